This design comes from an exercise in tuning for small area on the open sky130 flow, not from production work. At most, simulation tests tie the RTL to the original design; equivalence was not proved. Order is by start time. A run may have started before the one above it ended, and the first run may already hold edits. The series may have gaps, and a smaller design here may also do less where the tests do not look. Only the layout flow was run in runs 2 and 3; the RTL was not checked for function there. Power and IR drop assume default switching activity. The flow treats the clock pin as an ideal source, which a real chip does not have.

==> design.v <==
module emtb_rx (
    input  wire        clk,
    input  wire        rst,             
    input  wire        in_valid,
    input  wire [7:0]  in_data,
    output reg         snap_valid,
    output reg         snap_upd,
    output reg  [31:0] current_motor,
    output reg  [31:0] current_in,
    output reg  [15:0] duty,
    output reg  [31:0] rpm,
    output reg  [15:0] v_in,
    output reg  [31:0] ah,
    output reg  [31:0] ah_charged,
    output reg  [31:0] tach_abs,
    output reg         err_upd,
    output reg  [3:0]  err_code,
    output reg  [1:0]  err_sub,
    output reg  [15:0] err_info,
    output reg  [15:0] cnt_overflow,
    output reg  [15:0] cnt_checksum,
    output reg  [15:0] cnt_incomplete,
    output reg  [15:0] cnt_unknown_id
);
    localparam [7:0]  MARKER_SHORT   = 8'h02;
    localparam [7:0]  TERM           = 8'h03;
    localparam [7:0]  ID_GET_VALUES  = 8'h04;
    localparam [8:0]  SHORT_OVERHEAD = 9'd5;
    localparam [8:0]  RX_CAP         = 9'd256;
    localparam [7:0]  MIN_TELEM_LEN  = 8'd55;
    localparam [15:0] CRC_POLY       = 16'h1021;
    localparam [15:0] CNT_MAX        = 16'hFFFF;
    localparam [3:0]  E_OVERFLOW     = 4'd1;
    localparam [3:0]  E_CHECKSUM     = 4'd2;
    localparam [3:0]  E_INCOMPLETE   = 4'd3;
    localparam [3:0]  E_UNKNOWN_ID   = 4'd4;
    function [15:0] crc16_byte;
        input [15:0] c_in;
        input [7:0]  b;
        reg   [15:0] c;
        integer      k;
        begin
            c = c_in ^ {b, 8'h00};
            for (k = 0; k < 8; k = k + 1)
                c = c[15] ? ({c[14:0], 1'b0} ^ CRC_POLY) : {c[14:0], 1'b0};
            crc16_byte = c;
        end
    endfunction
    reg  [8:0]  rx_cnt;        
    reg         marker_ok;     
    reg         end_known;     
    reg  [8:0]  rx_end;        
    reg  [7:0]  pay_len;       
    reg  [15:0] crc;           
    reg  [15:0] rx_crc;        
    reg  [7:0]  pkt_id;        
    reg  [31:0] sh_current_motor;
    reg  [31:0] sh_current_in;
    reg  [15:0] sh_duty;
    reg  [31:0] sh_rpm;
    reg  [15:0] sh_v_in;
    reg  [31:0] sh_ah;
    reg  [31:0] sh_ah_charged;
    reg  [31:0] sh_tach_abs;
    wire [8:0]  cnt_next   = rx_cnt + 9'd1;
    wire [8:0]  pay_idx    = rx_cnt - 9'd2;                
    wire        in_payload = end_known && (rx_cnt >= 9'd2) &&
                             (rx_cnt < {1'b0, pay_len} + 9'd2);
    wire        is_crc_hi  = end_known && (rx_cnt == {1'b0, pay_len} + 9'd2);
    wire        is_crc_lo  = end_known && (rx_cnt == {1'b0, pay_len} + 9'd3);
    wire        complete   = in_valid && end_known && (cnt_next == rx_end) && (in_data == TERM);
    wire        overflow   = in_valid && !complete && (cnt_next == RX_CAP);
    wire        crc_bad    = (crc != rx_crc);
    wire        too_short  = (pay_len <= MIN_TELEM_LEN);
    wire        bad_id     = (pkt_id != ID_GET_VALUES);
    always @(posedge clk) begin
        if (rst) begin
            rx_cnt           <= 9'd0;
            marker_ok        <= 1'b0;
            end_known        <= 1'b0;
            rx_end           <= 9'd0;
            pay_len          <= 8'd0;
            crc              <= 16'h0000;
            rx_crc           <= 16'h0000;
            pkt_id           <= 8'd0;
            sh_current_motor <= 32'd0;
            sh_current_in    <= 32'd0;
            sh_duty          <= 16'd0;
            sh_rpm           <= 32'd0;
            sh_v_in          <= 16'd0;
            sh_ah            <= 32'd0;
            sh_ah_charged    <= 32'd0;
            sh_tach_abs      <= 32'd0;
            snap_valid       <= 1'b0;
            snap_upd         <= 1'b0;
            current_motor    <= 32'd0;
            current_in       <= 32'd0;
            duty             <= 16'd0;
            rpm              <= 32'd0;
            v_in             <= 16'd0;
            ah               <= 32'd0;
            ah_charged       <= 32'd0;
            tach_abs         <= 32'd0;
            err_upd          <= 1'b0;
            err_code         <= 4'd0;
            err_sub          <= 2'd0;
            err_info         <= 16'd0;
            cnt_overflow     <= 16'd0;
            cnt_checksum     <= 16'd0;
            cnt_incomplete   <= 16'd0;
            cnt_unknown_id   <= 16'd0;
        end else begin
            snap_upd <= 1'b0;
            err_upd  <= 1'b0;
            if (in_valid) begin
                if (rx_cnt == 9'd0)
                    marker_ok <= (in_data == MARKER_SHORT);
                if (rx_cnt == 9'd1 && marker_ok) begin
                    end_known <= 1'b1;
                    pay_len   <= in_data;
                    rx_end    <= {1'b0, in_data} + SHORT_OVERHEAD;
                end
                if (in_payload) begin
                    crc <= crc16_byte(crc, in_data);
                    case (pay_idx)
                        9'd0:  pkt_id                  <= in_data;
                        9'd15: sh_current_motor[31:24] <= in_data;
                        9'd16: sh_current_motor[23:16] <= in_data;
                        9'd17: sh_current_motor[15:8]  <= in_data;
                        9'd18: sh_current_motor[7:0]   <= in_data;
                        9'd19: sh_current_in[31:24]    <= in_data;
                        9'd20: sh_current_in[23:16]    <= in_data;
                        9'd21: sh_current_in[15:8]     <= in_data;
                        9'd22: sh_current_in[7:0]      <= in_data;
                        9'd23: sh_duty[15:8]           <= in_data;
                        9'd24: sh_duty[7:0]            <= in_data;
                        9'd25: sh_rpm[31:24]           <= in_data;
                        9'd26: sh_rpm[23:16]           <= in_data;
                        9'd27: sh_rpm[15:8]            <= in_data;
                        9'd28: sh_rpm[7:0]             <= in_data;
                        9'd29: sh_v_in[15:8]           <= in_data;
                        9'd30: sh_v_in[7:0]            <= in_data;
                        9'd31: sh_ah[31:24]            <= in_data;
                        9'd32: sh_ah[23:16]            <= in_data;
                        9'd33: sh_ah[15:8]             <= in_data;
                        9'd34: sh_ah[7:0]              <= in_data;
                        9'd35: sh_ah_charged[31:24]    <= in_data;
                        9'd36: sh_ah_charged[23:16]    <= in_data;
                        9'd37: sh_ah_charged[15:8]     <= in_data;
                        9'd38: sh_ah_charged[7:0]      <= in_data;
                        9'd51: sh_tach_abs[31:24]      <= in_data;
                        9'd52: sh_tach_abs[23:16]      <= in_data;
                        9'd53: sh_tach_abs[15:8]       <= in_data;
                        9'd54: sh_tach_abs[7:0]        <= in_data;
                        default: ;
                    endcase
                end
                if (is_crc_hi) rx_crc[15:8] <= in_data;
                if (is_crc_lo) rx_crc[7:0]  <= in_data;
                rx_cnt <= cnt_next;
                if (complete || overflow) begin
                    rx_cnt    <= 9'd0;
                    marker_ok <= 1'b0;
                    end_known <= 1'b0;
                    rx_end    <= 9'd0;
                    pay_len   <= 8'd0;
                    crc       <= 16'h0000;
                    rx_crc    <= 16'h0000;
                end
                if (overflow) begin
                    err_upd  <= 1'b1;
                    err_code <= E_OVERFLOW;
                    err_sub  <= 2'd0;
                    err_info <= {7'd0, RX_CAP};
                    if (cnt_overflow != CNT_MAX)
                        cnt_overflow <= cnt_overflow + 16'd1;
                end
                if (complete) begin
                    if (crc_bad) begin
                        err_upd  <= 1'b1;
                        err_code <= E_CHECKSUM;
                        err_sub  <= 2'd0;
                        err_info <= rx_crc;
                        if (cnt_checksum != CNT_MAX)
                            cnt_checksum <= cnt_checksum + 16'd1;
                    end else if (too_short) begin
                        err_upd  <= 1'b1;
                        err_code <= E_INCOMPLETE;
                        err_sub  <= 2'd2;
                        err_info <= {8'd0, pay_len};
                        if (cnt_incomplete != CNT_MAX)
                            cnt_incomplete <= cnt_incomplete + 16'd1;
                    end else if (bad_id) begin
                        err_upd  <= 1'b1;
                        err_code <= E_UNKNOWN_ID;
                        err_sub  <= 2'd0;
                        err_info <= {8'd0, pkt_id};
                        if (cnt_unknown_id != CNT_MAX)
                            cnt_unknown_id <= cnt_unknown_id + 16'd1;
                    end else begin
                        snap_valid    <= 1'b1;
                        snap_upd      <= 1'b1;
                        current_motor <= sh_current_motor;
                        current_in    <= sh_current_in;
                        duty          <= sh_duty;
                        rpm           <= sh_rpm;
                        v_in          <= sh_v_in;
                        ah            <= sh_ah;
                        ah_charged    <= sh_ah_charged;
                        tach_abs      <= sh_tach_abs;
                    end
                end
            end
        end
    end
endmodule
==> run.sh <==
#!/bin/bash
# synth_recipe.tcl (not shown) runs the flow's synth.tcl, then flattens the netlist and writes it again
# the make line also repeats each setting of config.mk as NAME=value (left out here)
make -C /OpenROAD-flow-scripts/flow DESIGN_CONFIG=/design/flow/config.mk WORK_HOME=/design/flow/orfs CLKGATE_MAP_FILE= SYNTH_SCRIPT=/design/flow/synth_recipe.tcl finish
==> config.mk <==
export PLATFORM = sky130hd
export DESIGN_NAME = emtb_rx
export DESIGN_NICKNAME = emtb_rx
export VERILOG_FILES = /design/flow/design.v
export SDC_FILE = /design/flow/constraint.sdc
export NUM_CORES = 4
export LEC_CHECK = 0
export CAP_MARGIN = 20
export CORE_MARGIN = 2
export CORE_UTILIZATION = 40
export PLACE_DENSITY = 0.6
export SLEW_MARGIN = 20
==> constraint.sdc <==
create_clock -name core_clock -period 10.0 [get_ports {clk}]
set_input_delay 2.0000 -clock core_clock [delete_from_list [all_inputs] [get_ports {clk}]]
set_output_delay 2.0000 -clock core_clock [all_outputs]
set_load 0.01 [all_outputs]
==> flow_summary.toml, run 1 <==
[power_and_ir_drop]
power_frac_clock_pct = 49.1
max_rail_drop_vdd_mv = 0.1145
seqPwrFrac_pct = 48.1
p_leak_nw = 9.905
power.switching_fraction_pct = 22.08
switchingPower_mw = 1.108
internal_power_mw = 3.909
power.density_nw_per_um2 = 164.9
part_of_the_total_power_dissipated_in_combinational_logic_pct = 2.7

[clock_network]
clock-root-buffer = "sky130_fd_sc_hd__clkbuf_16"
postCtsHoldBufs = 0
path_clk_slew_ps = 60
cts-buffers-inserted = 66
cts_tree = "built"
cts_sink_cnt = 605
max-clock-path-buffers = 3
clk_lat_worst_skew_ps = 610
htree_levels = 3
cts_post_setup_buffers_inserted = 0
post_cts_resize_count = 0

[global_routing]
total_global_routing_overflow = 0
wire_length_of_the_first_global_routing_pass_mm = 112.8
pin_count_of_the_biggest_net_entering_global_routing = 226
grt.total_usage_pct = 22.30
first_global_vias = 20030
antenna_found_initial = 0

[floorplan]
floorplan.initialDensity_pct = 40.50
floorplan.io_pins = 324
dieHeight_um = 251.5
die_w_um = 251.5
die_area_um2 = 63230
standard_cell_core_area_um2 = 60470
floorplan.rows = 90

[detailed_routing]
detail_route.iter0.violations = 1314
vias_per_cell = 5.330
vias = 20680
remaining_drc_errors = 0
drt-pass1-iter-count = 5
wl_per_cell_um = 18.68
drt.antenna.violating_nets = 0
finalWirelength_mm = 72.48

[sta]
timing.final.crit_share_pct = 57.50
max_freq_mhz = 173.9
hold_violations = 0
grt_setup_unrepaired = "no"
final.setup_skew_ps = 25.68
holdWs_ps = 442.8
finalWorstPathRequiredPeriod_ps = 5750
timing.max_slew.rel_slack_pct = 26.43
maxSlewViolCount = 0
setup_viol = 0
worst_slew_pin_slew_ps = 1104
tns_ps = 0

[run_status]
run_status = "complete, no violations"

[placed_design]
dp_hpwl_mm = 46.40
placement.io_buffers = 323
place_area_um2 = 28210
routabilityCongestion = 0.8175

[worst_hold_path]
holdCritStartpoint = "sh_current_motor[15]"
hold-path-cell-count = 2
timing.hold.worst.class = "register to register"

[worst_setup_path]
timing.rr.end = "ah[13]"
critical-path-max-stage-delay_ps = 890
worstSetupPathType = "input pin to register"
cp_max_fo = 99
timing.critical_path.from_type = "input pin"
critPathArrivalTime_ps = 6180
rr_worst_depth = 8
setup.worst_path.end_class = "register"
worstSetupEndpoint = "ah[13]"
path_cells = "clkdlybuf4s50_1, or4_4, nor3_2, o2111a_2, nand4_4, or3_4, buf_4, nand2_1, a21oi_1"
worst-r2r-setup-slack_ps = 5420
worstReg2RegStart = "rx_cnt[2]"
timing.critical_path.slowest_stage_cell = "sky130_fd_sc_hd__or3_4"
worstPathRequired_ps = 10430
crit_start = "in_data[4]"

[synthesis]
syn_avg_cell_area_um2 = 8.658
synth-warning-count = 1
syn-cell-area_um2 = 24490
ys_ff_latch = 605
ys_dominant_reg_cell = "sky130_fd_sc_hd__dfxtp_1"
post_synth_inst_count = 2829
asyncSetResetFlopFracSynth_pct = 0
ys_types = 76
library_cell_with_the_largest_summed_area_after_synthesis = "sky130_fd_sc_hd__dfxtp_1"
synth_seq_area_share_pct = 49.45
leading_cell_types_by_total_area_after_synthesis = "sky130_fd_sc_hd__dfxtp_1 49%, sky130_fd_sc_hd__nand2_1 11%, sky130_fd_sc_hd__mux2i_1 9.1%, sky130_fd_sc_hd__a21oi_1 5.5%, sky130_fd_sc_hd__xnor2_1 2.7%"
synth-edff-count = 0
synth_top_area_share_pct = 49.45

[finish]
flow.area_growth_from_synthesis_pct = 24.18
fraction_of_final_layout_cells_sized_beyond_drive_strength_1_pct = 6.040
stdcell_area_um2 = 30410
final.fill_count = 5612
final_nets = 3086

[job]
max-cap-violations = 0
cell families (layout without fill, tap and decap cells):
group	after synthesis	after routing	share of synthesized area (%)
adder cells (fa/ha/maj)	25	25	1.277
flip-flops	605	605	49.45
other	0	1	0
AND/OR/NAND/NOR	1192	1192	22.18
AO/OA/AOI/OAI	448	448	10.32
XOR/XNOR	103	103	3.683
buffers and inverters	229	496	3.791
multiplexers	227	227	9.298
per-stage QoR:
step	setup WS (ps)	total power, mW	instances	util [%]
CTS	4300	5.070	3878	50.29
detailed placement	3651	2.605	3764	46.65
finish	4250	5.017	3879	50.30
global route	4052	5.176	3878	50.29
floorplan	5719	2.558	2829	-
global placement	3746	2.604	3764	46.65
synth_stat cells (all sizes together), types with 3 or more instances:
master   instances
xnor2           76
and4            10
or4             21
xor2            27
nand2b           4
and3            14
mux2             4
nor4b            7
inv             27
a211o            3
nand4           31
buf             57
o21ai           84
o311ai           3
clkbuf         145
or3             16
o2111ai          3
or4b             4
dfxtp          605
ha              25
nor4            34
nor3b            6
nor3            26
a211oi          10
o31a             6
nor2           150
a21o             3
o21a             7
and2             8
o211ai          11
nor2b           13
mux2i          223
a31oi           13
nand2          736
a21oi          271
nand3           96
a22o             5
or2              7
o31ai            8
cell type report:
| type | count | area, um2 | area share (%) |
|---|---|---|---|
| Inverter | 27 | 108.9 | 0.3579 |
| Clock inverter | 15 | 229.0 | 0.7528 |
| Multi-Input combinational cell | 1995 | 11520 | 37.89 |
| Clock buffer | 99 | 1968 | 6.471 |
| Antenna cell | 1 | 2.502 | 0.008228 |
| Sequential cell | 605 | 12110 | 39.82 |
| Tap cell | 782 | 978.4 | 3.217 |
| Timing Repair Buffer | 355 | 3491 | 11.48 |
power groups by stage:
stage	clock network, mW	logic, mW	registers (mW)
after floorplan	0	0.0922	2.47
after global placement	0	0.135	2.47
after detailed placement	0	0.137	2.47
after CTS	2.52	0.138	2.41
after global routing	2.62	0.147	2.41
final	2.46	0.137	2.42
registers in the layout, indices dropped and copies added (netlist names), 32 cells and up:
name and count:
sh_current_motor 32, ah_charged 32, current_in 32, sh_rpm 32, rpm 32, ah 32
sh_tach_abs 32, sh_ah 32, sh_current_in 32, sh_ah_charged 32, current_motor 32, tach_abs 32
worst max-delay path, delay by kind of cell:
| kind | cells | cell delay [ps] |
|---|---|---|
| AO/OA/AOI/OAI | 2 | 370 |
| buffers and inverters | 2 | 1240 |
| AND/OR/NAND/NOR | 5 | 2450 |
placed cells by master (no fill, tap or decap), types with 14 or more instances in the layout:
cell,instances
sky130_fd_sc_hd__clkbuf_8,15
sky130_fd_sc_hd__nor3_1,21
sky130_fd_sc_hd__or3_1,15
sky130_fd_sc_hd__o21ai_0,82
sky130_fd_sc_hd__clkdlybuf4s50_1,322
sky130_fd_sc_hd__buf_4,31
sky130_fd_sc_hd__nand3_1,95
sky130_fd_sc_hd__nor2_1,135
sky130_fd_sc_hd__nand2_1,735
sky130_fd_sc_hd__a21oi_1,271
sky130_fd_sc_hd__nand4_1,30
sky130_fd_sc_hd__xnor2_1,76
sky130_fd_sc_hd__clkbuf_16,68
sky130_fd_sc_hd__dfxtp_1,605
sky130_fd_sc_hd__or4_1,20
sky130_fd_sc_hd__clkbuf_1,16
sky130_fd_sc_hd__nor4_1,26
sky130_fd_sc_hd__mux2i_1,223
sky130_fd_sc_hd__inv_1,26
sky130_fd_sc_hd__and3_1,14
sky130_fd_sc_hd__xor2_1,27
sky130_fd_sc_hd__ha_1,25
worst min-delay path by stage:
stage and end:
6_report current_motor[15], 5_1_grt current_motor[13], 4_1_cts current_motor[15], 3_5_place_dp ah[15]
3_3_place_gp current_motor[4], 2_1_floorplan sh_ah[24]
per-layer routing:
| layer | global-route usage [%] | up-vias | share of wire, % |
|---|---|---|---|
| met5 | 0 | - | 0 |
| met4 | 7.619 | 0 | 2.6 |
| met3 | 3.167 | 107 | 4.6 |
| met2 | 37.51 | 527 | 48 |
| met1 | 29.38 | 10000 | 45 |
| li1 | - | 10040 | - |
==> run 2: changes to the inputs <==
==> design.v (replaced) <==
module emtb_rx (
    input  wire        clk,
    input  wire        rst,             
    input  wire        in_valid,
    input  wire [7:0]  in_data,
    output reg         snap_valid,
    output reg         snap_upd,
    output reg  [31:0] current_motor,
    output reg  [31:0] current_in,
    output reg  [15:0] duty,
    output reg  [31:0] rpm,
    output reg  [15:0] v_in,
    output reg  [31:0] ah,
    output reg  [31:0] ah_charged,
    output reg  [31:0] tach_abs,
    output reg         err_upd,
    output wire [3:0]  err_code,
    output wire [1:0]  err_sub,
    output reg  [15:0] err_info,
    output reg  [15:0] cnt_overflow,
    output reg  [15:0] cnt_checksum,
    output reg  [15:0] cnt_incomplete,
    output reg  [15:0] cnt_unknown_id
);
    localparam [2:0] S_B0   = 3'd0;    
    localparam [2:0] S_B1   = 3'd1;    
    localparam [2:0] S_PAY  = 3'd2;    
    localparam [2:0] S_CL   = 3'd3;    
    localparam [2:0] S_T    = 3'd4;    
    localparam [2:0] S_DEAD = 3'd5;    
    reg  [2:0]   st;
    reg  [7:0]   pos;
    reg  [7:0]   pay_len;
    reg  [15:0]  crc;           
    reg          crc_match;     
    reg  [7:0]   pkt_id;
    reg  [223:0] sh;            
    reg  [2:0]   ec;            
    assign err_code = {1'b0, ec};
    assign err_sub  = {ec[1] & ec[0], 1'b0};
    wire        at_len   = (pos == pay_len);
    wire        st_pay   = (st == S_PAY);
    wire        crc_hi   = st_pay & at_len;
    wire        crc_lo   = (st == S_CL);
    wire        complete = in_valid & (st == S_T) & (in_data == 8'h03);
    wire        overflow = in_valid & (pos == 8'd253) & ~complete;
    wire [7:0]  x        = crc[15:8] ^ in_data;
    wire        x_zero   = (x == 8'h00);
    wire [7:0]  y        = x ^ {4'h0, x[7:4]};
    wire [15:0] y16      = {8'h00, y};
    wire [15:0] crc_tab  = (y16 << 12) ^ (y16 << 5) ^ y16;
    wire [15:0] crc_upd  = {crc[7:0], 8'h00} ^ crc_tab;
    wire [15:0] crc_shft = {crc[7:0], in_data};
    wire        win      = ((pos >= 8'd15) & (pos <= 8'd38)) |
                           ((pos >= 8'd51) & (pos <= 8'd54));
    wire        sh_ld    = in_valid & win;
    wire        sh_hd    = ~(in_valid & win) | rst;
    wire        crc_bad   = ~crc_match;
    wire        too_short = (pay_len <= 8'd55);
    wire        bad_id    = (pkt_id != 8'h04);
    wire        e_chk    = complete & crc_bad;
    wire        e_inc    = complete & ~crc_bad & too_short;
    wire        e_uid    = complete & ~crc_bad & ~too_short & bad_id;
    wire        good     = complete & ~crc_bad & ~too_short & ~bad_id;
    wire        err      = overflow | e_chk | e_inc | e_uid;
    always @(posedge clk) begin
        if (in_valid) begin
            if (st == S_B1)
                pay_len <= in_data;
            if (pos == 8'd0)
                pkt_id <= in_data;
            if (st == S_B1)
                crc <= 16'h0000;
            else if (crc_hi | crc_lo)
                crc <= crc_shft;
            else
                crc <= crc_upd;
            if (crc_hi)
                crc_match <= x_zero;
            else if (crc_lo)
                crc_match <= crc_match & x_zero;
        end
        sh <= ({224{sh_ld}} & {sh[215:0], in_data}) | ({224{sh_hd}} & sh);
    end
    wire         sn_ld = good & ~rst;
    wire         sn_hd = ~good & ~rst;
    wire [223:0] snap  = {current_motor, current_in, duty, rpm, v_in, ah, ah_charged, tach_abs};
    always @(posedge clk)
        {current_motor, current_in, duty, rpm, v_in, ah, ah_charged, tach_abs} <=
            ({224{sn_ld}} & sh) | ({224{sn_hd}} & snap);
    always @(posedge clk) begin
        if (rst) begin
            st             <= S_B0;
            pos            <= 8'd254;
            snap_valid     <= 1'b0;
            snap_upd       <= 1'b0;
            err_upd        <= 1'b0;
            ec             <= 3'd0;
            err_info       <= 16'd0;
            cnt_overflow   <= 16'd0;
            cnt_checksum   <= 16'd0;
            cnt_incomplete <= 16'd0;
            cnt_unknown_id <= 16'd0;
        end else begin
            snap_upd <= good;
            err_upd  <= err;
            if (in_valid) begin
                pos <= pos + 8'd1;
                case (st)
                    S_B0:    st <= (in_data == 8'h02) ? S_B1 : S_DEAD;
                    S_B1:    st <= S_PAY;
                    S_PAY:   if (at_len) st <= S_CL;
                    S_CL:    st <= S_T;
                    S_T:     st <= S_DEAD;
                    default: ;
                endcase
                if (complete | overflow) begin
                    st  <= S_B0;
                    pos <= 8'd254;
                end
            end
            if (overflow) begin
                ec       <= 3'd1;
                err_info <= 16'h0100;
                if (cnt_overflow != 16'hFFFF)
                    cnt_overflow <= cnt_overflow + 16'd1;
            end
            if (e_chk) begin
                ec       <= 3'd2;
                err_info <= crc;
                if (cnt_checksum != 16'hFFFF)
                    cnt_checksum <= cnt_checksum + 16'd1;
            end
            if (e_inc) begin
                ec       <= 3'd3;
                err_info <= {8'd0, pay_len};
                if (cnt_incomplete != 16'hFFFF)
                    cnt_incomplete <= cnt_incomplete + 16'd1;
            end
            if (e_uid) begin
                ec       <= 3'd4;
                err_info <= {8'd0, pkt_id};
                if (cnt_unknown_id != 16'hFFFF)
                    cnt_unknown_id <= cnt_unknown_id + 16'd1;
            end
            if (good) begin
                snap_valid    <= 1'b1;
            end
        end
    end
endmodule
--- a/config.mk
+++ b/config.mk
@@ -7,6 +7,7 @@
 export LEC_CHECK = 0
 export CAP_MARGIN = 20
 export CORE_MARGIN = 2
-export CORE_UTILIZATION = 40
-export PLACE_DENSITY = 0.6
+export CORE_UTILIZATION = 65
+export CTS_BUF_LIST = sky130_fd_sc_hd__clkbuf_4
+export PLACE_DENSITY = 0.75
 export SLEW_MARGIN = 20
==> run 2 against run 1 <==
Compared with the run above:
- synthesized cell count decreased by 39%
- first-iteration DRC count decreased by 3.5%
- utilization increased by 32 points
- power decreased by 8.3%
- flip-flop and latch count decreased by 27
- design area decreased by 18%
- largest power group is now registers
- highest routed layer unchanged
==> flow_summary.toml, run 2 <==
[worst_setup_path]
path_cells = "clkdlybuf4s50_1, buf_4, nor3b_1, nand2_1, a211oi_4, buf_12, nand2_8, buf_6, a22o_1"
critPathArrivalTime_ps = 5880
worst-r2r-setup-slack_ps = 6300
setup.worst_path.end_class = "register"
timing.critical_path.slowest_stage_cell = "sky130_fd_sc_hd__buf_12"
worstSetupPathType = "input pin to register"
critical-path-max-stage-delay_ps = 570
worstReg2RegStart = "pos[1]"
cp_max_fo = 225
timing.critical_path.from_type = "input pin"
worstPathRequired_ps = 10620
timing.rr.end = "sh[198]"
rr_worst_depth = 7

[run_status]
run_status = "complete, no violations"

[synthesis]
leading_cell_types_by_total_area_after_synthesis = "sky130_fd_sc_hd__dfxtp_1 55%, sky130_fd_sc_hd__a22o_1 20%, sky130_fd_sc_hd__edfxtp_1 5.0%, sky130_fd_sc_hd__buf_2 1.9%, sky130_fd_sc_hd__a21oi_1 1.6%"
ys_types = 72
post_synth_xor_area_fraction_pct = 1.929
synth-warning-count = 1
post_synth_inst_count = 1714
syn_avg_cell_area_um2 = 11.66
synth_compound_gate_area_share_pct = 25.33
synth.top_cells.by_count = "545 x sky130_fd_sc_hd__dfxtp_1, 454 x sky130_fd_sc_hd__a22o_1, 76 x sky130_fd_sc_hd__buf_2, 65 x sky130_fd_sc_hd__a21oi_1, 61 x sky130_fd_sc_hd__nand2_1"
synth.area.mux_share_pct = 0.9019
synthMostInstantiatedCell = "sky130_fd_sc_hd__dfxtp_1"
asyncSetResetFlopFracSynth_pct = 0
library_cell_with_the_largest_summed_area_after_synthesis = "sky130_fd_sc_hd__dfxtp_1"
synth-edff-count = 33
synth-simple-area-share_pct = 8.236
yosys.area_share.adder_pct = 0.5010
syn-cell-area_um2 = 19980
synth_seq_area_share_pct = 59.57
synth_top_area_share_pct = 54.61
dominant_combinational_cell_family_by_area_after_synthesis = "compound AO/OA/AOI/OAI gates"
ys_dominant_reg_cell = "sky130_fd_sc_hd__dfxtp_1"
ys_ff_latch = 578

[finish]
largest-register = "sh"
largest_register_ffs = 224
area_used_by_multi_input_combinational_logic_um2 = 7420
final.fill_count = 1836
layout.area.seq_um2 = 11900
final_nets = 2070
flow.area_growth_from_synthesis_pct = 24.89
mostFrequentLayoutCell = "sky130_fd_sc_hd__dfxtp_1"
fraction_of_final_layout_cells_sized_beyond_drive_strength_1_pct = 11.99
commonest_cells_after_routing_fill_and_taps_aside = "545 x sky130_fd_sc_hd__dfxtp_1, 454 x sky130_fd_sc_hd__a22o_1, 320 x sky130_fd_sc_hd__clkdlybuf4s50_1"

[clock_network]
clk_lat_worst_skew_ps = 810
htree_levels = 4
max-clock-path-buffers = 3
path_clk_slew_ps = 60
cts-buffers-inserted = 140
cts_post_setup_buffers_inserted = 0
post_cts_resize_count = 0
cts_tree = "built"
postCtsHoldBufs = 0
cts_sink_cnt = 578
clock-root-buffer = "sky130_fd_sc_hd__clkbuf_4"

[global_routing]
grt.total_usage_pct = 29.42
total_global_routing_overflow = 0
antenna_found_initial = 1
first_global_vias = 14690
pin_count_of_the_biggest_net_entering_global_routing = 226
wire_length_of_the_first_global_routing_pass_mm = 76.38

[floorplan]
floorplan.rows = 64
dieHeight_um = 179.3
floorplan.initialDensity_pct = 65.65
floorplan.io_pins = 324
die_w_um = 179.3
standard_cell_core_area_um2 = 30430
die_area_um2 = 32150

[sta]
max_freq_mhz = 190.0
setup_viol = 0
finalWorstPathRequiredPeriod_ps = 5264
maxSlewViolCount = 0
timing.max_slew.rel_slack_pct = 23.75
timing.final.crit_share_pct = 52.64
tns_ps = 0
worst_slew_pin_slew_ps = 1144
grt_setup_unrepaired = "no"
final.setup_skew_ps = 91.71
hold_violations = 0

[detailed_routing]
finalWirelength_mm = 48.80
vias = 15520
wl_per_cell_um = 19.15
drt.antenna.violating_nets = 0
remaining_drc_errors = 0
detail_route.iter0.violations = 1268
vias_per_cell = 6.091
drt-pass1-iter-count = 5

[job]
max-cap-violations = 0

[power_and_ir_drop]
p_leak_nw = 9.247
fin_total_pwr_mw = 4.600
power.density_nw_per_um2 = 184.4
max_rail_drop_vdd_mv = 0.1459

[placed_design]
routabilityCongestion = 0.9166
dp_hpwl_mm = 30.27
placement.io_buffers = 321

[worst_hold_path]
timing.hold.worst.class = "register to register"
holdCritStartpoint = "err_info[14]"
hold-path-cell-count = 2
min_to = "err_info[14]"
## run 2: changes by cell type after synthesis, sizes merged, moves of 52 or more
| cell | before | now |
|---|---|---|
| o21ai | 84 | 32 |
| a21oi | 271 | 66 |
| a22o | 5 | 454 |
| nand3 | 96 | 38 |
| dfxtp | 605 | 545 |
| clkbuf | 145 | 49 |
| mux2i | 223 | 9 |
| nor2 | 150 | 53 |
| nand2 | 736 | 61 |
## run 2: worst max path at each step
stage	cells past startpoint	startpoint	to
floorplan	7	in_data[5]	cnt_unknown_id[15]
global placement	9	in_valid	sh[203]
detailed placement	9	in_valid	sh[178]
CTS	9	in_valid	sh[189]
global route	9	in_valid	sh[182]
finish	9	in_valid	sh[198]
## run 2: cell families after synthesis
family	Yosys count
AOI/OAI and AO/OA	614
muxes	17
buffers and inverters	151
DFF	578
xor gates and xnor gates	44
adders and majority gates	8
and+or+nand+nor	301
other	1
## run 2: where the power goes
group / switching [mW] / total, mW / leakage, nW / internal, mW
logic: 0.163 / 0.272 / 3.51 / 0.109
registers: 0.0446 / 2.43 / 4.70 / 2.38
clock network: 0.923 / 1.90 / 1.03 / 0.976
total: 1.13 / 4.60 / 9.25 / 3.47
## run 2: layout make-up
cell class                      count  area share (%)
Clock inverter                     44           1.113
Inverter                           13          0.1956
Timing Repair Buffer              332           13.30
Antenna cell                        1         0.01003
Multi-Input combinational cell    986           29.74
Clock buffer                      198           5.957
Sequential cell                   578           47.70
Tap cell                          396           1.986
## run 2: worst max-delay path: cells and delay by family
kind | cells | cell delay, ps
simple gates | 3 | 1040
buf+inv | 4 | 1910
compound gates | 2 | 550
## run 2: per-layer routing
layer  GRT usage [%]  share of wire [%]
met1           41.27                 45
met2           44.60                 46
met3           6.340                6.7
met4           11.69                2.7
met5               0                  0
## run 2: per-stage QoR
step / setup slack [ps] / hold slack (ps) / utilization (%) / cell area, um2 / std cells
2_1_floorplan: 6356 / 443.1 / - / 19980 / 1715
3_3_place_gp: 3700 / 452.9 / 76.13 / 23160 / 2304
3_5_place_dp: 3619 / 457.5 / 76.13 / 23160 / 2304
4_1_cts: 4412 / 466.4 / 81.92 / 24930 / 2546
5_1_grt: 4620 / 484.3 / 82.00 / 24950 / 2548
6_report: 4736 / 467.5 / 82.00 / 24950 / 2548
==> run 3: changes to the inputs <==
==> flow/run.sh (new file) <==
#!/bin/bash
# Standard layout with two changes: the port buffers are the smallest buffer
# (buf_1) and clock tree synthesis inserts no dummy loads.
set -euo pipefail
export BUFFER_PORTS_ARGS="-buffer_cell sky130_fd_sc_hd__buf_1"
export CTS_ARGS="-sink_clustering_enable -repair_clock_nets -dont_use_dummy_load -buf_list sky130_fd_sc_hd__clkbuf_4"
bash standard.sh > standard_make.log 2>&1
==> standard.sh (new file) <==
#!/bin/bash
# synth_recipe.tcl (not shown) runs the flow's synth.tcl, then flattens the netlist and writes it again
# the make line also repeats each setting of config.mk as NAME=value (left out here)
make -C /OpenROAD-flow-scripts/flow DESIGN_CONFIG=/design/flow/config.mk WORK_HOME=/design/flow/orfs CLKGATE_MAP_FILE= SYNTH_SCRIPT=/design/flow/synth_recipe.tcl "${@:-finish}"
--- a/config.mk
+++ b/config.mk
@@ -8,6 +8,5 @@
 export CAP_MARGIN = 20
 export CORE_MARGIN = 2
 export CORE_UTILIZATION = 65
-export CTS_BUF_LIST = sky130_fd_sc_hd__clkbuf_4
 export PLACE_DENSITY = 0.75
 export SLEW_MARGIN = 20
removed: run.sh
==> run 3 against run 2 <==
Compared with the run above:
- sequential power about the same
- maximum frequency grew 11%
- design area shrank 11%
- via count decreased by 1.0%
- die area did not move
- first-iteration DRC count up 4.0%
- flip-flop and latch count unchanged
- count of clock-buffer cells in the layout shrank 56
- hold slack got worse by 44 ps
==> flow_summary.toml, run 3 <==
[finish]
stdcell_area_um2 = 22260
final_core_utilization_pct = 73.17
mostFrequentLayoutCell = "sky130_fd_sc_hd__dfxtp_1"
commonest_cells_after_routing_fill_and_taps_aside = "545 x sky130_fd_sc_hd__dfxtp_1, 454 x sky130_fd_sc_hd__a22o_1, 320 x sky130_fd_sc_hd__buf_1"
final_nets = 2075
largest_register_ffs = 224
instances_no_fill = 2451
fraction_of_final_layout_cells_sized_beyond_drive_strength_1_pct = 9.202
flow.area_growth_from_synthesis_pct = 11.44
largest-register = "sh"

[synthesis]
synthMostInstantiatedCell = "sky130_fd_sc_hd__dfxtp_1"
synth.top_cells.by_count = "545 x sky130_fd_sc_hd__dfxtp_1, 454 x sky130_fd_sc_hd__a22o_1, 76 x sky130_fd_sc_hd__buf_2, 65 x sky130_fd_sc_hd__a21oi_1, 61 x sky130_fd_sc_hd__nand2_1"
synth_seq_area_share_pct = 59.57
synth-warning-count = 1
library_cell_with_the_largest_summed_area_after_synthesis = "sky130_fd_sc_hd__dfxtp_1"
post_synth_inst_count = 1714
syn-cell-area_um2 = 19980
synth-edff-count = 33
ys_types = 72
leading_cell_types_by_total_area_after_synthesis = "sky130_fd_sc_hd__dfxtp_1 55%, sky130_fd_sc_hd__a22o_1 20%, sky130_fd_sc_hd__edfxtp_1 5.0%, sky130_fd_sc_hd__buf_2 1.9%, sky130_fd_sc_hd__a21oi_1 1.6%"
ys_ff_latch = 578
synth_top_area_share_pct = 54.61
syn_avg_cell_area_um2 = 11.66
ys_dominant_reg_cell = "sky130_fd_sc_hd__dfxtp_1"
asyncSetResetFlopFracSynth_pct = 0

[worst_hold_path]
hold-path-cell-count = 1
holdCritStartpoint = "sh[217]"
min_to = "current_motor[25]"
timing.hold.worst.class = "register to register"

[placed_design]
placement.io_buffers = 321
dp_hpwl_mm = 29.98
dp_slack_ps = 4630
routabilityCongestion = 0.9039
place_area_um2 = 21190
placed_cells = 2308

[global_routing]
antenna_found_initial = 1
grt.total_usage_pct = 28.58
total_global_routing_overflow = 0
first_global_vias = 14000
wire_length_of_the_first_global_routing_pass_mm = 73.80
pin_count_of_the_biggest_net_entering_global_routing = 225

[job]
max-cap-violations = 0

[detailed_routing]
vias_per_cell = 6.269
routed_met1_length_mm = 21.87
wl_per_cell_um = 19.53
wl_met2_mm = 21.28
met3RoutedLength_mm = 3.429
vias = 15370
drt-pass1-iter-count = 7
finalWirelength_mm = 47.86
top_routing_layer_in_use = "met4"
remaining_drc_errors = 0
drt.antenna.violating_nets = 0
detail_route.iter0.violations = 1319

[worst_setup_path]
worstSetupPathType = "input pin to register"
setup.worst_path.end_class = "register"
worst-r2r-setup-slack_ps = 6220
cp_max_fo = 94
timing.rr.end = "ah_charged[29]"
timing.critical_path.from_type = "input pin"
worstPathRequired_ps = 10700
worstReg2RegStart = "crc_match"
critPathArrivalTime_ps = 5430
rr_worst_depth = 7

[sta]
worst_slew_pin_slew_ps = 1214
finalWorstPathRequiredPeriod_ps = 4738
holdWs_ps = 423.1
timing.max_slew.rel_slack_pct = 19.06
grt_setup_unrepaired = "no"
max_freq_mhz = 211.0
setup_viol = 0
timing.final.crit_share_pct = 47.38
tns_ps = 0
final.setup_skew_ps = 101.3
hold_violations = 0
maxSlewViolCount = 0
postLayoutSetupSlackWorst_ps = 5262

[clock_network]
max-clock-path-buffers = 3
clock-root-buffer = "sky130_fd_sc_hd__clkbuf_4"
postCtsHoldBufs = 0
cts_sink_cnt = 578
htree_levels = 4
clk_lat_worst_skew_ps = 810
path_clk_slew_ps = 60
cts_tree = "built"
post_cts_resize_count = 0
cts_post_setup_buffers_inserted = 0
cts-buffers-inserted = 142

[floorplan]
dieHeight_um = 179.3
floorplan.rows = 64
standard_cell_core_area_um2 = 30430
floorplan.initialDensity_pct = 65.65
die_w_um = 179.3
floorplan.io_pins = 324
die_area_um2 = 32150

[run_status]
run_status = "complete, no violations"

[power_and_ir_drop]
power.density_nw_per_um2 = 185.8
fin_total_pwr_mw = 4.136
power_frac_clock_pct = 34.5
part_of_the_total_power_dissipated_in_combinational_logic_pct = 6.6
max_rail_drop_vdd_mv = 0.1159
power.switching_fraction_pct = 24.11
seqPwrFrac_pct = 58.9
p_leak_nw = 8.180
switchingPower_mw = 0.9975
internal_power_mw = 3.139
-- run 3: cell counts after synthesis --
Identical to the previous run, type by type.
-- run 3: how the worst max path moves through the flow --
stage / startpoint / endpoint / slack, ps / cells past startpoint
6_report: in_data[0] / ah_charged[29] / 5260 / 7
5_1_grt: in_data[1] / ah_charged[26] / 5100 / 7
4_1_cts: in_data[1] / ah_charged[3] / 5390 / 7
3_5_place_dp: in_data[0] / ah_charged[29] / 4630 / 7
3_3_place_gp: in_valid / ah_charged[13] / 4650 / 9
2_1_floorplan: in_data[5] / cnt_unknown_id[15] / 6360 / 7
-- run 3: cell families after synthesis --
kind of cell               after synthesis  share of synthesized area (%)
and+or+nand+nor                        301                          8.236
muxes                                   17                         0.9019
other                                    1                        0.01877
DFF                                    578                          59.57
buffers and inverters                  151                          3.513
xor gates and xnor gates                44                          1.929
AOI/OAI and AO/OA                      614                          25.33
adders and majority gates                8                         0.5011
-- run 3: power groups by stage --
stage	combinational, mW	clock [mW]	sequential, mW
final	0.273	1.43	2.44
after global routing	0.302	1.58	2.44
after CTS	0.267	1.46	2.43
after detailed placement	0.266	0	2.48
after global placement	0.256	0	2.48
after floorplan	0.212	0	2.46
-- run 3: final cells by class --
cell class	count	area [um2]
timing repair buffer	335	1339
sequential	578	11900
multi-input combinational	986	7411
inverter	13	48.80
antenna	1	2.502
fill	2285	8165
clock buffer	142	1066
tap	396	495.5
-- run 3: critical path, cell delays in order --
cell and delay, ps:
sky130_fd_sc_hd__buf_1 330, sky130_fd_sc_hd__nor4bb_1 430, sky130_fd_sc_hd__nand4_1 250, sky130_fd_sc_hd__nor2_2 300, sky130_fd_sc_hd__and3_4 950, sky130_fd_sc_hd__buf_4 800
sky130_fd_sc_hd__a22o_1 240
-- run 3: metal layers --
| metal | vias to the layer above | global-route usage [%] |
|---|---|---|
| li1 | 7236 | - |
| met1 | 7428 | 41.08 |
| met2 | 599 | 41.49 |
| met3 | 103 | 7.019 |
| met4 | 0 | 11.22 |
| met5 | - | 0 |
==> run 4: changes to the inputs <==
--- a/design.v
+++ b/design.v
@@ -36,6 +36,18 @@
     reg  [7:0]   pkt_id;
     reg  [223:0] sh;            
     reg  [2:0]   ec;            
+    function [15:0] sat_inc;
+        input [15:0] v;
+        input        en;
+        reg   [16:0] c;
+        integer      i;
+        begin
+            c[0] = en & ~(&v);
+            for (i = 0; i < 16; i = i + 1)
+                c[i+1] = c[i] & v[i];
+            sat_inc = v ^ c[15:0];
+        end
+    endfunction
     assign err_code = {1'b0, ec};
     assign err_sub  = {ec[1] & ec[0], 1'b0};
     wire        at_len   = (pos == pay_len);
@@ -89,6 +101,12 @@
         {current_motor, current_in, duty, rpm, v_in, ah, ah_charged, tach_abs} <=
             ({224{sn_ld}} & sh) | ({224{sn_hd}} & snap);
     always @(posedge clk) begin
+        cnt_overflow   <= rst ? 16'd0 : sat_inc(cnt_overflow,   overflow);
+        cnt_checksum   <= rst ? 16'd0 : sat_inc(cnt_checksum,   e_chk);
+        cnt_incomplete <= rst ? 16'd0 : sat_inc(cnt_incomplete, e_inc);
+        cnt_unknown_id <= rst ? 16'd0 : sat_inc(cnt_unknown_id, e_uid);
+    end
+    always @(posedge clk) begin
         if (rst) begin
             st             <= S_B0;
             pos            <= 8'd254;
@@ -97,10 +115,6 @@
             err_upd        <= 1'b0;
             ec             <= 3'd0;
             err_info       <= 16'd0;
-            cnt_overflow   <= 16'd0;
-            cnt_checksum   <= 16'd0;
-            cnt_incomplete <= 16'd0;
-            cnt_unknown_id <= 16'd0;
         end else begin
             snap_upd <= good;
             err_upd  <= err;
@@ -122,26 +136,18 @@
             if (overflow) begin
                 ec       <= 3'd1;
                 err_info <= 16'h0100;
-                if (cnt_overflow != 16'hFFFF)
-                    cnt_overflow <= cnt_overflow + 16'd1;
             end
             if (e_chk) begin
                 ec       <= 3'd2;
                 err_info <= crc;
-                if (cnt_checksum != 16'hFFFF)
-                    cnt_checksum <= cnt_checksum + 16'd1;
             end
             if (e_inc) begin
                 ec       <= 3'd3;
                 err_info <= {8'd0, pay_len};
-                if (cnt_incomplete != 16'hFFFF)
-                    cnt_incomplete <= cnt_incomplete + 16'd1;
             end
             if (e_uid) begin
                 ec       <= 3'd4;
                 err_info <= {8'd0, pkt_id};
-                if (cnt_unknown_id != 16'hFFFF)
-                    cnt_unknown_id <= cnt_unknown_id + 16'd1;
             end
             if (good) begin
                 snap_valid    <= 1'b1;
==> flow/run.sh (replaced) <==
#!/bin/bash
# Standard layout with two changes: the port buffers are the smallest buffer
# (buf_1) and clock tree synthesis inserts no dummy loads.
set -euo pipefail
export BUFFER_PORTS_ARGS="-buffer_cell sky130_fd_sc_hd__buf_1"
export CTS_ARGS="-sink_clustering_enable -repair_clock_nets -dont_use_dummy_load -buf_list sky130_fd_sc_hd__clkbuf_4 -sink_clustering_size 10 -sink_clustering_max_diameter 60"
bash standard.sh > standard_make.log 2>&1
==> run 4 against run 3 <==
Compared with the run above:
- design area fell by 3.2%
- via count fell by 8.7%
- setup slack got worse by 1200 ps
- flip-flop and latch count did not move
- count of clock-buffer cells in the layout fell by 75
- critical path type unchanged
- highest routed layer unchanged
==> flow_summary.toml, run 4 <==
[run_status]
run_status = "complete, no violations"

[global_routing]
pin_count_of_the_biggest_net_entering_global_routing = 225
grt.total_usage_pct = 26.71
antenna_found_initial = 1
total_global_routing_overflow = 0
wire_length_of_the_first_global_routing_pass_mm = 69.21
first_global_vias = 12700

[detailed_routing]
drt.antenna.violating_nets = 0
finalWirelength_mm = 45.02
drt-pass1-iter-count = 5
wl_per_cell_um = 19.67
vias = 14030
vias_per_cell = 6.131
detail_route.iter0.violations = 1194
remaining_drc_errors = 0

[sta]
postLayoutSetupSlackWorst_ps = 4016
timing.final.crit_share_pct = 59.84
grt_setup_unrepaired = "no"
hold_violations = 0
setup_viol = 0
maxSlewViolCount = 0
max_freq_mhz = 167.1
timing.max_slew.rel_slack_pct = 8.396
worst_slew_pin_slew_ps = 1374
finalWorstPathRequiredPeriod_ps = 5984
final.setup_skew_ps = 93.13
holdWs_ps = 420.0
tns_ps = 0

[floorplan]
die_w_um = 179.4
dieHeight_um = 179.4
floorplan.rows = 64
floorplan.initialDensity_pct = 65.71
standard_cell_core_area_um2 = 30430
die_area_um2 = 32180
floorplan.io_pins = 324

[synthesis]
synth-edff-count = 33
syn_avg_cell_area_um2 = 12.24
library_cell_with_the_largest_summed_area_after_synthesis = "sky130_fd_sc_hd__dfxtp_1"
ys_dominant_reg_cell = "sky130_fd_sc_hd__dfxtp_1"
ys_ff_latch = 578
ys_types = 60
synth_seq_area_share_pct = 59.52
synth.top_cells.by_count = "545 x sky130_fd_sc_hd__dfxtp_1, 454 x sky130_fd_sc_hd__a22o_1, 64 x sky130_fd_sc_hd__ha_1, 63 x sky130_fd_sc_hd__nor2b_1, 55 x sky130_fd_sc_hd__nor2_1"
synthMostInstantiatedCell = "sky130_fd_sc_hd__dfxtp_1"
asyncSetResetFlopFracSynth_pct = 0
syn-cell-area_um2 = 19990
post_synth_inst_count = 1633
leading_cell_types_by_total_area_after_synthesis = "sky130_fd_sc_hd__dfxtp_1 55%, sky130_fd_sc_hd__a22o_1 20%, sky130_fd_sc_hd__edfxtp_1 5.0%, sky130_fd_sc_hd__ha_1 4.0%, sky130_fd_sc_hd__nor2b_1 2.0%"
synth_top_area_share_pct = 54.57
synth-warning-count = 1

[clock_network]
clock-root-buffer = "sky130_fd_sc_hd__clkbuf_4"
cts_tree = "built"
clk_lat_worst_skew_ps = 710
cts_post_setup_buffers_inserted = 0
postCtsHoldBufs = 0
path_clk_slew_ps = 100
cts_sink_cnt = 578
max-clock-path-buffers = 3
htree_levels = 3
post_cts_resize_count = 0
cts-buffers-inserted = 67

[finish]
final.fill_count = 2303
final_nets = 1969
largest-register = "sh"
mostFrequentLayoutCell = "sky130_fd_sc_hd__dfxtp_1"
largest_register_ffs = 224
final_core_utilization_pct = 70.82
layout.area.seq_um2 = 11900
instances_no_fill = 2289
flow.area_growth_from_synthesis_pct = 7.785
area_used_by_multi_input_combinational_logic_um2 = 7305
stdcell_area_um2 = 21550
commonest_cells_after_routing_fill_and_taps_aside = "545 x sky130_fd_sc_hd__dfxtp_1, 454 x sky130_fd_sc_hd__a22o_1, 320 x sky130_fd_sc_hd__buf_1"
fraction_of_final_layout_cells_sized_beyond_drive_strength_1_pct = 4.968

[worst_setup_path]
timing.rr.end = "cnt_unknown_id[14]"
setup.worst_path.end_class = "register"
worst-r2r-setup-slack_ps = 5040
rr_worst_depth = 21
cp_max_fo = 14
worstSetupPathType = "input pin to register"
timing.critical_path.from_type = "input pin"
critPathArrivalTime_ps = 6550
worstPathRequired_ps = 10570
worstReg2RegStart = "pay_len[4]"

[power_and_ir_drop]
fin_total_pwr_mw = 3.791
power.switching_fraction_pct = 25.32
part_of_the_total_power_dissipated_in_combinational_logic_pct = 9.0
max_rail_drop_vdd_mv = 0.1233
power_frac_clock_pct = 26.3
seqPwrFrac_pct = 64.7
p_leak_nw = 8.450
power.density_nw_per_um2 = 175.9
switchingPower_mw = 0.9599
internal_power_mw = 2.831

[placed_design]
dp_slack_ps = 3272
dp_hpwl_mm = 28.81
routabilityCongestion = 0.8978
placement.io_buffers = 321
placed_cells = 2221
place_area_um2 = 21020

[worst_hold_path]
hold-path-cell-count = 1
holdCritStartpoint = "sh[223]"
timing.hold.worst.class = "register to register"
min_to = "current_motor[31]"

[job]
max-cap-violations = 0
[run 4: changes by cell type in the layout (fill, tap and decap cells not counted), sizes merged, moves of 9 or more]
| cell | previous run | this run |
|---|---|---|
| a21oi | 66 | 16 |
| and4 | 10 | 1 |
| clkbuf | 143 | 68 |
| ha | 8 | 64 |
| nand2 | 61 | 36 |
| nand3 | 38 | 14 |
| nor2b | 8 | 63 |
| o211ai | 2 | 13 |
| o21ai | 32 | 11 |
| o31ai | 19 | 4 |
| or3 | 27 | 1 |
| or4 | 18 | 5 |
| xnor2 | 28 | 18 |
[run 4: area by class of cell]
type	instances	area share, %
Antenna cell	1	0.01161
Clock buffer	67	2.334
Inverter	6	0.1045
Multi-Input combinational cell	910	33.89
Sequential cell	578	55.23
Tap cell	396	2.299
Timing Repair Buffer	331	6.131
[run 4: critical path, stage by stage]
cell                      delay [ps]
sky130_fd_sc_hd__buf_1           220
sky130_fd_sc_hd__nor4_4          400
sky130_fd_sc_hd__nand4_1         590
sky130_fd_sc_hd__nand2_1         370
sky130_fd_sc_hd__nor2_1           80
sky130_fd_sc_hd__ha_1            190
sky130_fd_sc_hd__ha_1            180
sky130_fd_sc_hd__ha_1            180
sky130_fd_sc_hd__ha_1            180
sky130_fd_sc_hd__ha_1            180
sky130_fd_sc_hd__ha_1            180
sky130_fd_sc_hd__ha_1            170
sky130_fd_sc_hd__ha_1            170
sky130_fd_sc_hd__ha_1            180
sky130_fd_sc_hd__ha_1            180
sky130_fd_sc_hd__ha_1            180
sky130_fd_sc_hd__ha_1            180
sky130_fd_sc_hd__ha_1            180
sky130_fd_sc_hd__ha_1            180
sky130_fd_sc_hd__ha_1            260
sky130_fd_sc_hd__nor2b_1         120
[run 4: power by group through the flow]
stage,clock network [mW],registers [mW],logic (mW)
floorplan,0,2.46,0.289
global placement,0,2.50,0.325
detailed placement,0,2.50,0.336
CTS,1.02,2.45,0.340
global route,1.11,2.46,0.384
finish,0.997,2.45,0.343
[run 4: cells by family after synthesis]
family | after synthesis | share of synthesized area [%]
other | 1 | 0.01876
AO/OA/AOI/OAI | 541 | 22.99
buffers and inverters | 146 | 4.068
XOR/XNOR | 37 | 1.809
AND/OR/NAND/NOR | 260 | 7.278
flip-flops | 578 | 59.52
multiplexers | 6 | 0.3066
adder cells (fa/ha/maj) | 64 | 4.005
[run 4: worst max path at each step]
| stage | startpoint | end | cells after the start |
|---|---|---|---|
| floorplan | in_data[2] | cnt_unknown_id[14] | 23 |
| global placement | in_data[4] | cnt_overflow[15] | 22 |
| detailed placement | in_data[4] | cnt_overflow[14] | 21 |
| CTS | in_data[4] | cnt_overflow[14] | 21 |
| global route | in_data[1] | cnt_overflow[15] | 22 |
| finish | in_data[4] | cnt_overflow[14] | 21 |
[run 4: per-layer routing]
metal | vias up | part of all wire (%) | global-route usage [%]
li1 | 6687 | - | -
met1 | 6772 | 45 | 37.98
met2 | 488 | 46 | 41.38
met3 | 87 | 6.5 | 4.684
met4 | 0 | 3.0 | 9.140
met5 | - | 0 | 0
==> run 5: changes to the inputs <==
==> flow/run.sh (replaced) <==
#!/bin/bash
# Standard layout with two changes: the port buffers are the smallest buffer
# (buf_1) and clock tree synthesis inserts no dummy loads.
set -euo pipefail
export BUFFER_PORTS_ARGS="-buffer_cell sky130_fd_sc_hd__buf_1"
export CTS_ARGS="-sink_clustering_enable -repair_clock_nets -dont_use_dummy_load -buf_list sky130_fd_sc_hd__clkbuf_16 -sink_clustering_size 35 -sink_clustering_max_diameter 100"
bash standard.sh > standard_make.log 2>&1
==> run 5 against run 4 <==
Compared with the run above:
- area after synthesis unchanged
- synthesized cell count unchanged
- clock power barely moved
- critical endpoint unchanged
- largest cell class unchanged
- highest routed layer unchanged
==> flow_summary.toml, run 5 <==
[run_status]
run_status = "complete, no violations"

[sta]
max_freq_mhz = 164.2
grt_setup_unrepaired = "no"
finalWorstPathRequiredPeriod_ps = 6092
hold_violations = 0
maxSlewViolCount = 0
timing.max_slew.rel_slack_pct = 11.56
worst_slew_pin_slew_ps = 1327
setup_viol = 0
tns_ps = 0
final.setup_skew_ps = 45.08
timing.final.crit_share_pct = 60.92

[global_routing]
grt-busiest-layer = "met2"
grt_use_met3_pct = 3.692
use_met2_pct = 41.33
total_global_routing_overflow = 0
wire_length_of_the_first_global_routing_pass_mm = 68.19
antenna_found_initial = 0
first_global_vias = 12310
pin_count_of_the_biggest_net_entering_global_routing = 225
grt.total_usage_pct = 26.13
global_route_met1_utilization_pct = 37.74

[floorplan]
floorplan.io_pins = 324
die_area_um2 = 32180
floorplan.rows = 64
dieHeight_um = 179.4
standard_cell_core_area_um2 = 30430
die_w_um = 179.4
floorplan.initialDensity_pct = 65.71

[worst_setup_path]
critPathArrivalTime_ps = 6520
setup.worst_path.end_class = "register"
cp_max_fo = 14
worstPathRequired_ps = 10430
timing.critical_path.from_type = "input pin"
rr_worst_depth = 21
worstSetupPathType = "input pin to register"

[synthesis]
asyncSetResetFlopFracSynth_pct = 0
syn-cell-area_um2 = 19990
synth_seq_area_share_pct = 59.52
syn_avg_cell_area_um2 = 12.24
ys_ff_latch = 578
synth-warning-count = 1
library_cell_with_the_largest_summed_area_after_synthesis = "sky130_fd_sc_hd__dfxtp_1"
synthMostInstantiatedCell = "sky130_fd_sc_hd__dfxtp_1"
synth.top_cells.by_count = "545 x sky130_fd_sc_hd__dfxtp_1, 454 x sky130_fd_sc_hd__a22o_1, 64 x sky130_fd_sc_hd__ha_1, 63 x sky130_fd_sc_hd__nor2b_1, 55 x sky130_fd_sc_hd__nor2_1"
ys_types = 60
ys_dominant_reg_cell = "sky130_fd_sc_hd__dfxtp_1"
post_synth_inst_count = 1633
leading_cell_types_by_total_area_after_synthesis = "sky130_fd_sc_hd__dfxtp_1 55%, sky130_fd_sc_hd__a22o_1 20%, sky130_fd_sc_hd__edfxtp_1 5.0%, sky130_fd_sc_hd__ha_1 4.0%, sky130_fd_sc_hd__nor2b_1 2.0%"
synth_top_area_share_pct = 54.57
synth-edff-count = 33

[clock_network]
max-clock-path-buffers = 3
cts-buffers-inserted = 20
cts_post_setup_buffers_inserted = 0
postCtsHoldBufs = 0
post_cts_resize_count = 0
htree_levels = 1
clk_lat_worst_skew_ps = 550
cts_tree = "built"
path_clk_slew_ps = 120
cts_sink_cnt = 578
clock-root-buffer = "sky130_fd_sc_hd__clkbuf_16"

[power_and_ir_drop]
power.density_nw_per_um2 = 176.5
max_rail_drop_vdd_mv = 0.1583
p_leak_nw = 8.388

[finish]
largest_register_ffs = 224
flow.area_growth_from_synthesis_pct = 7.760
num_antenna_cells = 0
mostFrequentLayoutCell = "sky130_fd_sc_hd__dfxtp_1"
commonest_cells_after_routing_fill_and_taps_aside = "545 x sky130_fd_sc_hd__dfxtp_1, 454 x sky130_fd_sc_hd__a22o_1, 320 x sky130_fd_sc_hd__buf_1"
final_core_utilization_pct = 70.81
final_nets = 1922
largest-register = "sh"
fraction_of_final_layout_cells_sized_beyond_drive_strength_1_pct = 2.547

[detailed_routing]
remaining_drc_errors = 0
vias = 13700
wl_per_cell_um = 19.73
drt.antenna.violating_nets = 0
detail_route.iter0.violations = 1262
drt-pass1-iter-count = 5
vias_per_cell = 6.113
finalWirelength_mm = 44.22

[placed_design]
placement.io_buffers = 321
routabilityCongestion = 0.8978
dp_hpwl_mm = 28.81

[worst_hold_path]
timing.hold.worst.class = "register to register"
hold-path-cell-count = 2

[job]
max-cap-violations = 0
run 5: cell types whose count changed in the layout (fill, tap and decap cells not counted), sizes merged:
cell / delta
diode: -1
clkbuf: -47
run 5: path summary, 6_finish.rpt:
check	startpoint	end	slack, ps
worst max register to register	pay_len[4]	cnt_unknown_id[14]	5090
worst min register to register	ec[2]	ec[2]	490
worst min-delay path	ec[2]	ec[2]	490
worst max-delay path	in_data[4]	cnt_overflow[14]	3910
run 5: cell families after synthesis:
kind of cell	share of synthesized area (%)
adder cells (fa/ha/maj)	4.005
buffers and inverters	4.068
XOR/XNOR	1.809
other	0.01876
flip-flops	59.52
AO/OA/AOI/OAI	22.99
multiplexers	0.3066
AND/OR/NAND/NOR	7.278
run 5: final cells by class:
class | count | area, um2
multi-input cells | 910 | 7305
well taps | 396 | 495.5
clock buffers | 20 | 500.5
repair buffers | 331 | 1321
fillers | 2288 | 8884
inverters | 6 | 22.52
flip-flops and latches | 578 | 11900
run 5: where the power goes:
group	total, mW	internal, mW	switching [mW]
clock network	1.01	0.366	0.641
logic	0.344	0.139	0.205
registers	2.45	2.38	0.0692
total	3.80	2.89	0.916
run 5: critical path: stages:
cell,delay (ps)
sky130_fd_sc_hd__buf_1,230
sky130_fd_sc_hd__nor4_4,390
sky130_fd_sc_hd__nand4_1,570
sky130_fd_sc_hd__nand2_1,360
sky130_fd_sc_hd__nor2_1,80
sky130_fd_sc_hd__ha_1,190
sky130_fd_sc_hd__ha_1,180
sky130_fd_sc_hd__ha_1,180
sky130_fd_sc_hd__ha_1,180
sky130_fd_sc_hd__ha_1,180
sky130_fd_sc_hd__ha_1,180
sky130_fd_sc_hd__ha_1,170
sky130_fd_sc_hd__ha_1,170
sky130_fd_sc_hd__ha_1,180
sky130_fd_sc_hd__ha_1,180
sky130_fd_sc_hd__ha_1,180
sky130_fd_sc_hd__ha_1,180
sky130_fd_sc_hd__ha_1,180
sky130_fd_sc_hd__ha_1,170
sky130_fd_sc_hd__ha_1,260
sky130_fd_sc_hd__nor2b_1,120
run 5: routing by layer:
layer  share of wire [%]  wire (um)
met3                 5.7       2503
met4                 2.7       1175
met2                  46      20500
met5                   0          0
met1                  45      20040
run 5: through the flow:
stage	power (mW)	cells	area [um2]	hold slack (ps)	setup WS, ps
6_report	3.803	2241	21550	488.2	3908
5_1_grt	3.946	2241	21550	505.4	3476
4_1_cts	3.819	2241	21520	489.1	3863
3_5_place_dp	2.839	2221	21020	460.1	3272
3_3_place_gp	2.827	2221	21020	451.7	3413
2_1_floorplan	2.750	1634	20000	443.1	4033
==> run 6: changes to the inputs <==
==> flow/run.sh (replaced) <==
#!/bin/bash
# Standard layout with two changes: the port buffers are the smallest buffer
# (buf_1) and clock tree synthesis inserts no dummy loads.
set -euo pipefail
export BUFFER_PORTS_ARGS="-buffer_cell sky130_fd_sc_hd__buf_1"
export CTS_ARGS="-sink_clustering_enable -repair_clock_nets -dont_use_dummy_load -buf_list sky130_fd_sc_hd__clkbuf_16 -sink_clustering_size 25 -sink_clustering_max_diameter 60"
bash standard.sh > standard_make.log 2>&1
==> run 6 against run 5 <==
Compared with the run above:
- wire length rose by 1.7%
- critical path type unchanged
- power is 8.1% higher
- area after synthesis unchanged
- design area increased by 1.7%
- highest routed layer unchanged
==> flow_summary.toml, run 6 <==
[run_status]
run_status = "complete, no violations"

[worst_hold_path]
holdCritStartpoint = "sh[223]"
min_to = "current_motor[31]"
timing.hold.worst.class = "register to register"
hold-path-cell-count = 1

[worst_setup_path]
worst-r2r-setup-slack_ps = 5110
critPathArrivalTime_ps = 6550
timing.rr.end = "cnt_unknown_id[14]"
rr_worst_depth = 21
worstReg2RegStart = "pay_len[4]"
setup.worst_path.end_class = "register"
worstSetupPathType = "input pin to register"
timing.critical_path.from_type = "input pin"
worstPathRequired_ps = 10370
cp_max_fo = 31

[global_routing]
grt.total_usage_pct = 26.56
antenna_found_initial = 0
first_global_vias = 12560
wire_length_of_the_first_global_routing_pass_mm = 69.01
total_global_routing_overflow = 0
pin_count_of_the_biggest_net_entering_global_routing = 225

[sta]
worst_slew_pin_slew_ps = 1249
hold_violations = 0
timing.max_slew.rel_slack_pct = 16.70
postLayoutSetupSlackWorst_ps = 3812
timing.final.crit_share_pct = 61.88
tns_ps = 0
grt_setup_unrepaired = "no"
finalWorstPathRequiredPeriod_ps = 6188
max_freq_mhz = 161.6
maxSlewViolCount = 0
setup_viol = 0
final.setup_skew_ps = 53.98

[finish]
largest-register = "sh"
final_nets = 1937
final.fill_count = 2220
mostFrequentLayoutCell = "sky130_fd_sc_hd__dfxtp_1"
final_core_utilization_pct = 72.04
layout.area.seq_um2 = 11900
largest_register_ffs = 224
commonest_cells_after_routing_fill_and_taps_aside = "545 x sky130_fd_sc_hd__dfxtp_1, 454 x sky130_fd_sc_hd__a22o_1, 320 x sky130_fd_sc_hd__buf_1"
fraction_of_final_layout_cells_sized_beyond_drive_strength_1_pct = 3.333
area_used_by_multi_input_combinational_logic_um2 = 7305
num_antenna_cells = 0
flow.area_growth_from_synthesis_pct = 9.637

[power_and_ir_drop]
switchingPower_mw = 0.9688
part_of_the_total_power_dissipated_in_combinational_logic_pct = 8.4
power.switching_fraction_pct = 23.56
p_leak_nw = 8.573
seqPwrFrac_pct = 59.6
power.density_nw_per_um2 = 187.6
power_frac_clock_pct = 32.0
max_rail_drop_vdd_mv = 0.1424
internal_power_mw = 3.144

[clock_network]
cts-buffers-inserted = 35
htree_levels = 2
cts_post_setup_buffers_inserted = 0
clock-root-buffer = "sky130_fd_sc_hd__clkbuf_16"
clk_lat_worst_skew_ps = 530
postCtsHoldBufs = 0
cts_tree = "built"
path_clk_slew_ps = 70
max-clock-path-buffers = 3
cts_sink_cnt = 578
post_cts_resize_count = 0

[detailed_routing]
vias = 13910
finalWirelength_mm = 44.97
wl_per_cell_um = 19.94
vias_per_cell = 6.164
remaining_drc_errors = 0
detail_route.iter0.violations = 1161
drt-pass1-iter-count = 6
drt.antenna.violating_nets = 0

[floorplan]
die_area_um2 = 32180
standard_cell_core_area_um2 = 30430
dieHeight_um = 179.4
floorplan.io_pins = 324
die_w_um = 179.4
floorplan.rows = 64
floorplan.initialDensity_pct = 65.71

[synthesis]
post_synth_inst_count = 1633
synthMostInstantiatedCell = "sky130_fd_sc_hd__dfxtp_1"
synth-edff-count = 33
asyncSetResetFlopFracSynth_pct = 0
library_cell_with_the_largest_summed_area_after_synthesis = "sky130_fd_sc_hd__dfxtp_1"
leading_cell_types_by_total_area_after_synthesis = "sky130_fd_sc_hd__dfxtp_1 55%, sky130_fd_sc_hd__a22o_1 20%, sky130_fd_sc_hd__edfxtp_1 5.0%, sky130_fd_sc_hd__ha_1 4.0%, sky130_fd_sc_hd__nor2b_1 2.0%"
synth.top_cells.by_count = "545 x sky130_fd_sc_hd__dfxtp_1, 454 x sky130_fd_sc_hd__a22o_1, 64 x sky130_fd_sc_hd__ha_1, 63 x sky130_fd_sc_hd__nor2b_1, 55 x sky130_fd_sc_hd__nor2_1"
syn_avg_cell_area_um2 = 12.24
synth-warning-count = 1
ys_dominant_reg_cell = "sky130_fd_sc_hd__dfxtp_1"
synth_top_area_share_pct = 54.57
synth_seq_area_share_pct = 59.52
ys_ff_latch = 578
ys_types = 60
syn-cell-area_um2 = 19990

[placed_design]
dp_hpwl_mm = 28.81
routabilityCongestion = 0.8978
dp_slack_ps = 3272
placement.io_buffers = 321

[job]
max-cap-violations = 0
[run 6: cell type report]
cell class,count,share of cell area (%)
Sequential cell,578,54.29
Multi-Input combinational cell,910,33.32
Timing Repair Buffer,331,6.027
Clock buffer,35,3.995
Tap cell,396,2.260
Inverter,6,0.1027
[run 6: cell families after synthesis]
kind of cell / Yosys count / synth area share [%]
flops: 578 / 59.52
compound gates: 541 / 22.99
simple gates: 260 / 7.278
buf+inv: 146 / 4.068
fa+ha+maj: 64 / 4.005
xor+xnor: 37 / 1.809
mux: 6 / 0.3066
other cells: 1 / 0.01876
[run 6: critical path, stage by stage]
cell and delay [ps]:
sky130_fd_sc_hd__buf_1 70, sky130_fd_sc_hd__buf_4 350, sky130_fd_sc_hd__and3_1 240, sky130_fd_sc_hd__nand4_1 550
sky130_fd_sc_hd__nand2_1 360, sky130_fd_sc_hd__nor2_1 80, sky130_fd_sc_hd__ha_1 190, sky130_fd_sc_hd__ha_1 180
sky130_fd_sc_hd__ha_1 180, sky130_fd_sc_hd__ha_1 180, sky130_fd_sc_hd__ha_1 180, sky130_fd_sc_hd__ha_1 180
sky130_fd_sc_hd__ha_1 170, sky130_fd_sc_hd__ha_1 170, sky130_fd_sc_hd__ha_1 180, sky130_fd_sc_hd__ha_1 180
sky130_fd_sc_hd__ha_1 180, sky130_fd_sc_hd__ha_1 180, sky130_fd_sc_hd__ha_1 180, sky130_fd_sc_hd__ha_1 180
sky130_fd_sc_hd__ha_1 260, sky130_fd_sc_hd__nor2b_1 120
[run 6: per-stage QoR]
stage	cells	total power, mW	area [um2]	hold slack [ps]
3_3_place_gp	2221	2.827	21020	451.7
2_1_floorplan	1634	2.750	20000	443.1
4_1_cts	2256	4.131	21900	459.8
3_5_place_dp	2221	2.839	21020	460.1
6_report	2256	4.113	21920	458.6
5_1_grt	2256	4.262	21920	494.8
[run 6: how the worst max path moves through the flow]
stage                           from                  to  slack [ps]  depth (start not counted)
after floorplan           in_data[2]  cnt_unknown_id[14]        4030                         23
after global placement    in_data[4]    cnt_overflow[15]        3410                         22
after detailed placement  in_data[4]    cnt_overflow[14]        3270                         21
after CTS                 in_data[4]    cnt_overflow[14]        3810                         21
after global routing      in_data[1]    cnt_overflow[15]        3390                         22
final                       in_valid    cnt_overflow[14]        3810                         22
[run 6: power by group through the flow]
| stage | Clock [mW] | Combinational, mW | Sequential [mW] |
|---|---|---|---|
| 2_1_floorplan | 0 | 0.289 | 2.46 |
| 6_report | 1.32 | 0.345 | 2.45 |
| 4_1_cts | 1.34 | 0.340 | 2.45 |
| 3_3_place_gp | 0 | 0.325 | 2.50 |
| 3_5_place_dp | 0 | 0.336 | 2.50 |
| 5_1_grt | 1.42 | 0.384 | 2.46 |
[run 6: metal layers]
metal / part of all wire [%] / vias up / wire length [um] / GRT usage [%]
met2: 46 / 448 / 20690 / 41.60
li1: - / 6610 / - / -
met1: 45 / 6781 / 20240 / 38.12
met5: 0 / - / 0 / 0
met3: 6.1 / 67 / 2751 / 4.156
met4: 2.9 / 0 / 1289 / 8.098
==> run 7: changes to the inputs <==
==> flow/run.sh (replaced) <==
#!/bin/bash
# Standard layout with two changes: the port buffers are the smallest buffer
# (buf_1) and clock tree synthesis inserts no dummy loads.
set -euo pipefail
export BUFFER_PORTS_ARGS="-buffer_cell sky130_fd_sc_hd__buf_1"
export CTS_ARGS="-sink_clustering_enable -repair_clock_nets -dont_use_dummy_load -buf_list sky130_fd_sc_hd__clkbuf_8 -sink_clustering_size 16 -sink_clustering_max_diameter 50"
bash standard.sh > standard_make.log 2>&1
==> run 7 against run 6 <==
Compared with the run above:
- still clean on timing, DRC and antenna
- clock skew increased by 8.9 ps
- utilization decreased by 0.84 points
- power decreased by 5.8%
- flip-flop and latch count unchanged
- design area decreased by 1.2%
- critical endpoint unchanged
- largest cell class unchanged
- largest power group unchanged
==> flow_summary.toml, run 7 <==
[global_routing]
pin_count_of_the_biggest_net_entering_global_routing = 225
first_global_vias = 12520
wire_length_of_the_first_global_routing_pass_mm = 68.75
total_global_routing_overflow = 0
antenna_found_initial = 0
grt.total_usage_pct = 26.47

[finish]
final_nets = 1947
mostFrequentLayoutCell = "sky130_fd_sc_hd__dfxtp_1"
fraction_of_final_layout_cells_sized_beyond_drive_strength_1_pct = 3.850
num_antenna_cells = 0
commonest_cells_after_routing_fill_and_taps_aside = "545 x sky130_fd_sc_hd__dfxtp_1, 454 x sky130_fd_sc_hd__a22o_1, 320 x sky130_fd_sc_hd__buf_1"
largest_register_ffs = 224
flow.area_growth_from_synthesis_pct = 8.354
largest-register = "sh"
stdcell_area_um2 = 21660
final.fill_count = 2272

[clock_network]
cts_tree = "built"
path_clk_slew_ps = 100
cts-buffers-inserted = 45
postCtsHoldBufs = 0
max-clock-path-buffers = 3
cts_post_setup_buffers_inserted = 0
clk_lat_worst_skew_ps = 590
htree_levels = 2
cts_sink_cnt = 578
post_cts_resize_count = 0
clock-root-buffer = "sky130_fd_sc_hd__clkbuf_8"

[power_and_ir_drop]
internal_power_mw = 2.924
power.density_nw_per_um2 = 178.7
power_frac_clock_pct = 27.8
max_rail_drop_vdd_mv = 0.1030
p_leak_nw = 8.465
switchingPower_mw = 0.9486
part_of_the_total_power_dissipated_in_combinational_logic_pct = 8.9
seqPwrFrac_pct = 63.3
power.switching_fraction_pct = 24.50

[worst_setup_path]
worstPathRequired_ps = 10440
critical-path-max-stage-delay_ps = 570
crit_path_frequent_cell = "sky130_fd_sc_hd__ha_1"
timing.critical_path.from_type = "input pin"
rr_worst_depth = 21
worstReg2RegStart = "pay_len[4]"
buffers_inverters_on_critical_path = 1
worst-r2r-setup-slack_ps = 5070
worstSetupPathType = "input pin to register"
timing.rr.end = "cnt_unknown_id[14]"
path_cells = "buf_1, nor4_4, nand4_1, nand2_1, nor2_1, ha_1, ha_1, ha_1, ha_1, ha_1, ha_1, ha_1, ha_1, ha_1, ha_1, ha_1, ha_1, ha_1, ha_1, ha_1, nor2b_1"
timing.critical_path.slowest_stage_cell = "sky130_fd_sc_hd__nand4_1"
cp_max_fo = 14
critPathArrivalTime_ps = 6530
setup.worst_path.end_class = "register"
critical_path.top_delay_family = "adder cells"

[synthesis]
synth.top_cells.by_count = "545 x sky130_fd_sc_hd__dfxtp_1, 454 x sky130_fd_sc_hd__a22o_1, 64 x sky130_fd_sc_hd__ha_1, 63 x sky130_fd_sc_hd__nor2b_1, 55 x sky130_fd_sc_hd__nor2_1"
synth-warning-count = 1
synthMostInstantiatedCell = "sky130_fd_sc_hd__dfxtp_1"
syn-cell-area_um2 = 19990
syn_avg_cell_area_um2 = 12.24
synth-edff-count = 33
asyncSetResetFlopFracSynth_pct = 0
synth_seq_area_share_pct = 59.52
ys_dominant_reg_cell = "sky130_fd_sc_hd__dfxtp_1"
post_synth_inst_count = 1633
ys_ff_latch = 578
leading_cell_types_by_total_area_after_synthesis = "sky130_fd_sc_hd__dfxtp_1 55%, sky130_fd_sc_hd__a22o_1 20%, sky130_fd_sc_hd__edfxtp_1 5.0%, sky130_fd_sc_hd__ha_1 4.0%, sky130_fd_sc_hd__nor2b_1 2.0%"
synth_top_area_share_pct = 54.57
ys_types = 60
library_cell_with_the_largest_summed_area_after_synthesis = "sky130_fd_sc_hd__dfxtp_1"

[detailed_routing]
detail_route.iter0.violations = 1181
remaining_drc_errors = 0
drt-pass1-iter-count = 5
drt.antenna.violating_nets = 0
vias_per_cell = 6.139
wl_per_cell_um = 19.75
vias = 13910
finalWirelength_mm = 44.76

[floorplan]
dieHeight_um = 179.4
floorplan.initialDensity_pct = 65.71
standard_cell_core_area_um2 = 30430
die_w_um = 179.4
floorplan.io_pins = 324
floorplan.rows = 64
die_area_um2 = 32180

[placed_design]
placement.io_buffers = 321
dp_hpwl_mm = 28.81
place_area_um2 = 21020
routabilityCongestion = 0.8978

[worst_hold_path]
holdCritStartpoint = "sh[223]"
timing.hold.worst.class = "register to register"
min_to = "current_motor[31]"
hold-path-cell-count = 1

[sta]
tns_ps = 0
timing.final.crit_share_pct = 60.98
setup_viol = 0
worst_slew_pin_slew_ps = 1324
maxSlewViolCount = 0
hold_violations = 0
max_freq_mhz = 164.0
timing.max_slew.rel_slack_pct = 11.71
finalWorstPathRequiredPeriod_ps = 6098
final.setup_skew_ps = 62.90
grt_setup_unrepaired = "no"

[job]
max-cap-violations = 0

[run_status]
run_status = "complete, no violations"
run 7: cell counts after synthesis:
Identical to the previous run, type by type.
run 7: worst max path at each step:
stage	startpoint	cells after the start	slack, ps	endpoint
3_5_place_dp	in_data[4]	21	3270	cnt_overflow[14]
6_report	in_data[4]	21	3900	cnt_overflow[14]
2_1_floorplan	in_data[2]	23	4030	cnt_unknown_id[14]
4_1_cts	in_data[4]	21	3920	cnt_overflow[14]
3_3_place_gp	in_data[4]	22	3410	cnt_overflow[15]
5_1_grt	in_data[1]	22	3470	cnt_overflow[15]
run 7: per-layer routing:
layer / GRT usage (%) / up-vias / part of all wire [%]
met4: 8.199 / 0 / 2.8
met1: 37.95 / 6776 / 45
li1: - / 6612 / -
met5: 0 / - / 0
met2: 41.36 / 442 / 46
met3: 4.241 / 80 / 5.8
run 7: power groups by stage:
stage               registers, mW  clock network [mW]  logic (mW)
floorplan                    2.46                   0       0.289
global placement             2.50                   0       0.325
detailed placement           2.50                   0       0.336
CTS                          2.45                1.10       0.340
global route                 2.46                1.18       0.384
finish                       2.45                1.08       0.343
run 7: area by class of cell:
type / instances / area, um2 / share of cell area, %
Timing Repair Buffer: 331 / 1321 / 6.099
Tap cell: 396 / 495.5 / 2.287
Sequential cell: 578 / 11900 / 54.94
Clock buffer: 45 / 619.3 / 2.859
Multi-Input combinational cell: 910 / 7305 / 33.72
Inverter: 6 / 22.52 / 0.1040
run 7: worst reg2reg max path, delay by kind of cell, from the launching register on:
| kind | cells | cell delay [ps] |
|---|---|---|
| AOI/OAI and AO/OA | 1 | 640 |
| and+or+nand+nor | 5 | 820 |
| DFF | 1 | 530 |
| adders and majority gates | 15 | 2800 |
run 7: cell families after synthesis:
group           synth area share (%)
simple gates                   7.278
flops                          59.52
buf+inv                        4.068
mux                           0.3066
compound gates                 22.99
xor+xnor                       1.809
other cells                  0.01876
fa+ha+maj                      4.005
run 7: stage by stage:
stage / hold WS (ps) / setup slack [ps] / total power, mW / util [%] / cells
final: 457.9 / 3902 / 3.872 / 71.20 / 2266
after global routing: 500.0 / 3472 / 4.026 / 71.20 / 2266
after CTS: 462.9 / 3922 / 3.893 / 71.13 / 2266
after detailed placement: 460.1 / 3272 / 2.839 / 69.09 / 2221
after global placement: 451.7 / 3413 / 2.827 / 69.09 / 2221
after floorplan: 443.1 / 4033 / 2.750 / - / 1634
==> run 8: changes to the inputs <==
--- a/design.v
+++ b/design.v
@@ -22,13 +22,11 @@
     output reg  [15:0] cnt_incomplete,
     output reg  [15:0] cnt_unknown_id
 );
-    localparam [2:0] S_B0   = 3'd0;    
-    localparam [2:0] S_B1   = 3'd1;    
-    localparam [2:0] S_PAY  = 3'd2;    
-    localparam [2:0] S_CL   = 3'd3;    
-    localparam [2:0] S_T    = 3'd4;    
-    localparam [2:0] S_DEAD = 3'd5;    
-    reg  [2:0]   st;
+    localparam [1:0] S_DEAD = 2'd0;    
+    localparam [1:0] S_PAY  = 2'd1;    
+    localparam [1:0] S_CL   = 2'd2;    
+    localparam [1:0] S_T    = 2'd3;    
+    reg  [1:0]   st;
     reg  [7:0]   pos;
     reg  [7:0]   pay_len;
     reg  [15:0]  crc;           
@@ -50,9 +48,11 @@
     endfunction
     assign err_code = {1'b0, ec};
     assign err_sub  = {ec[1] & ec[0], 1'b0};
+    wire        b0       = (pos == 8'd254);
+    wire        b1       = (pos == 8'd255);
     wire        at_len   = (pos == pay_len);
     wire        st_pay   = (st == S_PAY);
-    wire        crc_hi   = st_pay & at_len;
+    wire        crc_hi   = st_pay & at_len & ~b1;
     wire        crc_lo   = (st == S_CL);
     wire        complete = in_valid & (st == S_T) & (in_data == 8'h03);
     wire        overflow = in_valid & (pos == 8'd253) & ~complete;
@@ -77,11 +77,11 @@
     wire        err      = overflow | e_chk | e_inc | e_uid;
     always @(posedge clk) begin
         if (in_valid) begin
-            if (st == S_B1)
+            if (b1)
                 pay_len <= in_data;
             if (pos == 8'd0)
                 pkt_id <= in_data;
-            if (st == S_B1)
+            if (b1)
                 crc <= 16'h0000;
             else if (crc_hi | crc_lo)
                 crc <= crc_shft;
@@ -100,6 +100,16 @@
     always @(posedge clk)
         {current_motor, current_in, duty, rpm, v_in, ah, ah_charged, tach_abs} <=
             ({224{sn_ld}} & sh) | ({224{sn_hd}} & snap);
+    wire [8:0] pos_c;
+    assign pos_c[0] = in_valid;
+    genvar gi;
+    generate
+        for (gi = 0; gi < 8; gi = gi + 1) begin : g_pos
+            assign pos_c[gi+1] = pos_c[gi] & pos[gi];
+        end
+    endgenerate
+    always @(posedge clk)
+        pos <= (rst | complete | overflow) ? 8'd254 : (pos ^ pos_c[7:0]);
     always @(posedge clk) begin
         cnt_overflow   <= rst ? 16'd0 : sat_inc(cnt_overflow,   overflow);
         cnt_checksum   <= rst ? 16'd0 : sat_inc(cnt_checksum,   e_chk);
@@ -108,8 +118,7 @@
     end
     always @(posedge clk) begin
         if (rst) begin
-            st             <= S_B0;
-            pos            <= 8'd254;
+            st             <= S_DEAD;
             snap_valid     <= 1'b0;
             snap_upd       <= 1'b0;
             err_upd        <= 1'b0;
@@ -119,19 +128,16 @@
             snap_upd <= good;
             err_upd  <= err;
             if (in_valid) begin
-                pos <= pos + 8'd1;
-                case (st)
-                    S_B0:    st <= (in_data == 8'h02) ? S_B1 : S_DEAD;
-                    S_B1:    st <= S_PAY;
-                    S_PAY:   if (at_len) st <= S_CL;
-                    S_CL:    st <= S_T;
-                    S_T:     st <= S_DEAD;
-                    default: ;
-                endcase
-                if (complete | overflow) begin
-                    st  <= S_B0;
-                    pos <= 8'd254;
-                end
+                if (b0)
+                    st <= (in_data == 8'h02) ? S_PAY : S_DEAD;
+                else if (crc_hi)
+                    st <= S_CL;
+                else if (st == S_CL)
+                    st <= S_T;
+                else if (st == S_T)
+                    st <= S_DEAD;
+                if (overflow)
+                    st <= S_DEAD;
             end
             if (overflow) begin
                 ec       <= 3'd1;
==> flow/run.sh (replaced) <==
#!/bin/bash
# Standard layout with two changes: the port buffers are the smallest buffer
# (buf_1) and clock tree synthesis inserts no dummy loads.
set -euo pipefail
export BUFFER_PORTS_ARGS="-buffer_cell sky130_fd_sc_hd__buf_1"
export CTS_ARGS="-sink_clustering_enable -repair_clock_nets -dont_use_dummy_load -buf_list sky130_fd_sc_hd__clkbuf_8 -sink_clustering_size 20 -sink_clustering_max_diameter 50"
bash standard.sh > standard_make.log 2>&1
==> run 8 against run 7 <==
Compared with the run above:
- critical path type unchanged
- highest routed layer unchanged
- wire length fell by 3.6%
- still clean
- maximum frequency rose by 5.1%
- cell count fell by 4.1%
- critical path depth did not move
- area after synthesis fell by 3.7%
- flip-flop and latch count fell by 1
- design area fell by 2.5%
- synthesized cell count fell by 6.4%
- global-route usage rose by 0.25 points
- combinational power fell by 24%
- non-clock buffer count rose by 1
- first-iteration DRC count rose by 9.5%
==> flow_summary.toml, run 8 <==
[worst_setup_path]
cp_max_fo = 8
timing.critical_path.slowest_stage_cell = "sky130_fd_sc_hd__nor4_2"
critPathArrivalTime_ps = 6210
timing.critical_path.from_type = "input pin"
critical-path-max-stage-delay_ps = 500
crit_cells = 21
setup.worst_path.end_class = "register"
critical_path.top_delay_family = "adder cells"
crit_path_frequent_cell = "sky130_fd_sc_hd__ha_1"
worstSetupPathType = "input pin to register"
rr_worst_depth = 21
path_cells = "buf_1, nor4_2, nand3_1, nand2_1, nor2_1, ha_1, ha_1, ha_1, ha_1, ha_1, ha_1, ha_1, ha_1, ha_1, ha_1, ha_1, ha_1, ha_1, ha_1, ha_1, nor2b_1"
buffers_inverters_on_critical_path = 1
worstPathRequired_ps = 10410

[global_routing]
grt.total_usage_pct = 26.72
pin_count_of_the_biggest_net_entering_global_routing = 226
wire_length_of_the_first_global_routing_pass_mm = 67.40
total_global_routing_overflow = 0
antenna_found_initial = 0
first_global_vias = 12160

[synthesis]
syn-cell-area_um2 = 19250
synth.top_cells.by_count = "544 x sky130_fd_sc_hd__dfxtp_1, 448 x sky130_fd_sc_hd__a22o_1, 67 x sky130_fd_sc_hd__ha_1, 64 x sky130_fd_sc_hd__nor2b_1, 57 x sky130_fd_sc_hd__buf_2"
post_synth_inst_count = 1528
synth_top_area_share_pct = 56.57
ys_ff_latch = 577
leading_cell_types_by_total_area_after_synthesis = "sky130_fd_sc_hd__dfxtp_1 57%, sky130_fd_sc_hd__a22o_1 20%, sky130_fd_sc_hd__edfxtp_1 5.1%, sky130_fd_sc_hd__ha_1 4.4%, sky130_fd_sc_hd__nor2b_1 2.1%"
syn_avg_cell_area_um2 = 12.60
ys_dominant_reg_cell = "sky130_fd_sc_hd__dfxtp_1"
synth_seq_area_share_pct = 61.71
asyncSetResetFlopFracSynth_pct = 0
synth-warning-count = 1
ys_types = 57
library_cell_with_the_largest_summed_area_after_synthesis = "sky130_fd_sc_hd__dfxtp_1"
synth-edff-count = 33
synthMostInstantiatedCell = "sky130_fd_sc_hd__dfxtp_1"

[sta]
grt_setup_unrepaired = "no"
tns_ps = 0
worst_slew_pin_slew_ps = 1226
timing.final.crit_share_pct = 58.02
maxSlewViolCount = 0
max_freq_mhz = 172.4
finalWorstPathRequiredPeriod_ps = 5802
final.setup_skew_ps = 61.50
hold_violations = 0
setup_viol = 0
timing.max_slew.rel_slack_pct = 18.27

[clock_network]
htree_levels = 2
clk_lat_worst_skew_ps = 590
postCtsHoldBufs = 0
cts_tree = "built"
clock-root-buffer = "sky130_fd_sc_hd__clkbuf_8"
cts-buffers-inserted = 41
post_cts_resize_count = 0
cts_sink_cnt = 577
cts_post_setup_buffers_inserted = 0
max-clock-path-buffers = 3
path_clk_slew_ps = 110

[placed_design]
routabilityCongestion = 0.8961
placement.io_buffers = 321
dp_hpwl_mm = 28.44

[finish]
area_used_by_multi_input_combinational_logic_um2 = 6862
mostFrequentLayoutCell = "sky130_fd_sc_hd__dfxtp_1"
final_nets = 1863
fraction_of_final_layout_cells_sized_beyond_drive_strength_1_pct = 4.375
layout.area.seq_um2 = 11880
commonest_cells_after_routing_fill_and_taps_aside = "544 x sky130_fd_sc_hd__dfxtp_1, 448 x sky130_fd_sc_hd__a22o_1, 320 x sky130_fd_sc_hd__buf_1"
largest-register = "sh"
num_antenna_cells = 0
final_core_utilization_pct = 71.85
largest_register_ffs = 224
final.fill_count = 2220
flow.area_growth_from_synthesis_pct = 9.722

[detailed_routing]
vias = 13320
drt-pass1-iter-count = 5
finalWirelength_mm = 43.17
vias_per_cell = 6.131
drt.antenna.violating_nets = 0
wl_per_cell_um = 19.86
detail_route.iter0.violations = 1293
remaining_drc_errors = 0

[floorplan]
floorplan.io_pins = 324
standard_cell_core_area_um2 = 29400
die_w_um = 176.1
dieHeight_um = 176.1
floorplan.initialDensity_pct = 65.48
die_area_um2 = 31010
floorplan.rows = 63

[power_and_ir_drop]
power.switching_fraction_pct = 23.06
switchingPower_mw = 0.8577
part_of_the_total_power_dissipated_in_combinational_logic_pct = 7.0
max_rail_drop_vdd_mv = 0.1803
internal_power_mw = 2.862
p_leak_nw = 8.250
seqPwrFrac_pct = 65.3
power_frac_clock_pct = 27.8
power.density_nw_per_um2 = 176.1

[worst_hold_path]
timing.hold.worst.class = "register to register"
hold-path-cell-count = 1

[run_status]
run_status = "complete, no violations"

[job]
max-cap-violations = 0
run 8: final cells by class:
type	instances	share of cell area (%)
clock buffers	41	2.671
inverters	3	0.05331
multi-input cells	830	32.48
flip-flops and latches	577	56.25
well taps	390	2.310
repair buffers	332	6.237
run 8: logic make-up (layout without fill, tap and decap cells):
group | count (synthesis) | in the layout | synth area share [%]
multiplexers | 10 | 10 | 0.5459
buffers and inverters | 122 | 376 | 2.827
flip-flops | 577 | 577 | 61.71
AND/OR/NAND/NOR | 202 | 202 | 6.194
XOR/XNOR | 30 | 30 | 1.365
AO/OA/AOI/OAI | 519 | 519 | 22.98
adder cells (fa/ha/maj) | 67 | 67 | 4.354
other | 1 | 2 | 0.01948
run 8: path summary, 6_finish.rpt:
kind | startpoint | slack (ps) | end
worst min register to register | err_info[4] | 470 | err_info[4]
worst min-delay path | err_info[4] | 470 | err_info[4]
worst max register to register | pay_len[5] | 5500 | cnt_unknown_id[14]
worst max-delay path | in_data[7] | 4200 | cnt_overflow[14]
run 8: stage by stage:
| step | hold WS, ps | instance area (um2) | setup WS (ps) | std cells | power [mW] |
|---|---|---|---|---|---|
| after detailed placement | 440.0 | 20540 | 3631 | 2131 | 2.733 |
| after floorplan | 443.1 | 19260 | 4361 | 1529 | 2.662 |
| after global routing | 485.0 | 21120 | 3934 | 2173 | 3.861 |
| final | 466.9 | 21120 | 4198 | 2173 | 3.719 |
| after global placement | 435.8 | 20540 | 3782 | 2131 | 2.730 |
| after CTS | 472.6 | 21100 | 4187 | 2172 | 3.739 |
run 8: metal layers:
layer | global-route usage, % | wire length, um
met5 | 0 | 0
met3 | 4.048 | 2549
met4 | 7.679 | 1138
met2 | 41.31 | 20020
met1 | 39.16 | 19460
run 8: power by group through the flow:
stage	sequential, mW	clock, mW	combinational [mW]
floorplan	2.46	0	0.206
global placement	2.48	0	0.251
detailed placement	2.48	0	0.254
CTS	2.43	1.06	0.257
global route	2.43	1.14	0.289
finish	2.43	1.03	0.259
==> run 9: changes to the inputs <==
==> flow/run.sh (replaced) <==
#!/bin/bash
# Standard layout with two changes: the port buffers are the smallest buffer
# (buf_1) and clock tree synthesis inserts no dummy loads.
set -euo pipefail
export BUFFER_PORTS_ARGS="-buffer_cell sky130_fd_sc_hd__buf_1"
export CTS_ARGS="-sink_clustering_enable -repair_clock_nets -dont_use_dummy_load -buf_list sky130_fd_sc_hd__clkbuf_8 -sink_clustering_size 16 -sink_clustering_max_diameter 50"
bash standard.sh > standard_make.log 2>&1
--- a/config.mk
+++ b/config.mk
@@ -7,6 +7,6 @@
 export LEC_CHECK = 0
 export CAP_MARGIN = 20
 export CORE_MARGIN = 2
-export CORE_UTILIZATION = 65
-export PLACE_DENSITY = 0.75
+export CORE_UTILIZATION = 75
+export PLACE_DENSITY = 0.85
 export SLEW_MARGIN = 20
==> run 9 against run 8 <==
Compared with the run above:
- non-clock buffer count did not move
- register-to-register slack improved by 50 ps
- critical path depth did not move
- synthesized cell count did not move
- sequential share of layout area rose by 0.11 points
- critical endpoint unchanged
- utilization rose by 12 points
- power rose by 0.41%
- area after synthesis did not move
- clock skew rose by 22 ps
- setup slack improved by 49 ps
- count of clock-buffer cells in the layout rose by 2
- first-iteration DRC count rose by 3.5%
==> flow_summary.toml, run 9 <==
[sta]
hold_violations = 0
final.setup_skew_ps = 83.91
maxSlewViolCount = 0
grt_setup_unrepaired = "no"
max_freq_mhz = 173.8
tns_ps = 0
timing.max_slew.rel_slack_pct = 27.19
finalWorstPathRequiredPeriod_ps = 5753
worst_slew_pin_slew_ps = 1092
setup_viol = 0
timing.final.crit_share_pct = 57.53

[synthesis]
synth.top_cells.by_count = "544 x sky130_fd_sc_hd__dfxtp_1, 448 x sky130_fd_sc_hd__a22o_1, 67 x sky130_fd_sc_hd__ha_1, 64 x sky130_fd_sc_hd__nor2b_1, 57 x sky130_fd_sc_hd__buf_2"
library_cell_with_the_largest_summed_area_after_synthesis = "sky130_fd_sc_hd__dfxtp_1"
dominant_combinational_cell_family_by_area_after_synthesis = "compound AO/OA/AOI/OAI gates"
yosys.area_share.adder_pct = 4.354
asyncSetResetFlopFracSynth_pct = 0
ys_dominant_reg_cell = "sky130_fd_sc_hd__dfxtp_1"
synth.area.mux_share_pct = 0.5459
post_synth_inst_count = 1528
leading_cell_types_by_total_area_after_synthesis = "sky130_fd_sc_hd__dfxtp_1 57%, sky130_fd_sc_hd__a22o_1 20%, sky130_fd_sc_hd__edfxtp_1 5.1%, sky130_fd_sc_hd__ha_1 4.4%, sky130_fd_sc_hd__nor2b_1 2.1%"
ys_types = 57
synth-edff-count = 33
syn_avg_cell_area_um2 = 12.60
synth_seq_area_share_pct = 61.71
synthMostInstantiatedCell = "sky130_fd_sc_hd__dfxtp_1"
synth_compound_gate_area_share_pct = 22.98
ys_ff_latch = 577
synth-warning-count = 1
synth_top_area_share_pct = 56.57
syn-cell-area_um2 = 19250
post_synth_xor_area_fraction_pct = 1.365
synth-simple-area-share_pct = 6.194

[floorplan]
floorplan.io_pins = 324
standard_cell_core_area_um2 = 25180
floorplan.initialDensity_pct = 76.45
dieHeight_um = 164.2
floorplan.rows = 58
die_w_um = 164.2
die_area_um2 = 26970

[finish]
largest-register = "sh"
final.fill_count = 1459
flow.area_growth_from_synthesis_pct = 9.515
final_nets = 1865
fraction_of_final_layout_cells_sized_beyond_drive_strength_1_pct = 4.482
mostFrequentLayoutCell = "sky130_fd_sc_hd__dfxtp_1"
instances_no_fill = 2115
final_core_utilization_pct = 83.73
num_antenna_cells = 0
stdcell_area_um2 = 21080
commonest_cells_after_routing_fill_and_taps_aside = "544 x sky130_fd_sc_hd__dfxtp_1, 448 x sky130_fd_sc_hd__a22o_1, 320 x sky130_fd_sc_hd__buf_1"
largest_register_ffs = 224

[detailed_routing]
met3RoutedLength_mm = 3.311
wl_met2_mm = 20.40
drt-pass1-iter-count = 5
drt.antenna.violating_nets = 0
vias_per_cell = 6.478
top_routing_layer_in_use = "met4"
finalWirelength_mm = 43.99
remaining_drc_errors = 0
wl_per_cell_um = 20.80
vias = 13700
routed_met1_length_mm = 18.78
detail_route.iter0.violations = 1338

[clock_network]
path_clk_slew_ps = 90
max-clock-path-buffers = 3
cts_tree = "built"
cts_sink_cnt = 577
cts-buffers-inserted = 43
postCtsHoldBufs = 0
clk_lat_worst_skew_ps = 580
post_cts_resize_count = 0
clock-root-buffer = "sky130_fd_sc_hd__clkbuf_8"
htree_levels = 2
cts_post_setup_buffers_inserted = 0

[global_routing]
grt.total_usage_pct = 30.94
antenna_found_initial = 0
first_global_vias = 12490
pin_count_of_the_biggest_net_entering_global_routing = 225
total_global_routing_overflow = 0
wire_length_of_the_first_global_routing_pass_mm = 66.90

[worst_setup_path]
critical-path-max-stage-delay_ps = 410
timing.critical_path.from_type = "input pin"
worst-r2r-setup-slack_ps = 5550
timing.critical_path.slowest_stage_cell = "sky130_fd_sc_hd__nor3b_1"
crit_start = "in_data[1]"
cp_max_fo = 7
timing.rr.end = "cnt_unknown_id[14]"
setup.worst_path.end_class = "register"
path_cells = "buf_1, nor3b_1, nand3_1, nand2_1, nor2_1, ha_1, ha_1, ha_1, ha_1, ha_1, ha_1, ha_1, ha_1, ha_1, ha_1, ha_1, ha_1, ha_1, ha_1, ha_1, nor2b_1"
worstReg2RegStart = "pay_len[5]"
critPathArrivalTime_ps = 6200
worstSetupPathType = "input pin to register"
worstSetupEndpoint = "cnt_overflow[14]"
worstPathRequired_ps = 10440
crit_path_frequent_cell = "sky130_fd_sc_hd__ha_1"
rr_worst_depth = 21

[run_status]
run_status = "complete, no violations"

[placed_design]
place_area_um2 = 20460
routabilityCongestion = 0.9509
dp_hpwl_mm = 29.24
placed_cells = 2071
placement.io_buffers = 321

[power_and_ir_drop]
power.density_nw_per_um2 = 177.1
fin_total_pwr_mw = 3.735
max_rail_drop_vdd_mv = 0.1813
p_leak_nw = 8.268

[job]
max-cap-violations = 0

[worst_hold_path]
timing.hold.worst.class = "register to register"
==> run 9: cell count changes in the layout (fill, tap and decap cells not counted), sizes merged <==
cell	change
clkbuf	+2
==> run 9: worst min-delay path by stage <==
| stage | end | start | depth (start not counted) |
|---|---|---|---|
| 3_5_place_dp | err_info[1] | err_info[1] | 1 |
| 5_1_grt | tach_abs[4] | sh[4] | 1 |
| 4_1_cts | tach_abs[4] | sh[4] | 1 |
| 2_1_floorplan | sh[223] | sh[223] | 1 |
| 3_3_place_gp | err_info[1] | err_info[1] | 1 |
| 6_report | tach_abs[4] | sh[4] | 1 |
==> run 9: through the flow <==
stage | hold WS [ps] | setup slack [ps]
after floorplan | 443.1 | 4361
after global placement | 434.8 | 3835
after detailed placement | 443.8 | 3664
after CTS | 425.7 | 4281
after global routing | 436.2 | 3936
final | 438.6 | 4247
==> run 9: area by class of cell <==
class / instances / area, um2 / share of cell area (%)
flip-flops and latches: 577 / 11880 / 56.35
clock buffers: 43 / 591.8 / 2.807
well taps: 330 / 412.9 / 1.958
multi-input cells: 830 / 6862 / 32.54
inverters: 3 / 11.26 / 0.05341
repair buffers: 332 / 1325 / 6.284
==> run 9: metal layers <==
| layer | global-route usage [%] | vias up |
|---|---|---|
| li1 | - | 6279 |
| met1 | 43.49 | 6774 |
| met2 | 48.54 | 553 |
| met3 | 5.025 | 94 |
| met4 | 11.52 | 0 |
| met5 | 0 | - |
==> run 9: cell families (layout without fill, tap and decap cells) <==
| family | after synthesis | count (layout) |
|---|---|---|
| and+or+nand+nor | 202 | 202 |
| muxes | 10 | 10 |
| xor gates and xnor gates | 30 | 30 |
| AOI/OAI and AO/OA | 519 | 519 |
| buffers and inverters | 122 | 378 |
| DFF | 577 | 577 |
| other | 1 | 2 |
| adders and majority gates | 67 | 67 |
==> run 9: report_power, final <==
| part | internal, mW | switching, mW |
|---|---|---|
| Clock | 0.387 | 0.663 |
| Sequential | 2.38 | 0.0489 |
| Combinational | 0.113 | 0.147 |
| Total | 2.88 | 0.858 |
==> run 9: critical path, delay by kind of cell <==
family        cells  cell delay (ps)
fa+ha+maj        15             2800
simple gates      5             1120
buf+inv           1              270
==> run 10: changes to the inputs <==
==> flow/run.sh (replaced) <==
#!/bin/bash
# Standard layout with two changes: the port buffers are the smallest buffer
# (buf_1) and clock tree synthesis inserts no dummy loads.
set -euo pipefail
export BUFFER_PORTS_ARGS="-buffer_cell sky130_fd_sc_hd__buf_1"
export CTS_ARGS="-sink_clustering_enable -repair_clock_nets -dont_use_dummy_load -buf_list sky130_fd_sc_hd__clkbuf_4 -sink_clustering_size 8 -sink_clustering_max_diameter 40"
bash standard.sh > standard_make.log 2>&1
--- a/config.mk
+++ b/config.mk
@@ -7,6 +7,6 @@
 export LEC_CHECK = 0
 export CAP_MARGIN = 20
 export CORE_MARGIN = 2
-export CORE_UTILIZATION = 75
-export PLACE_DENSITY = 0.85
+export CORE_UTILIZATION = 65
+export PLACE_DENSITY = 0.75
 export SLEW_MARGIN = 20
==> run 10 against run 9 <==
Compared with the run above:
- still clean on timing, DRC and antenna
- critical path depth is the same
- setup slack gained 130 ps
- via count shrank 1.5%
- combinational power is essentially flat
- sequential share of layout area shrank 0.27 points
- utilization shrank 12 points
- first-iteration DRC count shrank 18%
- clock skew grew 74 ps
- critical endpoint unchanged
==> flow_summary.toml, run 10 <==
[power_and_ir_drop]
p_leak_nw = 8.337
power.density_nw_per_um2 = 177.8
max_rail_drop_vdd_mv = 0.1951

[sta]
final.setup_skew_ps = 158.2
worst_slew_pin_slew_ps = 1267
finalWorstPathRequiredPeriod_ps = 5622
setup_viol = 0
tns_ps = 0
max_freq_mhz = 177.9
grt_setup_unrepaired = "no"
hold_violations = 0
postLayoutSetupSlackWorst_ps = 4378
maxSlewViolCount = 0
timing.max_slew.rel_slack_pct = 15.54
timing.final.crit_share_pct = 56.22

[synthesis]
synth_seq_area_share_pct = 61.71
synth.top_cells.by_count = "544 x sky130_fd_sc_hd__dfxtp_1, 448 x sky130_fd_sc_hd__a22o_1, 67 x sky130_fd_sc_hd__ha_1, 64 x sky130_fd_sc_hd__nor2b_1, 57 x sky130_fd_sc_hd__buf_2"
syn_avg_cell_area_um2 = 12.60
ys_ff_latch = 577
syn-cell-area_um2 = 19250
asyncSetResetFlopFracSynth_pct = 0
synth-edff-count = 33
library_cell_with_the_largest_summed_area_after_synthesis = "sky130_fd_sc_hd__dfxtp_1"
leading_cell_types_by_total_area_after_synthesis = "sky130_fd_sc_hd__dfxtp_1 57%, sky130_fd_sc_hd__a22o_1 20%, sky130_fd_sc_hd__edfxtp_1 5.1%, sky130_fd_sc_hd__ha_1 4.4%, sky130_fd_sc_hd__nor2b_1 2.1%"
synthMostInstantiatedCell = "sky130_fd_sc_hd__dfxtp_1"
synth-warning-count = 1
post_synth_inst_count = 1528
ys_types = 57
synth_top_area_share_pct = 56.57
ys_dominant_reg_cell = "sky130_fd_sc_hd__dfxtp_1"

[clock_network]
cts_sink_cnt = 577
clk_lat_worst_skew_ps = 740
cts-buffers-inserted = 83
cts_tree = "built"
postCtsHoldBufs = 0
cts_post_setup_buffers_inserted = 0
htree_levels = 3
path_clk_slew_ps = 90
post_cts_resize_count = 0
max-clock-path-buffers = 3
clock-root-buffer = "sky130_fd_sc_hd__clkbuf_4"

[detailed_routing]
routed_met1_length_mm = 19.82
remaining_drc_errors = 0
met3RoutedLength_mm = 2.532
vias = 13490
top_routing_layer_in_use = "met4"
wl_per_cell_um = 19.73
drt-pass1-iter-count = 5
wl_met2_mm = 20.09
detail_route.iter0.violations = 1094
finalWirelength_mm = 43.72
drt.antenna.violating_nets = 0
vias_per_cell = 6.088

[job]
max-cap-violations = 0

[finish]
stdcell_area_um2 = 21190
instances_no_fill = 2216
commonest_cells_after_routing_fill_and_taps_aside = "544 x sky130_fd_sc_hd__dfxtp_1, 448 x sky130_fd_sc_hd__a22o_1, 320 x sky130_fd_sc_hd__buf_1"
largest_register_ffs = 224
mostFrequentLayoutCell = "sky130_fd_sc_hd__dfxtp_1"
final_core_utilization_pct = 72.05
final_nets = 1905
largest-register = "sh"
fraction_of_final_layout_cells_sized_beyond_drive_strength_1_pct = 6.575
flow.area_growth_from_synthesis_pct = 10.04

[global_routing]
pin_count_of_the_biggest_net_entering_global_routing = 226
first_global_vias = 12500
wire_length_of_the_first_global_routing_pass_mm = 68.36
grt.total_usage_pct = 27.24
total_global_routing_overflow = 0
antenna_found_initial = 1

[worst_hold_path]
holdCritStartpoint = "sh[197]"
min_to = "current_motor[5]"
hold-path-cell-count = 1
timing.hold.worst.class = "register to register"

[worst_setup_path]
timing.critical_path.from_type = "input pin"
timing.rr.end = "cnt_unknown_id[14]"
worstPathRequired_ps = 10590
worstReg2RegStart = "pay_len[4]"
critPathArrivalTime_ps = 6210
crit_start = "in_data[7]"
setup.worst_path.end_class = "register"
worstSetupPathType = "input pin to register"
rr_worst_depth = 21
worst-r2r-setup-slack_ps = 5590
cp_max_fo = 8

[floorplan]
die_w_um = 176.1
standard_cell_core_area_um2 = 29400
floorplan.initialDensity_pct = 65.48
die_area_um2 = 31010
floorplan.rows = 63
dieHeight_um = 176.1
floorplan.io_pins = 324

[placed_design]
dp_hpwl_mm = 28.44
dp_slack_ps = 3631
placement.io_buffers = 321
place_area_um2 = 20540
placed_cells = 2131
routabilityCongestion = 0.8961

[run_status]
run_status = "complete, no violations"
==> run 10: cell families after synthesis <==
logic type,synth area share [%]
buffers and inverters,2.827
other,0.01948
and+or+nand+nor,6.194
DFF,61.71
muxes,0.5459
AOI/OAI and AO/OA,22.98
xor gates and xnor gates,1.365
adders and majority gates,4.354
==> run 10: layout make-up <==
cell class | instances | area, um2
antenna | 1 | 2.502
clock buffer | 83 | 623.1
fill | 2218 | 8217
inverter | 3 | 11.26
multi-input combinational | 830 | 6862
sequential | 577 | 11880
tap | 390 | 488.0
timing repair buffer | 332 | 1318
==> run 10: worst max-delay path by stage <==
stage	end
5_1_grt	cnt_overflow[15]
3_5_place_dp	cnt_overflow[14]
3_3_place_gp	cnt_overflow[14]
6_report	cnt_overflow[14]
4_1_cts	cnt_overflow[14]
2_1_floorplan	cnt_overflow[14]
==> run 10: worst max-delay path: stages <==
cell	delay (ps)
sky130_fd_sc_hd__buf_1	190
sky130_fd_sc_hd__nor4_2	500
sky130_fd_sc_hd__nand3_1	340
sky130_fd_sc_hd__nand2_1	170
sky130_fd_sc_hd__nor2_1	60
sky130_fd_sc_hd__ha_1	200
sky130_fd_sc_hd__ha_1	180
sky130_fd_sc_hd__ha_1	180
sky130_fd_sc_hd__ha_1	180
sky130_fd_sc_hd__ha_1	180
sky130_fd_sc_hd__ha_1	180
sky130_fd_sc_hd__ha_1	180
sky130_fd_sc_hd__ha_1	180
sky130_fd_sc_hd__ha_1	180
sky130_fd_sc_hd__ha_1	180
sky130_fd_sc_hd__ha_1	190
sky130_fd_sc_hd__ha_1	190
sky130_fd_sc_hd__ha_1	180
sky130_fd_sc_hd__ha_1	170
sky130_fd_sc_hd__ha_1	270
sky130_fd_sc_hd__nor2b_1	130
==> run 10: per-layer routing <==
layer | vias to the layer above | track usage (%)
li1 | 6398 | -
met1 | 6601 | 39.10
met2 | 409 | 41.52
met3 | 84 | 4.823
met4 | 0 | 9.952
met5 | - | 0
==> run 10: power by group <==
group | internal, mW | switching [mW] | leakage (nW)
registers | 2.38 | 0.0492 | 4.69
logic | 0.113 | 0.146 | 3.26
clock network | 0.382 | 0.699 | 0.382
total | 2.87 | 0.894 | 8.34
==> run 10: per-stage QoR <==
step	hold slack (ps)	power, mW
4_1_cts	415.7	3.795
6_report	435.3	3.766
2_1_floorplan	443.1	2.662
3_3_place_gp	435.8	2.730
3_5_place_dp	440.0	2.733
5_1_grt	453.9	3.927
==> run 11: changes to the inputs <==
==> flow/run.sh (replaced) <==
#!/bin/bash
# Standard layout with two changes: the port buffers are the smallest buffer
# (buf_1) and clock tree synthesis inserts no dummy loads.
set -euo pipefail
export BUFFER_PORTS_ARGS="-buffer_cell sky130_fd_sc_hd__buf_1"
export CTS_ARGS="-sink_clustering_enable -repair_clock_nets -dont_use_dummy_load -buf_list sky130_fd_sc_hd__clkbuf_8 -sink_clustering_size 16 -sink_clustering_max_diameter 50"
bash standard.sh > standard_make.log 2>&1
==> run 11 against run 10 <==
Compared with the run above:
- still clean
- setup slack worse by 170 ps
- sequential share of layout area increased by 0.053 points
- wire length decreased by 0.93%
- maximum frequency shrank 2.9%
- cell count decreased by 1.8%
- register-to-register slack got worse by 40 ps
- die area unchanged
- utilization down 0.068 points
- critical path type unchanged
- highest routed layer unchanged
==> flow_summary.toml, run 11 <==
[floorplan]
floorplan.initialDensity_pct = 65.48
floorplan.rows = 63
die_area_um2 = 31010
die_w_um = 176.1
dieHeight_um = 176.1
standard_cell_core_area_um2 = 29400
floorplan.io_pins = 324

[global_routing]
pin_count_of_the_biggest_net_entering_global_routing = 226
total_global_routing_overflow = 0
grt.total_usage_pct = 26.78
wire_length_of_the_first_global_routing_pass_mm = 67.48
antenna_found_initial = 0
first_global_vias = 12220

[clock_network]
clock-root-buffer = "sky130_fd_sc_hd__clkbuf_8"
clk_lat_worst_skew_ps = 590
cts-buffers-inserted = 44
htree_levels = 2
path_clk_slew_ps = 100
post_cts_resize_count = 0
cts_tree = "built"
postCtsHoldBufs = 0
cts_sink_cnt = 577
cts_post_setup_buffers_inserted = 0
max-clock-path-buffers = 3

[sta]
timing.max_slew.rel_slack_pct = 23.90
postLayoutSetupSlackWorst_ps = 4210
timing.final.crit_share_pct = 57.90
holdWs_ps = 464.8
final.setup_skew_ps = 82.43
worst_slew_pin_slew_ps = 1141
hold_violations = 0
grt_setup_unrepaired = "no"
tns_ps = 0
max_freq_mhz = 172.7
maxSlewViolCount = 0
setup_viol = 0
finalWorstPathRequiredPeriod_ps = 5790

[synthesis]
synth-warning-count = 1
ys_dominant_reg_cell = "sky130_fd_sc_hd__dfxtp_1"
library_cell_with_the_largest_summed_area_after_synthesis = "sky130_fd_sc_hd__dfxtp_1"
leading_cell_types_by_total_area_after_synthesis = "sky130_fd_sc_hd__dfxtp_1 57%, sky130_fd_sc_hd__a22o_1 20%, sky130_fd_sc_hd__edfxtp_1 5.1%, sky130_fd_sc_hd__ha_1 4.4%, sky130_fd_sc_hd__nor2b_1 2.1%"
synth_seq_area_share_pct = 61.71
synth_top_area_share_pct = 56.57
syn-cell-area_um2 = 19250
ys_ff_latch = 577
asyncSetResetFlopFracSynth_pct = 0
post_synth_inst_count = 1528
syn_avg_cell_area_um2 = 12.60
synth-edff-count = 33
ys_types = 57
synthMostInstantiatedCell = "sky130_fd_sc_hd__dfxtp_1"
synth.top_cells.by_count = "544 x sky130_fd_sc_hd__dfxtp_1, 448 x sky130_fd_sc_hd__a22o_1, 67 x sky130_fd_sc_hd__ha_1, 64 x sky130_fd_sc_hd__nor2b_1, 57 x sky130_fd_sc_hd__buf_2"

[job]
max-cap-violations = 0

[worst_setup_path]
rr_worst_depth = 21
timing.critical_path.from_type = "input pin"
setup.worst_path.end_class = "register"
timing.rr.end = "cnt_unknown_id[14]"
timing.critical_path.slowest_stage_cell = "sky130_fd_sc_hd__nor4_2"
worst-r2r-setup-slack_ps = 5550
path_cells = "buf_1, nor4_2, nand3_1, nand2_1, nor2_1, ha_1, ha_1, ha_1, ha_1, ha_1, ha_1, ha_1, ha_1, ha_1, ha_1, ha_1, ha_1, ha_1, ha_1, ha_1, nor2b_1"
worstSetupPathType = "input pin to register"
cp_max_fo = 8
critPathArrivalTime_ps = 6220
crit_path_frequent_cell = "sky130_fd_sc_hd__ha_1"
worstReg2RegStart = "pay_len[5]"
buffers_inverters_on_critical_path = 1
critical_path.top_delay_family = "adder cells"
crit_cells = 21
critical-path-max-stage-delay_ps = 500
worstPathRequired_ps = 10430

[placed_design]
dp_hpwl_mm = 28.44
placement.io_buffers = 321
dp_slack_ps = 3631
routabilityCongestion = 0.8961

[finish]
final_core_utilization_pct = 71.99
final_nets = 1866
largest-register = "sh"
num_antenna_cells = 0
commonest_cells_after_routing_fill_and_taps_aside = "544 x sky130_fd_sc_hd__dfxtp_1, 448 x sky130_fd_sc_hd__a22o_1, 320 x sky130_fd_sc_hd__buf_1"
flow.area_growth_from_synthesis_pct = 9.937
fraction_of_final_layout_cells_sized_beyond_drive_strength_1_pct = 4.535
mostFrequentLayoutCell = "sky130_fd_sc_hd__dfxtp_1"
largest_register_ffs = 224
final.fill_count = 2215

[detailed_routing]
vias_per_cell = 6.122
finalWirelength_mm = 43.32
wl_per_cell_um = 19.91
detail_route.iter0.violations = 1145
drt.antenna.violating_nets = 0
remaining_drc_errors = 0
drt-pass1-iter-count = 5
vias = 13320

[worst_hold_path]
holdCritStartpoint = "err_info[4]"
timing.hold.worst.class = "register to register"
hold-path-cell-count = 1
min_to = "err_info[4]"

[power_and_ir_drop]
max_rail_drop_vdd_mv = 0.1731
power.density_nw_per_um2 = 177.0
fin_total_pwr_mw = 3.747
p_leak_nw = 8.272

[run_status]
run_status = "complete, no violations"
[run 11: cell type report]
type / count / area (um2) / area share [%]
Inverter: 3 / 11.26 / 0.05320
Multi-Input combinational cell: 830 / 6862 / 32.42
Clock buffer: 44 / 605.6 / 2.861
Tap cell: 390 / 488.0 / 2.306
Timing Repair Buffer: 332 / 1318 / 6.225
Sequential cell: 577 / 11880 / 56.14
[run 11: where the power goes]
group	internal, mW	switching [mW]
clock network	0.395	0.666
registers	2.38	0.0491
logic	0.113	0.146
[run 11: worst max-delay path by stage]
stage | slack, ps | to | start
floorplan | 4360 | cnt_overflow[14] | in_data[7]
global placement | 3780 | cnt_overflow[14] | in_data[7]
detailed placement | 3630 | cnt_overflow[14] | in_data[7]
CTS | 4210 | cnt_overflow[14] | in_data[7]
global route | 3980 | cnt_overflow[15] | in_data[1]
finish | 4210 | cnt_overflow[14] | in_data[7]
[run 11: cell families after synthesis]
family | after synthesis | share of synthesized area, %
simple gates | 202 | 6.194
xor+xnor | 30 | 1.365
mux | 10 | 0.5459
buf+inv | 122 | 2.827
other cells | 1 | 0.01948
flops | 577 | 61.71
compound gates | 519 | 22.98
fa+ha+maj | 67 | 4.354
[run 11: per-layer routing]
layer	routed length (um)	part of all wire (%)	track usage, %	vias to the layer above
met5	0	0	0	-
met4	1113	2.6	7.920	0
met3	2630	6.1	4.113	68
met2	19990	46	41.62	423
met1	19580	45	38.91	6545
li1	-	-	-	6285
[run 11: metrics by stage]
stage,cells,cell area (um2)
floorplan,1529,19260
detailed placement,2131,20540
global route,2176,21170
global placement,2131,20540
finish,2176,21170
CTS,2175,21140
==> run 12: changes to the inputs <==
--- a/design.v
+++ b/design.v
@@ -31,8 +31,8 @@
     reg  [7:0]   pay_len;
     reg  [15:0]  crc;           
     reg          crc_match;     
-    reg  [7:0]   pkt_id;
-    reg  [223:0] sh;            
+    reg  [231:0] sh;            
+    wire [7:0]   pkt_id = sh[231:224];
     reg  [2:0]   ec;            
     function [15:0] sat_inc;
         input [15:0] v;
@@ -63,7 +63,7 @@
     wire [15:0] crc_tab  = (y16 << 12) ^ (y16 << 5) ^ y16;
     wire [15:0] crc_upd  = {crc[7:0], 8'h00} ^ crc_tab;
     wire [15:0] crc_shft = {crc[7:0], in_data};
-    wire        win      = ((pos >= 8'd15) & (pos <= 8'd38)) |
+    wire        win      = (pos == 8'd0) | ((pos >= 8'd15) & (pos <= 8'd38)) |
                            ((pos >= 8'd51) & (pos <= 8'd54));
     wire        sh_ld    = in_valid & win;
     wire        sh_hd    = ~(in_valid & win) | rst;
@@ -79,8 +79,6 @@
         if (in_valid) begin
             if (b1)
                 pay_len <= in_data;
-            if (pos == 8'd0)
-                pkt_id <= in_data;
             if (b1)
                 crc <= 16'h0000;
             else if (crc_hi | crc_lo)
@@ -92,14 +90,14 @@
             else if (crc_lo)
                 crc_match <= crc_match & x_zero;
         end
-        sh <= ({224{sh_ld}} & {sh[215:0], in_data}) | ({224{sh_hd}} & sh);
+        sh <= ({232{sh_ld}} & {sh[223:0], in_data}) | ({232{sh_hd}} & sh);
     end
     wire         sn_ld = good & ~rst;
     wire         sn_hd = ~good & ~rst;
     wire [223:0] snap  = {current_motor, current_in, duty, rpm, v_in, ah, ah_charged, tach_abs};
     always @(posedge clk)
         {current_motor, current_in, duty, rpm, v_in, ah, ah_charged, tach_abs} <=
-            ({224{sn_ld}} & sh) | ({224{sn_hd}} & snap);
+            ({224{sn_ld}} & sh[223:0]) | ({224{sn_hd}} & snap);
     wire [8:0] pos_c;
     assign pos_c[0] = in_valid;
     genvar gi;
==> flow/run.sh (replaced) <==
#!/bin/bash
# The standard layout (standard.sh) with two changes: the port buffers are
# the smallest buffer (buf_1), and clock tree synthesis uses clkbuf_8 leaf
# clusters of at most 16 sinks and inserts no dummy loads.
set -euo pipefail
export BUFFER_PORTS_ARGS="-buffer_cell sky130_fd_sc_hd__buf_1"
export CTS_ARGS="-sink_clustering_enable -repair_clock_nets -dont_use_dummy_load -buf_list sky130_fd_sc_hd__clkbuf_8 -sink_clustering_size 16 -sink_clustering_max_diameter 50"
bash standard.sh > standard_make.log 2>&1
==> run 12 against run 11 <==
Compared with the run above:
- sequential power about the same
- area after synthesis down 0.75%
- synthesized cell count up 0.52%
- sequential share of layout area down 0.063 points
- non-clock buffer count up 2
- setup slack worse by 340 ps
- largest cell class unchanged
- largest power group unchanged
- highest routed layer unchanged
==> flow_summary.toml, run 12 <==
[power_and_ir_drop]
fin_total_pwr_mw = 3.757
power.switching_fraction_pct = 23.35
internal_power_mw = 2.880
power.density_nw_per_um2 = 178.5
seqPwrFrac_pct = 64.5
power_frac_clock_pct = 28.8
max_rail_drop_vdd_mv = 0.1399
part_of_the_total_power_dissipated_in_combinational_logic_pct = 6.7
p_leak_nw = 8.250
switchingPower_mw = 0.8772

[floorplan]
floorplan.initialDensity_pct = 66.21
dieHeight_um = 175.5
floorplan.rows = 62
die_area_um2 = 30780
standard_cell_core_area_um2 = 28860
die_w_um = 175.5
floorplan.io_pins = 324

[detailed_routing]
finalWirelength_mm = 43.84
drt-pass1-iter-count = 5
wl_per_cell_um = 20.14
drt.antenna.violating_nets = 0
remaining_drc_errors = 0
vias = 13510
vias_per_cell = 6.204
detail_route.iter0.violations = 1174

[synthesis]
ys_dominant_reg_cell = "sky130_fd_sc_hd__dfxtp_1"
yosys.area_share.adder_pct = 4.387
synth-edff-count = 25
syn_avg_cell_area_um2 = 12.44
synth_seq_area_share_pct = 61.76
post_synth_inst_count = 1536
synth-warning-count = 1
synth.top_cells.by_count = "552 x sky130_fd_sc_hd__dfxtp_1, 456 x sky130_fd_sc_hd__a22o_1, 94 x sky130_fd_sc_hd__clkbuf_1, 67 x sky130_fd_sc_hd__ha_1, 64 x sky130_fd_sc_hd__nor2b_1"
synth-simple-area-share_pct = 6.195
library_cell_with_the_largest_summed_area_after_synthesis = "sky130_fd_sc_hd__dfxtp_1"
syn-cell-area_um2 = 19110
leading_cell_types_by_total_area_after_synthesis = "sky130_fd_sc_hd__dfxtp_1 58%, sky130_fd_sc_hd__a22o_1 21%, sky130_fd_sc_hd__ha_1 4.4%, sky130_fd_sc_hd__edfxtp_1 3.9%, sky130_fd_sc_hd__nor2b_1 2.1%"
dominant_combinational_cell_family_by_area_after_synthesis = "compound AO/OA/AOI/OAI gates"
synthMostInstantiatedCell = "sky130_fd_sc_hd__dfxtp_1"
synth.area.mux_share_pct = 0.1572
synth_top_area_share_pct = 57.84
ys_ff_latch = 577
post_synth_xor_area_fraction_pct = 1.375
ys_types = 47
synth_compound_gate_area_share_pct = 23.37
asyncSetResetFlopFracSynth_pct = 0

[sta]
holdWs_ps = 462.3
maxSlewViolCount = 0
max_freq_mhz = 163.1
finalWorstPathRequiredPeriod_ps = 6130
hold_violations = 0
setup_viol = 0
timing.max_slew.rel_slack_pct = 11.86
tns_ps = 0
postLayoutSetupSlackWorst_ps = 3870
final.setup_skew_ps = 47.92
timing.final.crit_share_pct = 61.30
worst_slew_pin_slew_ps = 1322
grt_setup_unrepaired = "no"

[finish]
mostFrequentLayoutCell = "sky130_fd_sc_hd__dfxtp_1"
final_nets = 1873
num_antenna_cells = 0
final.fill_count = 2092
commonest_cells_after_routing_fill_and_taps_aside = "552 x sky130_fd_sc_hd__dfxtp_1, 456 x sky130_fd_sc_hd__a22o_1, 320 x sky130_fd_sc_hd__buf_1"
largest_register_ffs = 232
final_core_utilization_pct = 72.93
largest-register = "sh"
fraction_of_final_layout_cells_sized_beyond_drive_strength_1_pct = 3.960
flow.area_growth_from_synthesis_pct = 10.15

[clock_network]
max-clock-path-buffers = 3
cts_sink_cnt = 577
path_clk_slew_ps = 80
cts_post_setup_buffers_inserted = 0
post_cts_resize_count = 0
htree_levels = 2
cts_tree = "built"
clock-root-buffer = "sky130_fd_sc_hd__clkbuf_8"
clk_lat_worst_skew_ps = 590
cts-buffers-inserted = 45
postCtsHoldBufs = 0

[worst_setup_path]
crit_start = "in_data[4]"
rr_worst_depth = 19
worstReg2RegStart = "pay_len[5]"
path_cells = "buf_1, or4_1, or3_1, nand2_1, nor2_1, ha_1, ha_1, ha_1, ha_1, ha_1, ha_1, ha_1, ha_1, ha_1, ha_1, ha_1, ha_1, ha_1, ha_1, ha_1, nor2b_1"
timing.critical_path.slowest_stage_cell = "sky130_fd_sc_hd__or4_1"
worstSetupPathType = "input pin to register"
crit_path_frequent_cell = "sky130_fd_sc_hd__ha_1"
timing.rr.end = "cnt_incomplete[14]"
critical-path-max-stage-delay_ps = 620
worstSetupEndpoint = "cnt_overflow[14]"
setup.worst_path.end_class = "register"
buffers_inverters_on_critical_path = 1
worst-r2r-setup-slack_ps = 5530
worstPathRequired_ps = 10420
critical_path.top_delay_family = "adder cells"
crit_cells = 21
timing.critical_path.from_type = "input pin"
critPathArrivalTime_ps = 6550
cp_max_fo = 10

[global_routing]
first_global_vias = 12340
pin_count_of_the_biggest_net_entering_global_routing = 226
wire_length_of_the_first_global_routing_pass_mm = 68.00
antenna_found_initial = 0
total_global_routing_overflow = 0
grt.total_usage_pct = 27.05

[worst_hold_path]
timing.hold.worst.class = "register to register"

[job]
max-cap-violations = 0

[placed_design]
dp_hpwl_mm = 28.35
placement.io_buffers = 321
dp_slack_ps = 3307
routabilityCongestion = 0.8959

[run_status]
run_status = "complete, no violations"
run 12: changes by cell type after synthesis, moves of 8 or more:
cell / before / now
sky130_fd_sc_hd__edfxtp_1: 33 / 25
sky130_fd_sc_hd__dfxtp_1: 544 / 552
sky130_fd_sc_hd__buf_2: 57 / 27
sky130_fd_sc_hd__buf_1: 9 / 0
sky130_fd_sc_hd__clkbuf_1: 50 / 94
sky130_fd_sc_hd__a22o_1: 448 / 456
run 12: how the worst min path moves through the flow:
stage	start	endpoint	slack [ps]	depth (start not counted)
2_1_floorplan	sh[226]	sh[226]	460	1
3_3_place_gp	err_info[6]	err_info[6]	450	1
3_5_place_dp	err_info[6]	err_info[6]	450	1
4_1_cts	err_info[8]	err_info[8]	470	2
5_1_grt	err_info[8]	err_info[8]	480	2
6_report	err_info[8]	err_info[8]	460	2
run 12: area by class of cell:
type / instances / area [um2] / share of cell area, %
sequential: 577 / 11800 / 56.07
multi-input combinational: 832 / 6799 / 32.30
timing repair buffer: 334 / 1328 / 6.308
clock buffer: 45 / 619.3 / 2.943
tap: 384 / 480.5 / 2.283
inverter: 5 / 18.77 / 0.08917
run 12: tightest hold or removal path: stages, from the launching register on:
cell and delay (ps):
sky130_fd_sc_hd__dfxtp_1 310, sky130_fd_sc_hd__inv_1 40, sky130_fd_sc_hd__a211oi_1 60
run 12: cells by family after synthesis:
| family | Yosys count |
|---|---|
| buf+inv | 128 |
| mux | 3 |
| fa+ha+maj | 67 |
| compound gates | 526 |
| simple gates | 204 |
| xor+xnor | 30 |
| other cells | 1 |
| flops | 577 |
run 12: routing by layer:
metal	GRT usage, %	vias up	wire length [um]
met5	0	-	0
met4	7.541	0	1063
met3	4.351	70	3052
met2	40.75	507	19650
met1	40.51	6628	20070
li1	-	6302	-
run 12: power groups by stage:
stage | sequential [mW] | combinational [mW] | clock [mW]
final | 2.42 | 0.253 | 1.08
after global routing | 2.43 | 0.277 | 1.19
after CTS | 2.42 | 0.248 | 1.11
after floorplan | 2.45 | 0.194 | 0
after global placement | 2.47 | 0.236 | 0
after detailed placement | 2.48 | 0.246 | 0
run 12: per-stage QoR:
| step | instances | area, um2 |
|---|---|---|
| 5_1_grt | 2177 | 21050 |
| 3_3_place_gp | 2132 | 20420 |
| 3_5_place_dp | 2132 | 20420 |
| 6_report | 2177 | 21050 |
| 2_1_floorplan | 1537 | 19110 |
| 4_1_cts | 2177 | 21040 |
==> run 13: changes to the inputs <==
--- a/config.mk
+++ b/config.mk
@@ -5,8 +5,8 @@
 export SDC_FILE = /design/flow/constraint.sdc
 export NUM_CORES = 4
 export LEC_CHECK = 0
-export CAP_MARGIN = 20
+export CAP_MARGIN = 10
 export CORE_MARGIN = 2
 export CORE_UTILIZATION = 65
 export PLACE_DENSITY = 0.75
-export SLEW_MARGIN = 20
+export SLEW_MARGIN = 10
==> run 13 against run 12 <==
Compared with the run above:
- still clean
- maximum frequency is 0.11% lower
- power hardly changed
- flip-flop and latch count stayed put
- first-iteration DRC count is 0.51% lower
- count of clock-buffer cells in the layout stayed put
- critical path type unchanged
- critical endpoint unchanged
- highest routed layer unchanged
==> flow_summary.toml, run 13 <==
[synthesis]
library_cell_with_the_largest_summed_area_after_synthesis = "sky130_fd_sc_hd__dfxtp_1"
asyncSetResetFlopFracSynth_pct = 0
synth_top_area_share_pct = 57.84
ys_ff_latch = 577
synth-warning-count = 1
leading_cell_types_by_total_area_after_synthesis = "sky130_fd_sc_hd__dfxtp_1 58%, sky130_fd_sc_hd__a22o_1 21%, sky130_fd_sc_hd__ha_1 4.4%, sky130_fd_sc_hd__edfxtp_1 3.9%, sky130_fd_sc_hd__nor2b_1 2.1%"
ys_dominant_reg_cell = "sky130_fd_sc_hd__dfxtp_1"
synth.top_cells.by_count = "552 x sky130_fd_sc_hd__dfxtp_1, 456 x sky130_fd_sc_hd__a22o_1, 94 x sky130_fd_sc_hd__clkbuf_1, 67 x sky130_fd_sc_hd__ha_1, 64 x sky130_fd_sc_hd__nor2b_1"
ys_types = 47
synth_seq_area_share_pct = 61.76
syn-cell-area_um2 = 19110
synth-edff-count = 25
post_synth_inst_count = 1536
syn_avg_cell_area_um2 = 12.44
synthMostInstantiatedCell = "sky130_fd_sc_hd__dfxtp_1"

[worst_hold_path]
timing.hold.worst.class = "register to register"
hold-path-cell-count = 2

[placed_design]
dp_slack_ps = 3307
routabilityCongestion = 0.8959
dp_hpwl_mm = 28.35
placed_cells = 2132
placement.io_buffers = 321

[floorplan]
floorplan.io_pins = 324
dieHeight_um = 175.5
standard_cell_core_area_um2 = 28860
die_w_um = 175.5
die_area_um2 = 30780
floorplan.rows = 62
floorplan.initialDensity_pct = 66.21

[detailed_routing]
remaining_drc_errors = 0
detail_route.iter0.violations = 1168
wl_per_cell_um = 20.15
finalWirelength_mm = 43.87
vias_per_cell = 6.189
drt.antenna.violating_nets = 0
vias = 13470
drt-pass1-iter-count = 5

[run_status]
run_status = "complete, no violations"

[global_routing]
wire_length_of_the_first_global_routing_pass_mm = 68.00
total_global_routing_overflow = 0
pin_count_of_the_biggest_net_entering_global_routing = 226
antenna_found_initial = 0
first_global_vias = 12340
grt.total_usage_pct = 27.05

[sta]
final.setup_skew_ps = 48.63
timing.max_slew.rel_slack_pct = 9.373
hold_violations = 0
holdWs_ps = 462.2
setup_viol = 0
maxSlewViolCount = 0
timing.final.crit_share_pct = 61.36
worst_slew_pin_slew_ps = 1359
tns_ps = 0
finalWorstPathRequiredPeriod_ps = 6136
max_freq_mhz = 163.0
grt_setup_unrepaired = "no"
postLayoutSetupSlackWorst_ps = 3864

[power_and_ir_drop]
power.switching_fraction_pct = 23.39
fin_total_pwr_mw = 3.758
max_rail_drop_vdd_mv = 0.1399
p_leak_nw = 8.246
power.density_nw_per_um2 = 178.7
part_of_the_total_power_dissipated_in_combinational_logic_pct = 6.7
power_frac_clock_pct = 28.8
seqPwrFrac_pct = 64.5
internal_power_mw = 2.879
switchingPower_mw = 0.8790

[clock_network]
post_cts_resize_count = 0
max-clock-path-buffers = 3
clk_lat_worst_skew_ps = 590
cts_sink_cnt = 577
path_clk_slew_ps = 80
postCtsHoldBufs = 0
htree_levels = 2
cts_post_setup_buffers_inserted = 0
cts-buffers-inserted = 45
clock-root-buffer = "sky130_fd_sc_hd__clkbuf_8"
cts_tree = "built"

[job]
max-cap-violations = 0

[worst_setup_path]
setup.worst_path.end_class = "register"
worstPathRequired_ps = 10420
cp_max_fo = 10
timing.critical_path.from_type = "input pin"
rr_worst_depth = 19
worstSetupPathType = "input pin to register"
critPathArrivalTime_ps = 6560

[finish]
final.fill_count = 2095
area_used_by_multi_input_combinational_logic_um2 = 6799
fraction_of_final_layout_cells_sized_beyond_drive_strength_1_pct = 3.960
final_nets = 1873
commonest_cells_after_routing_fill_and_taps_aside = "552 x sky130_fd_sc_hd__dfxtp_1, 456 x sky130_fd_sc_hd__a22o_1, 320 x sky130_fd_sc_hd__buf_1"
mostFrequentLayoutCell = "sky130_fd_sc_hd__dfxtp_1"
layout.area.seq_um2 = 11800
flow.area_growth_from_synthesis_pct = 10.09
instances_no_fill = 2177
largest-register = "sh"
largest_register_ffs = 232
num_antenna_cells = 0
-- run 13: cell counts after synthesis --
Identical to the previous run, type by type.
-- run 13: cell type report --
cell class,count,area share [%]
Inverter,5,0.08922
Sequential cell,577,56.10
Timing Repair Buffer,334,6.257
Multi-Input combinational cell,832,32.32
Clock buffer,45,2.944
Tap cell,384,2.284
-- run 13: power groups by stage --
stage / clock network (mW) / registers [mW] / logic (mW)
floorplan: 0 / 2.45 / 0.194
global placement: 0 / 2.47 / 0.236
detailed placement: 0 / 2.48 / 0.246
CTS: 1.11 / 2.42 / 0.248
global route: 1.19 / 2.43 / 0.277
finish: 1.08 / 2.42 / 0.253
-- run 13: cells by family after synthesis --
logic type / share of synthesized area [%]
and+or+nand+nor: 6.195
xor gates and xnor gates: 1.375
DFF: 61.76
AOI/OAI and AO/OA: 23.37
other: 0.01963
muxes: 0.1572
buffers and inverters: 2.731
adders and majority gates: 4.387
-- run 13: path summary, 6_finish.rpt --
check,startpoint,end,slack [ps]
min,err_info[8],err_info[8],460
min reg2reg,err_info[8],err_info[8],460
max reg2reg,pay_len[5],cnt_incomplete[14],5540
max,in_data[4],cnt_overflow[14],3860
-- run 13: layer usage --
layer,track usage [%],routed length (um),up-vias
li1,-,-,6304
met1,40.51,20110,6616
met2,40.75,19640,488
met3,4.351,3058,66
met4,7.541,1049,0
met5,0,0,-
-- run 13: through the flow --
step	instance area, um2	utilization, %
floorplan	19110	-
global placement	20420	70.75
detailed placement	20420	70.75
CTS	21040	72.89
global route	21040	72.89
finish	21040	72.89
-- run 13: worst max-delay path, cell delays in order --
cell and delay, ps:
sky130_fd_sc_hd__buf_1 170, sky130_fd_sc_hd__or4_1 630, sky130_fd_sc_hd__or3_1 580, sky130_fd_sc_hd__nand2_1 180
sky130_fd_sc_hd__nor2_1 70, sky130_fd_sc_hd__ha_1 200, sky130_fd_sc_hd__ha_1 180, sky130_fd_sc_hd__ha_1 180
sky130_fd_sc_hd__ha_1 180, sky130_fd_sc_hd__ha_1 180, sky130_fd_sc_hd__ha_1 180, sky130_fd_sc_hd__ha_1 170
sky130_fd_sc_hd__ha_1 170, sky130_fd_sc_hd__ha_1 180, sky130_fd_sc_hd__ha_1 190, sky130_fd_sc_hd__ha_1 190
sky130_fd_sc_hd__ha_1 180, sky130_fd_sc_hd__ha_1 190, sky130_fd_sc_hd__ha_1 190, sky130_fd_sc_hd__ha_1 270
sky130_fd_sc_hd__nor2b_1 120
==> run 14: changes to the inputs <==
==> flow/run.sh (replaced) <==
#!/bin/bash
# The standard layout (standard.sh) with two changes: the port buffers are
# the smallest buffer (buf_1), and clock tree synthesis uses clkbuf_8 leaf
# clusters of at most 17 sinks and inserts no dummy loads.
set -euo pipefail
export BUFFER_PORTS_ARGS="-buffer_cell sky130_fd_sc_hd__buf_1"
export CTS_ARGS="-sink_clustering_enable -repair_clock_nets -dont_use_dummy_load -buf_list sky130_fd_sc_hd__clkbuf_8 -sink_clustering_size 17 -sink_clustering_max_diameter 70"
bash standard.sh > standard_make.log 2>&1
--- a/config.mk
+++ b/config.mk
@@ -5,8 +5,8 @@
 export SDC_FILE = /design/flow/constraint.sdc
 export NUM_CORES = 4
 export LEC_CHECK = 0
-export CAP_MARGIN = 10
+export CAP_MARGIN = 20
 export CORE_MARGIN = 2
 export CORE_UTILIZATION = 65
 export PLACE_DENSITY = 0.75
-export SLEW_MARGIN = 10
+export SLEW_MARGIN = 20
==> run 14 against run 13 <==
Compared with the run above:
- count of clock-buffer cells in the layout fell by 5
- clock skew is 16 ps higher
- flip-flop and latch count unchanged
- largest cell class unchanged
- cell count is 0.23% lower
- utilization fell by 0.20 points
- setup slack lost 9.2 ps
- combinational power about the same
- sequential power about the same
- sequential share of layout area up 0.15 points
- still clean on timing, DRC and antenna
- first-iteration DRC count is 1.2% higher
- area after synthesis stayed put
- global-route usage fell by 0.089 points
==> flow_summary.toml, run 14 <==
[floorplan]
standard_cell_core_area_um2 = 28860
floorplan.rows = 62
die_w_um = 175.5
dieHeight_um = 175.5
die_area_um2 = 30780
floorplan.initialDensity_pct = 66.21
floorplan.io_pins = 324

[detailed_routing]
vias_per_cell = 6.187
drt.antenna.violating_nets = 0
vias = 13440
drt-pass1-iter-count = 7
finalWirelength_mm = 43.64
detail_route.iter0.violations = 1182
wl_per_cell_um = 20.09
remaining_drc_errors = 0

[global_routing]
first_global_vias = 12200
wire_length_of_the_first_global_routing_pass_mm = 67.74
pin_count_of_the_biggest_net_entering_global_routing = 226
total_global_routing_overflow = 0
grt.total_usage_pct = 26.96
antenna_found_initial = 0

[synthesis]
synth.top_cells.by_count = "552 x sky130_fd_sc_hd__dfxtp_1, 456 x sky130_fd_sc_hd__a22o_1, 94 x sky130_fd_sc_hd__clkbuf_1, 67 x sky130_fd_sc_hd__ha_1, 64 x sky130_fd_sc_hd__nor2b_1"
leading_cell_types_by_total_area_after_synthesis = "sky130_fd_sc_hd__dfxtp_1 58%, sky130_fd_sc_hd__a22o_1 21%, sky130_fd_sc_hd__ha_1 4.4%, sky130_fd_sc_hd__edfxtp_1 3.9%, sky130_fd_sc_hd__nor2b_1 2.1%"
library_cell_with_the_largest_summed_area_after_synthesis = "sky130_fd_sc_hd__dfxtp_1"
synth-edff-count = 25
syn-cell-area_um2 = 19110
ys_types = 47
post_synth_inst_count = 1536
asyncSetResetFlopFracSynth_pct = 0
synth-warning-count = 1
synth_top_area_share_pct = 57.84
synth_seq_area_share_pct = 61.76
syn_avg_cell_area_um2 = 12.44
synthMostInstantiatedCell = "sky130_fd_sc_hd__dfxtp_1"
ys_ff_latch = 577
ys_dominant_reg_cell = "sky130_fd_sc_hd__dfxtp_1"

[sta]
max_freq_mhz = 162.7
tns_ps = 0
hold_violations = 0
final.setup_skew_ps = 64.39
setup_viol = 0
timing.max_slew.rel_slack_pct = 19.58
timing.final.crit_share_pct = 61.45
grt_setup_unrepaired = "no"
finalWorstPathRequiredPeriod_ps = 6145
worst_slew_pin_slew_ps = 1206
maxSlewViolCount = 0

[finish]
commonest_cells_after_routing_fill_and_taps_aside = "552 x sky130_fd_sc_hd__dfxtp_1, 456 x sky130_fd_sc_hd__a22o_1, 320 x sky130_fd_sc_hd__buf_1"
largest_register_ffs = 232
final_nets = 1868
flow.area_growth_from_synthesis_pct = 9.790
num_antenna_cells = 0
fraction_of_final_layout_cells_sized_beyond_drive_strength_1_pct = 3.691
stdcell_area_um2 = 20980
mostFrequentLayoutCell = "sky130_fd_sc_hd__dfxtp_1"
largest-register = "sh"

[worst_setup_path]
cp_max_fo = 10
worstSetupPathType = "input pin to register"
worstPathRequired_ps = 10410
timing.critical_path.from_type = "input pin"
critPathArrivalTime_ps = 6560
setup.worst_path.end_class = "register"

[clock_network]
clk_lat_worst_skew_ps = 600
clock-root-buffer = "sky130_fd_sc_hd__clkbuf_8"
path_clk_slew_ps = 90
postCtsHoldBufs = 0
post_cts_resize_count = 0
cts_tree = "built"
htree_levels = 2
cts_sink_cnt = 577
cts-buffers-inserted = 40
cts_post_setup_buffers_inserted = 0
max-clock-path-buffers = 3

[job]
max-cap-violations = 0

[power_and_ir_drop]
power.density_nw_per_um2 = 176.5
p_leak_nw = 8.214
max_rail_drop_vdd_mv = 0.1123

[placed_design]
place_area_um2 = 20420
placement.io_buffers = 321
routabilityCongestion = 0.8959
dp_hpwl_mm = 28.35

[run_status]
run_status = "complete, no violations"

[worst_hold_path]
timing.hold.worst.class = "register to register"
[run 14: cell counts after synthesis]
No cell type changed its count.
[run 14: area by class of cell]
cell class	instances	area [um2]
Timing Repair Buffer	334	1328
Clock buffer	40	550.5
Inverter	5	18.77
Fill cell	2102	7880
Sequential cell	577	11800
Multi-Input combinational cell	832	6799
Tap cell	384	480.5
[run 14: worst paths after layout]
path / slack (ps) / start / cells after the start / endpoint
hold / removal: 460 / err_info[8] / 2 / err_info[8]
setup reg to reg: 5530 / pay_len[4] / 19 / cnt_incomplete[14]
setup / recovery: 3850 / in_data[4] / 21 / cnt_overflow[14]
hold reg to reg: 460 / err_info[8] / 2 / err_info[8]
[run 14: cell families (layout without fill, tap and decap cells)]
family	count (synthesis)	count (layout)	share of synthesized area, %
and+or+nand+nor	204	204	6.195
other	1	2	0.01963
xor gates and xnor gates	30	30	1.375
buffers and inverters	128	379	2.731
adders and majority gates	67	67	4.387
muxes	3	3	0.1572
AOI/OAI and AO/OA	526	526	23.37
DFF	577	577	61.76
[run 14: per-stage QoR]
step	power, mW	instances	setup slack (ps)	util [%]	hold slack (ps)
after floorplan	2.643	1537	3845	-	457.7
after global placement	2.711	2132	3453	70.75	446.5
after detailed placement	2.721	2132	3307	70.75	453.0
after CTS	3.726	2172	3877	72.65	472.2
after global routing	3.842	2172	3627	72.69	485.1
final	3.703	2172	3855	72.69	463.5
[run 14: critical path: stages]
cell                      delay [ps]
sky130_fd_sc_hd__buf_1           170
sky130_fd_sc_hd__or4_1           630
sky130_fd_sc_hd__or3_1           580
sky130_fd_sc_hd__nand2_1         180
sky130_fd_sc_hd__nor2_1           70
sky130_fd_sc_hd__ha_1            190
sky130_fd_sc_hd__ha_1            180
sky130_fd_sc_hd__ha_1            180
sky130_fd_sc_hd__ha_1            180
sky130_fd_sc_hd__ha_1            180
sky130_fd_sc_hd__ha_1            180
sky130_fd_sc_hd__ha_1            170
sky130_fd_sc_hd__ha_1            170
sky130_fd_sc_hd__ha_1            180
sky130_fd_sc_hd__ha_1            190
sky130_fd_sc_hd__ha_1            190
sky130_fd_sc_hd__ha_1            180
sky130_fd_sc_hd__ha_1            190
sky130_fd_sc_hd__ha_1            190
sky130_fd_sc_hd__ha_1            270
sky130_fd_sc_hd__nor2b_1         120
[run 14: report_power, final]
part / switching, mW / total (mW) / internal, mW
sequential: 0.0516 / 2.42 / 2.37
clock: 0.666 / 1.03 / 0.362
combinational: 0.147 / 0.251 / 0.104
[run 14: metal layers]
| metal | track usage (%) | wire length, um | up-vias |
|---|---|---|---|
| li1 | - | - | 6282 |
| met2 | 40.57 | 19590 | 459 |
| met3 | 4.242 | 2866 | 67 |
| met4 | 7.610 | 1045 | 0 |
| met1 | 40.44 | 20140 | 6631 |
| met5 | 0 | 0 | - |

## port drivers added, routing unchanged
In the flow no input, the clock included, has a driving cell. The finished layouts below were timed again as built, in two steps. Step 1, drivers: a clkbuf_16 drives clk and a buf_2 each remaining input, both assumed. Step 2 times the ports against the registers' clock, not the clock port: input delays grow and output delays shrink by t, the midpoint of the rising clock arrivals with the driver on. Slacks: ideal ports / drivers / drivers and shift; pairs: ideal ports / drivers.
run | t (ns) | slack for setup (ns) | worst slew at a driven data input, ns | cell pins on the clock port's net
run 1 | 0.651 | 4.250 / 4.285 / 3.635 | 0.07 | 1
run 2 | 0.815 | 4.736 / 4.759 / 3.944 | 0.03 | 1
run 3 | 0.809 | 5.262 / 5.289 / 4.480 | 0.04 | 1
run 4 | 0.716 | 4.016 / 4.011 / 3.295 | 0.06 | 1
run 5 | 0.584 | 3.908 / 3.916 / 3.333 | 0.06 | 1
run 6 | 0.560 | 3.812 / 3.819 / 3.259 | 0.06 | 1
run 7 | 0.609 | 3.902 / 3.901 / 3.292 | 0.06 | 1
run 8 | 0.606 | 4.198 / 4.227 / 3.621 | 0.05 | 1
run 9 | 0.590 | 4.247 / 4.272 / 3.683 | 0.03 | 1
run 10 | 0.713 | 4.378 / 4.409 / 3.696 | 0.05 | 1
run 11 | 0.595 | 4.210 / 4.239 / 3.644 | 0.05 | 1
run 12 | 0.617 | 3.870 / 3.886 / 3.270 | 0.06 | 1
run 13 | 0.618 | 3.864 / 3.880 / 3.262 | 0.06 | 1
run 14 | 0.621 | 3.855 / 3.868 / 3.247 | 0.06 | 1
After both steps setup and hold are still met in every run listed. For run 2, which loses most, drivers alone change the setup slack by +0.023 ns; drivers and shift together by -0.792 ns.
